Context: an optimization exercise on an open-source flow, tuned for small area, a short achievable clock period and few clock cycles. The choices shown serve that exercise and are no tape-out recipe. The RTL was checked by simulation tests, not by an equivalence proof against the original design. Runs are listed by start time; runs that overlapped did not see each other's results, and the first one shown may already differ from the original design. Some runs may be left out. An edit can pass the tests and still lose a function that they never use. Power figures rest on the tool's default switching activity, not on a simulated workload.

==> flow/config.mk <==
export PLATFORM = sky130hd
export DESIGN_NAME = egvlc
export DESIGN_NICKNAME = egvlc
export VERILOG_FILES = /design/flow/design.v
export SDC_FILE = /design/flow/constraint.sdc
export NUM_CORES = 4
export LEC_CHECK = 0
export CAP_MARGIN = 20
export CORE_MARGIN = 2
export CORE_UTILIZATION = 40
export SLEW_MARGIN = 20
==> flow/constraint.sdc <==
create_clock -name core_clock -period 12.0 [get_ports {clk}]
set_input_delay 2.4000 -clock core_clock [delete_from_list [all_inputs] [get_ports {clk}]]
set_output_delay 2.4000 -clock core_clock [all_outputs]
set_load 0.01 [all_outputs]
==> flow/design.v <==
module egvlc (
  input  wire        clk,
  input  wire        rst,
  input  wire        reg_we,
  input  wire [7:0]  reg_addr,
  input  wire [31:0] reg_wdata,
  output reg  [31:0] reg_rdata,
  output wire        mem_req,
  output wire [31:0] mem_addr,
  input  wire        mem_ack,
  input  wire [7:0]  mem_rdata,
  output wire        irq
);
  localparam [7:0] OP_NOP      = 8'h00,
                   OP_CINIT    = 8'h01,
                   OP_RDBITS   = 8'h02,
                   OP_CLZ      = 8'h03,
                   OP_UE       = 8'h04,
                   OP_SE       = 8'h05,
                   OP_BALIGN   = 8'h06,
                   OP_ALIGN    = 8'h07,
                   OP_AACCFG   = 8'h10,
                   OP_H264SPS  = 8'h11,
                   OP_VP9KEY   = 8'h12,
                   OP_VP9PROPS = 8'h13,
                   OP_SELFTEST = 8'h1F;
  localparam [3:0] E_NONE = 4'd0, E_ILLEGAL = 4'd1, E_INPUT = 4'd2,
                   E_ABSENT = 4'd3, E_BADWIDTH = 4'd4, E_MARKER = 4'd5,
                   E_SHOWEX = 4'd6, E_NOTKEY = 4'd7, E_SYNC = 4'd8,
                   E_COLOR = 4'd9, E_RANGE = 4'd10;
  localparam [3:0] S_IDLE   = 4'd0,
                   S_DECODE = 4'd1,
                   S_EOP    = 4'd2,    
                   S_RFETCH = 4'd3,    
                   S_RDONE  = 4'd4,
                   S_CFETCH = 4'd5,    
                   S_CDONE  = 4'd6,
                   S_SEQ    = 4'd7,    
                   S_NEXT   = 4'd8,    
                   S_AFETCH = 4'd9,    
                   S_AACFIN = 4'd10;
  localparam [2:0] K_RD = 3'd0, K_CLZ = 3'd1, K_UE = 3'd2, K_SE = 3'd3,
                   K_ALIGN = 3'd4;
  localparam [5:0] P_RET    = 6'd0,
                   H_NAL    = 6'd1,  H_PROF  = 6'd2,  H_LVL   = 6'd3,
                   H_SPSID  = 6'd4,  H_CF    = 6'd5,  H_SEP   = 6'd6,
                   H_BDL    = 6'd7,  H_BDC   = 6'd8,  H_QP    = 6'd9,
                   H_SMF    = 6'd10, H_LFLAG = 6'd11, H_DELTA = 6'd12,
                   H_FNUM   = 6'd13, H_POCT  = 6'd14, H_POCL  = 6'd15,
                   H_DPOZ   = 6'd16, H_ONR   = 6'd17, H_OTB   = 6'd18,
                   H_NCYC   = 6'd19, H_CYC   = 6'd20, H_NREF  = 6'd21,
                   H_GAPS   = 6'd22, H_WM1   = 6'd23, H_HM1   = 6'd24,
                   H_FMO    = 6'd25, H_MBAFF = 6'd26, H_D8    = 6'd27,
                   H_CROP   = 6'd28, H_CL    = 6'd29, H_CR    = 6'd30,
                   H_CT     = 6'd31, H_CB    = 6'd32, H_DERIVE = 6'd33,
                   V_MARK   = 6'd40, V_LOW   = 6'd41, V_HIGH  = 6'd42,
                   V_RSV    = 6'd43, V_SHOWEX = 6'd44, V_FT   = 6'd45,
                   V_SHOWF  = 6'd46, V_ERRES = 6'd47, V_SYNC  = 6'd48,
                   V_BD     = 6'd49, V_CS    = 6'd50, V_FS    = 6'd51,
                   V_SSX    = 6'd52, V_SSY   = 6'd53, V_CRSV  = 6'd54,
                   V_SRGB   = 6'd55, V_ALIGN = 6'd56, V_W     = 6'd57,
                   V_H      = 6'd58, V_RF    = 6'd59, V_DW    = 6'd60,
                   V_DH     = 6'd61, V_COMMIT = 6'd62;
  reg        ctrl_strict, ctrl_ie;
  reg        st_done, st_ok, st_valid, st_sticky, st_drop;
  reg [3:0]  st_err;
  reg [2:0]  st_outw;
  reg [31:0] len_r, base_r;
  reg [63:0] pos, lenbits, res;
  reg [63:0] out_w, out_h;
  reg [31:0] out_dw, out_dh;
  reg [12:0] out_vp9;
  reg [3:0]  aac_ch;
  reg [23:0] aac_sr;
  reg [10:0] aac_spf;
  reg [3:0]  st;
  reg [31:0] cmd;
  reg        strict;              
  reg [5:0]  step;
  reg [2:0]  eop_kind;
  reg [6:0]  eop_n;
  reg [63:0] sp;                  
  reg [63:0] acc;                 
  reg [6:0]  cnt;                 
  reg [63:0] zc;                  
  reg [63:0] ev;                  
  reg        eabs;                
  reg [2:0]  ai;
  reg [7:0]  ab0, ab1, ab2, ab3, ab4;
  reg [7:0]  h_profile;
  reg        h_cf3;
  reg [3:0]  h_li;
  reg [5:0]  h_lj;
  reg [63:0] h_ncyc, h_kc;
  reg [63:0] h_wm1, h_hm1, h_cl, h_cr, h_ct, h_cb;
  reg        h_fmo;
  reg [1:0]  v_profile;
  reg [3:0]  v_bd;
  reg [2:0]  v_cs;
  reg        v_fs, v_ssx, v_ssy;
  reg [16:0] v_w, v_h, v_dw, v_dh;
  wire       busy = (st != S_IDLE);
  wire [7:0] opc  = cmd[7:0];
  wire [6:0] cmd_n = cmd[14:8];
  wire [2:0] cmd_req = cmd[18:16];
  wire exh  = (pos >= lenbits);
  wire over = (pos > lenbits);
  assign irq = st_done & ctrl_ie;
  wire [31:0] byte_idx = (st == S_AFETCH) ? {29'd0, ai} : sp[34:3];
  assign mem_addr = base_r + byte_idx;
  assign mem_req  = (st == S_AFETCH) || (st == S_CFETCH) ||
                    ((st == S_RFETCH) && (sp < lenbits));
  always @* begin
    case (reg_addr[7:2])
      6'h00: reg_rdata = {30'd0, ctrl_ie, ctrl_strict};
      6'h02: reg_rdata = {17'd0, st_outw, st_drop, st_sticky, over, exh,
                          st_err, st_valid, st_ok, st_done, busy};
      6'h03: reg_rdata = len_r;
      6'h04: reg_rdata = base_r;
      6'h06: reg_rdata = pos[31:0];
      6'h07: reg_rdata = pos[63:32];
      6'h08: reg_rdata = lenbits[31:0];
      6'h09: reg_rdata = lenbits[63:32];
      6'h0A: reg_rdata = res[31:0];
      6'h0B: reg_rdata = res[63:32];
      6'h0C: reg_rdata = out_w[31:0];
      6'h0D: reg_rdata = out_w[63:32];
      6'h0E: reg_rdata = out_h[31:0];
      6'h0F: reg_rdata = out_h[63:32];
      6'h10: reg_rdata = out_dw;
      6'h11: reg_rdata = out_dh;
      6'h12: reg_rdata = {19'd0, out_vp9};
      6'h13: reg_rdata = {28'd0, aac_ch};
      6'h14: reg_rdata = {8'd0, aac_sr};
      6'h15: reg_rdata = {21'd0, aac_spf};
      default: reg_rdata = 32'd0;
    endcase
  end
  wire [7:0] rbyte   = (sp < lenbits) ? mem_rdata : 8'd0;
  wire [3:0] r_avail = 4'd8 - {1'b0, sp[2:0]};
  wire [3:0] r_k     = ({3'd0, cnt} < {3'd0, r_avail}) ? cnt[3:0] : r_avail;
  wire [7:0] r_shl   = rbyte << sp[2:0];
  wire [7:0] r_field = r_shl >> (4'd8 - r_k);
  wire       r_go    = (sp >= lenbits) || mem_ack;
  wire [7:0] c_byte = mem_rdata & (8'hFF >> sp[2:0]);
  reg  [3:0] c_lz;
  always @* begin
    casez (c_byte)
      8'b1???????: c_lz = 4'd0;
      8'b01??????: c_lz = 4'd1;
      8'b001?????: c_lz = 4'd2;
      8'b0001????: c_lz = 4'd3;
      8'b00001???: c_lz = 4'd4;
      8'b000001??: c_lz = 4'd5;
      8'b0000001?: c_lz = 4'd6;
      8'b00000001: c_lz = 4'd7;
      default:     c_lz = 4'd8;
    endcase
  end
  wire [63:0] c_next = {sp[63:3] + 61'd1, 3'b000};
  wire [63:0] ue_val = (acc != 64'd0) ? acc - 64'd1 : 64'd0;
  wire [63:0] se_val = ue_val[0] ? ({1'b0, ue_val[63:1]} + 64'd1)
                                 : (64'd0 - {1'b0, ue_val[63:1]});
  wire [63:0] u_pos = pos + zc;
  wire [63:0] val = eabs ? 64'd0 : ev;
  wire [3:0]  a_sfi   = {ab0[2:0], ab1[7]};
  wire        a_expl  = (a_sfi == 4'd15) && (len_r > 32'd4);
  reg  [23:0] a_tab;
  always @* begin
    case (a_sfi)
      4'd0:  a_tab = 24'd96000;
      4'd1:  a_tab = 24'd88200;
      4'd2:  a_tab = 24'd64000;
      4'd3:  a_tab = 24'd48000;
      4'd4:  a_tab = 24'd44100;
      4'd5:  a_tab = 24'd32000;
      4'd6:  a_tab = 24'd24000;
      4'd7:  a_tab = 24'd22050;
      4'd8:  a_tab = 24'd16000;
      4'd9:  a_tab = 24'd12000;
      4'd10: a_tab = 24'd11025;
      4'd11: a_tab = 24'd8000;
      4'd12: a_tab = 24'd7350;
      default: a_tab = 24'd0;
    endcase
  end
  wire        a_sr_ok = (a_sfi < 4'd13) || a_expl;
  wire [23:0] a_sr    = a_expl ? {ab1[6:0], ab2, ab3, ab4[7]} : a_tab;
  wire [3:0]  a_ch    = a_expl ? ab4[6:3] : ab1[6:3];
  wire        a_fl    = a_expl ? ab4[2]   : ab1[2];
  wire [2:0]  a_w     = {cmd_req[2], cmd_req[1] & a_sr_ok, cmd_req[0]};
  wire [71:0] h_wmb  = {8'd0, h_wm1} + 72'd1;
  wire [71:0] h_hmb  = {8'd0, h_hm1} + 72'd1;
  wire [71:0] h_wfull = (h_wmb << 4) - (({8'd0, h_cl} + {8'd0, h_cr}) << 1);
  wire [71:0] h_hfull = (h_fmo ? (h_hmb << 4) : (h_hmb << 5)) -
                        (({8'd0, h_ct} + {8'd0, h_cb}) << 1);
  wire        h_range_bad = (h_wfull[71:63] != 9'd0) || (h_hfull[71:63] != 9'd0);
  wire h_prof_p = (h_profile == 8'd44)  || (h_profile == 8'd83)  ||
                  (h_profile == 8'd86)  || (h_profile == 8'd100) ||
                  (h_profile == 8'd110) || (h_profile == 8'd118) ||
                  (h_profile == 8'd122) || (h_profile == 8'd128) ||
                  (h_profile == 8'd244);
  wire opc_known = (opc == OP_NOP) || (opc == OP_CINIT) || (opc == OP_RDBITS) ||
                   (opc == OP_CLZ) || (opc == OP_UE) || (opc == OP_SE) ||
                   (opc == OP_BALIGN) || (opc == OP_ALIGN) ||
                   (opc == OP_AACCFG) || (opc == OP_H264SPS) ||
                   (opc == OP_VP9KEY) || (opc == OP_VP9PROPS) ||
                   (opc == OP_SELFTEST);
  wire illegal = !opc_known || cmd[15] || (cmd[31:19] != 13'd0) ||
                 ((opc != OP_RDBITS) && (cmd_n != 7'd0)) ||
                 ((opc != OP_AACCFG) && (cmd_req != 3'd0));
  reg        f_go, f_ok, f_valid;
  reg [3:0]  f_err;
  reg [2:0]  f_outw;
  reg        e_go, e_abs;
  reg [63:0] e_val;
  reg        l_go;
  reg [2:0]  l_kind;
  reg [6:0]  l_n;
  always @(posedge clk) begin
    f_go = 1'b0; f_ok = 1'b0; f_valid = 1'b0; f_err = E_NONE; f_outw = 3'd0;
    e_go = 1'b0; e_abs = 1'b0; e_val = 64'd0;
    l_go = 1'b0; l_kind = K_RD; l_n = 7'd0;
    if (rst) begin
      ctrl_strict <= 1'b1;
      ctrl_ie     <= 1'b0;
      st_done     <= 1'b0;
      st_ok       <= 1'b0;
      st_valid    <= 1'b0;
      st_err      <= E_NONE;
      st_sticky   <= 1'b0;
      st_drop     <= 1'b0;
      st_outw     <= 3'd0;
      len_r       <= 32'd0;
      base_r      <= 32'd0;
      pos         <= 64'd0;
      lenbits     <= 64'd0;
      res         <= 64'd0;
      out_w       <= 64'd0;
      out_h       <= 64'd0;
      out_dw      <= 32'd0;
      out_dh      <= 32'd0;
      out_vp9     <= 13'd0;
      aac_ch      <= 4'd0;
      aac_sr      <= 24'd0;
      aac_spf     <= 11'd0;
      st          <= S_IDLE;
      cmd         <= 32'd0;
      strict      <= 1'b1;
      step        <= P_RET;
    end else begin
      if (reg_we) begin
        case (reg_addr[7:2])
          6'h00: if (busy) st_drop <= 1'b1;
                 else begin ctrl_strict <= reg_wdata[0]; ctrl_ie <= reg_wdata[1]; end
          6'h01: if (busy) st_drop <= 1'b1;
                 else begin
                   cmd     <= reg_wdata;
                   strict  <= ctrl_strict;
                   st_done <= 1'b0;
                   st      <= S_DECODE;
                 end
          6'h02: begin
                   if (reg_wdata[1])  st_done <= 1'b0;
                   if (reg_wdata[11]) st_drop <= 1'b0;
                 end
          6'h03: if (busy) st_drop <= 1'b1; else len_r  <= reg_wdata;
          6'h04: if (busy) st_drop <= 1'b1; else base_r <= reg_wdata;
          6'h05: if (busy) st_drop <= 1'b1;
          default: ;
        endcase
      end
      case (st)
        S_DECODE: begin
          if (illegal) begin
            f_go = 1'b1; f_err = E_ILLEGAL;
          end else begin
            case (opc)
              OP_NOP: begin f_go = 1'b1; f_ok = 1'b1; end
              OP_CINIT: begin
                pos       <= 64'd0;
                lenbits   <= {29'd0, len_r, 3'd0};
                st_sticky <= 1'b0;
                f_go = 1'b1; f_ok = 1'b1;
              end
              OP_SELFTEST: begin
                res <= 64'd254;
                f_go = 1'b1; f_ok = 1'b1; f_valid = 1'b1;
              end
              OP_BALIGN: begin
                res <= {61'd0, pos[2:0]};
                f_go = 1'b1; f_ok = 1'b1; f_valid = 1'b1;
              end
              OP_RDBITS: begin
                if (cmd_n == 7'd0 || cmd_n > 7'd64) begin
                  res       <= 64'd0;
                  st_sticky <= 1'b1;
                  f_go = 1'b1; f_err = E_BADWIDTH;
                end else begin
                  step <= P_RET; l_go = 1'b1; l_kind = K_RD; l_n = cmd_n;
                end
              end
              OP_CLZ:   begin step <= P_RET; l_go = 1'b1; l_kind = K_CLZ;   end
              OP_UE:    begin step <= P_RET; l_go = 1'b1; l_kind = K_UE;    end
              OP_SE:    begin step <= P_RET; l_go = 1'b1; l_kind = K_SE;    end
              OP_ALIGN: begin step <= P_RET; l_go = 1'b1; l_kind = K_ALIGN; end
              OP_AACCFG: begin
                if (len_r < 32'd2) begin
                  f_go = 1'b1; f_err = E_INPUT;
                end else begin
                  ai <= 3'd0;
                  st <= S_AFETCH;
                end
              end
              default: begin    
                if (len_r == 32'd0) begin
                  f_go = 1'b1; f_err = E_INPUT;
                end else begin
                  pos       <= 64'd0;
                  lenbits   <= {29'd0, len_r, 3'd0};
                  st_sticky <= 1'b0;
                  step      <= (opc == OP_H264SPS) ? H_NAL : V_MARK;
                  st        <= S_NEXT;
                end
              end
            endcase
          end
        end
        S_EOP: begin
          case (eop_kind)
            K_RD, K_ALIGN: begin
              if (eop_kind == K_ALIGN && pos[2:0] == 3'd0) begin
                e_go = 1'b1; e_val = 64'd0;
              end else if (pos >= lenbits ||
                           (strict && (lenbits - pos) < {57'd0, eop_n})) begin
                e_go = 1'b1; e_abs = 1'b1;
              end else begin
                sp  <= pos;
                acc <= 64'd0;
                cnt <= eop_n;
                st  <= S_RFETCH;
              end
            end
            default: begin    
              zc <= 64'd0;
              sp <= pos;
              st <= (pos >= lenbits) ? S_CDONE : S_CFETCH;
            end
          endcase
        end
        S_RFETCH: begin
          if (r_go) begin
            acc <= (acc << r_k) | {56'd0, r_field};
            sp  <= sp + {60'd0, r_k};
            cnt <= cnt - {3'd0, r_k};
            if (cnt == {3'd0, r_k}) st <= S_RDONE;
          end
        end
        S_RDONE: begin
          pos <= sp;
          e_go = 1'b1;
          case (eop_kind)
            K_RD:    e_val = acc;
            K_ALIGN: e_val = {57'd0, eop_n};
            K_UE:    e_val = ue_val;
            default: e_val = se_val;
          endcase
        end
        S_CFETCH: begin
          if (mem_ack) begin
            if (c_byte != 8'd0) begin
              zc <= zc + {60'd0, c_lz} - {61'd0, sp[2:0]};
              st <= S_CDONE;
            end else begin
              zc <= zc + {60'd0, 4'd8 - {1'b0, sp[2:0]}};
              sp <= c_next;
              if (c_next >= lenbits) st <= S_CDONE;
            end
          end
        end
        S_CDONE: begin
          if (eop_kind == K_CLZ) begin
            e_go = 1'b1; e_val = zc;
          end else if (zc >= 64'd64 || u_pos >= lenbits) begin
            if (!strict) pos <= u_pos;
            e_go = 1'b1; e_abs = 1'b1;
          end else if (strict && (lenbits - u_pos) < (zc + 64'd1)) begin
            e_go = 1'b1; e_abs = 1'b1;
          end else begin
            sp    <= u_pos;
            acc   <= 64'd0;
            cnt   <= zc[6:0] + 7'd1;
            eop_n <= zc[6:0] + 7'd1;
            st    <= S_RFETCH;
          end
        end
        S_AFETCH: begin
          if (mem_ack) begin
            case (ai)
              3'd0: ab0 <= mem_rdata;
              3'd1: ab1 <= mem_rdata;
              3'd2: ab2 <= mem_rdata;
              3'd3: ab3 <= mem_rdata;
              default: ab4 <= mem_rdata;
            endcase
            if (ai == 3'd1) begin
              if ({ab0[2:0], mem_rdata[7]} == 4'd15 && len_r > 32'd4) ai <= 3'd2;
              else st <= S_AACFIN;
            end else if (ai == 3'd4) begin
              st <= S_AACFIN;
            end else begin
              ai <= ai + 3'd1;
            end
          end
        end
        S_AACFIN: begin
          if (a_w[0]) aac_ch  <= a_ch;
          if (a_w[1]) aac_sr  <= a_sr;
          if (a_w[2]) aac_spf <= a_fl ? 11'd960 : 11'd1024;
          f_go = 1'b1; f_ok = 1'b1; f_outw = a_w;
        end
        S_SEQ: begin
          if (step == P_RET) begin
            if (opc == OP_CLZ) begin
              res <= ev;
              f_go = 1'b1; f_ok = 1'b1; f_valid = 1'b1;
            end else if (eabs) begin
              res       <= 64'd0;
              st_sticky <= 1'b1;
              f_go = 1'b1; f_err = E_ABSENT;
            end else begin
              res <= ev;
              f_go = 1'b1; f_ok = 1'b1; f_valid = 1'b1;
            end
          end else if (eabs && strict) begin
            st_sticky <= 1'b1;
            f_go = 1'b1; f_err = E_ABSENT;
          end else begin
            if (eabs) st_sticky <= 1'b1;
            st <= S_NEXT;
            case (step)
              H_NAL:   step <= H_PROF;
              H_PROF:  begin h_profile <= val[7:0]; step <= H_LVL; end
              H_LVL:   step <= H_SPSID;
              H_SPSID: step <= h_prof_p ? H_CF : H_FNUM;
              H_CF:    begin h_cf3 <= (val == 64'd3); step <= (val == 64'd3) ? H_SEP : H_BDL; end
              H_SEP:   step <= H_BDL;
              H_BDL:   step <= H_BDC;
              H_BDC:   step <= H_QP;
              H_QP:    step <= H_SMF;
              H_SMF:   if (val[0]) begin h_li <= 4'd0; step <= H_LFLAG; end
                       else step <= H_FNUM;
              H_LFLAG: if (val[0]) begin h_lj <= 6'd0; step <= H_DELTA; end
                       else h_li <= h_li + 4'd1;
              H_DELTA: h_lj <= h_lj + 6'd1;
              H_FNUM:  step <= H_POCT;
              H_POCT:  step <= (val == 64'd0) ? H_POCL :
                               (val == 64'd1) ? H_DPOZ : H_NREF;
              H_POCL:  step <= H_NREF;
              H_DPOZ:  step <= H_ONR;
              H_ONR:   step <= H_OTB;
              H_OTB:   step <= H_NCYC;
              H_NCYC:  begin h_ncyc <= val; h_kc <= 64'd0; step <= H_CYC; end
              H_CYC:   h_kc <= h_kc + 64'd1;
              H_NREF:  step <= H_GAPS;
              H_GAPS:  step <= H_WM1;
              H_WM1:   begin h_wm1 <= val; step <= H_HM1; end
              H_HM1:   begin h_hm1 <= val; step <= H_FMO; end
              H_FMO:   begin h_fmo <= val[0]; step <= val[0] ? H_D8 : H_MBAFF; end
              H_MBAFF: step <= H_D8;
              H_D8:    step <= H_CROP;
              H_CROP:  if (val[0]) step <= H_CL;
                       else begin
                         h_cl <= 64'd0; h_cr <= 64'd0; h_ct <= 64'd0; h_cb <= 64'd0;
                         step <= H_DERIVE;
                       end
              H_CL:    begin h_cl <= val; step <= H_CR; end
              H_CR:    begin h_cr <= val; step <= H_CT; end
              H_CT:    begin h_ct <= val; step <= H_CB; end
              H_CB:    begin h_cb <= val; step <= H_DERIVE; end
              V_MARK:  if (val != 64'd2) begin f_go = 1'b1; f_err = E_MARKER; end
                       else step <= V_LOW;
              V_LOW:   begin v_profile[0] <= val[0]; step <= V_HIGH; end
              V_HIGH:  begin
                         v_profile[1] <= val[0];
                         step <= (val[0] && v_profile[0]) ? V_RSV : V_SHOWEX;
                       end
              V_RSV:   step <= V_SHOWEX;
              V_SHOWEX: if (val[0]) begin f_go = 1'b1; f_err = E_SHOWEX; end
                        else step <= V_FT;
              V_FT:    if (opc == OP_VP9KEY) begin
                         out_vp9[12] <= ~val[0];
                         f_go = 1'b1; f_ok = 1'b1;
                       end else if (val[0]) begin
                         f_go = 1'b1; f_err = E_NOTKEY;
                       end else step <= V_SHOWF;
              V_SHOWF: step <= V_ERRES;
              V_ERRES: step <= V_SYNC;
              V_SYNC:  if (val != 64'h498342) begin f_go = 1'b1; f_err = E_SYNC; end
                       else step <= V_BD;
              V_BD:    begin v_bd <= val[0] ? 4'd12 : 4'd10; step <= V_CS; end
              V_CS:    begin v_cs <= val[2:0]; step <= (val == 64'd7) ? V_SRGB : V_FS; end
              V_FS:    begin
                         v_fs <= val[0];
                         if (v_profile[0]) step <= V_SSX;
                         else begin v_ssx <= 1'b1; v_ssy <= 1'b1; step <= V_ALIGN; end
                       end
              V_SSX:   begin v_ssx <= val[0]; step <= V_SSY; end
              V_SSY:   begin v_ssy <= val[0]; step <= V_CRSV; end
              V_CRSV:  step <= V_ALIGN;
              V_SRGB:  begin
                         v_ssx <= 1'b0; v_ssy <= 1'b0; v_fs <= 1'b1;
                         if (!v_profile[0]) begin f_go = 1'b1; f_err = E_COLOR; end
                         else step <= V_ALIGN;
                       end
              V_ALIGN: step <= V_W;
              V_W:     begin v_w <= {1'b0, val[15:0]} + 17'd1; step <= V_H; end
              V_H:     begin v_h <= {1'b0, val[15:0]} + 17'd1; step <= V_RF; end
              V_RF:    if (val[0]) step <= V_DW;
                       else begin v_dw <= v_w; v_dh <= v_h; step <= V_COMMIT; end
              V_DW:    begin v_dw <= {1'b0, val[15:0]} + 17'd1; step <= V_DH; end
              V_DH:    begin v_dh <= {1'b0, val[15:0]} + 17'd1; step <= V_COMMIT; end
              default: ;
            endcase
          end
        end
        S_NEXT: begin
          case (step)
            H_NAL, H_PROF: begin l_go = 1'b1; l_kind = K_RD; l_n = 7'd8; end
            H_LVL:   begin l_go = 1'b1; l_kind = K_RD; l_n = 7'd16; end
            H_SPSID, H_CF, H_BDL, H_BDC, H_FNUM, H_POCT, H_POCL, H_NCYC,
            H_NREF, H_WM1, H_HM1, H_CL, H_CR, H_CT, H_CB:
                     begin l_go = 1'b1; l_kind = K_UE; end
            H_SEP, H_QP, H_SMF, H_DPOZ, H_GAPS, H_FMO, H_MBAFF, H_D8, H_CROP:
                     begin l_go = 1'b1; l_kind = K_RD; l_n = 7'd1; end
            H_ONR, H_OTB:
                     begin l_go = 1'b1; l_kind = K_SE; end
            H_LFLAG: if (h_li == (h_cf3 ? 4'd12 : 4'd8)) step <= H_FNUM;
                     else begin l_go = 1'b1; l_kind = K_RD; l_n = 7'd1; end
            H_DELTA: if (h_lj == ((h_li < 4'd6) ? 6'd16 : 6'd32)) begin
                       h_li <= h_li + 4'd1;
                       step <= H_LFLAG;
                     end else begin l_go = 1'b1; l_kind = K_SE; end
            H_CYC:   if (h_kc == h_ncyc || (!strict && pos >= lenbits && st_sticky))
                       step <= H_NREF;
                     else begin l_go = 1'b1; l_kind = K_SE; end
            H_DERIVE: begin
              if (strict && h_range_bad) begin
                f_go = 1'b1; f_err = E_RANGE;
              end else begin
                out_w <= h_wfull[63:0];
                out_h <= h_hfull[63:0];
                f_go = 1'b1; f_ok = 1'b1;
              end
            end
            V_MARK:  begin l_go = 1'b1; l_kind = K_RD; l_n = 7'd2; end
            V_LOW, V_HIGH, V_RSV, V_SHOWEX, V_FT, V_SHOWF, V_ERRES, V_FS,
            V_SSX, V_SSY, V_CRSV, V_SRGB, V_RF:
                     begin l_go = 1'b1; l_kind = K_RD; l_n = 7'd1; end
            V_SYNC:  begin l_go = 1'b1; l_kind = K_RD; l_n = 7'd24; end
            V_BD:    if (v_profile[1]) begin l_go = 1'b1; l_kind = K_RD; l_n = 7'd1; end
                     else begin v_bd <= 4'd8; step <= V_CS; end
            V_CS:    begin l_go = 1'b1; l_kind = K_RD; l_n = 7'd3; end
            V_ALIGN: begin l_go = 1'b1; l_kind = K_ALIGN; end
            V_W, V_H, V_DW, V_DH:
                     begin l_go = 1'b1; l_kind = K_RD; l_n = 7'd16; end
            V_COMMIT: begin
              out_w   <= {47'd0, v_w};
              out_h   <= {47'd0, v_h};
              out_dw  <= {15'd0, v_dw};
              out_dh  <= {15'd0, v_dh};
              out_vp9 <= {1'b1, v_profile, v_fs, v_ssy, v_ssx, v_cs, v_bd};
              f_go = 1'b1; f_ok = 1'b1;
            end
            default: ;
          endcase
        end
        default: ;
      endcase
      if (l_go) begin
        eop_kind <= l_kind;
        eop_n    <= (l_kind == K_ALIGN) ? (7'd8 - {4'd0, pos[2:0]}) : l_n;
        st       <= S_EOP;
      end
      if (e_go) begin
        ev   <= e_val;
        eabs <= e_abs;
        st   <= S_SEQ;
      end
      if (f_go) begin
        st_ok    <= f_ok;
        st_valid <= f_valid;
        st_err   <= f_err;
        st_outw  <= f_outw;
        st_done  <= 1'b1;
        st       <= S_IDLE;
      end
    end
  end
endmodule
==> flow/run.sh <==
#!/bin/bash
# synth_recipe.tcl (not shown) runs the flow's synth.tcl, then flattens the netlist and writes it again
# the make line also repeats each setting of config.mk as NAME=value (left out here)
make -C /OpenROAD-flow-scripts/flow DESIGN_CONFIG=/design/flow/config.mk WORK_HOME=/design/flow/orfs CLKGATE_MAP_FILE= SYNTH_SCRIPT=/design/flow/synth_recipe.tcl finish
==> results.cfg, run 1 <==
[setup_path]
r2r_cells = 40
setup.worst_path.end = acc[1]
crit_type = flop to flop
cp_num_cells = 40
end_kind = flop
critical_path.max_fanout = 71
cp_top_family = simple AND/OR/NAND/NOR gates
cp_slowest_cell = or4b_1
path_buf_inv = 2
max_stage_delay_ns = 0.54
r2r-end = acc[1]
cpMostUsedCell = o21ai_0
cp-start-kind = flop
worst_ep_required_time_ns = 12.48
critPathLaunch = zc[0]
arrival_ns = 11.73
r2r_start = zc[0]
r2r_slack_ns = 0.76

[cts]
cts_buffers = 179
cts_tree = built
post-cts-setup-buffers = 0
cts.sinks = 1405
clk_latency_ns = 0.93
cts_max_path_buffers = 4
cts-root-buf = clkbuf_16
cts_htree_levels = 4
cts.clk_slew.worst_paths_ns = 0.07
hold_buffers = 0

[sta]
hold_violations = 0
fin_crit_sh_pct = 93.68
rsz0062_at_grt = no
fmax_mhz = 88.96
skew_ns = 0.1124
final_max_slew_viol_count = 0
setup_tns_ns = 0
max-slew-margin-rel_pct = 10.80
report.final.setup_viol = 0
layout_min_cycle_time_ns = 11.24
worst_pin_slew_ns = 1.328

[power_and_ir_drop]
peakVddDrop_mv = 0.1283
p_leak_nw = 47.98
power-per-cell-area_nw_per_um2 = 146.6

[yosys]
yosysTopAreaCellShare_pct = 24.67
synthArstFlopShare_pct = 0
synthDistinctLibCells = 116
ys_seq_area_share_pct = 33.34
yosys_warnings = 1
avgSynthCellArea_um2 = 8.241
netlist_instances = 13590
ys_ff_latch = 1405
synth_ff_type = edfxtp_1
syn_area_um2 = 112000
synth_edf_count = 920
synthTopCellsByArea = edfxtp_1 (25%), dfxtp_1 (8.7%), ha_1 (8.5%)
yosysTopAreaCell = edfxtp_1

[global_route]
antenna_found_initial = 38
grt_overflow = 0
grt.total_usage_pct = 35.73
grt_pass1_wl_um = 746500
grt_pass1_vias = 101900
grt_max_degree = 93

[placed_design]
place.gp.congestion = 1.053
place_inst = 16920
port_buffers = 115
hpwl_um = 411400

[layout]
drive_gt1_share_pct = 5.894
final-seq-area_um2 = 37340
syn_to_final_growth_pct = 10.29
fillers = 28110
fin_nets = 14200
multiInputGateArea_um2 = 70220
instances_no_fill = 17270

[drt]
drtIter0Drc = 14210
wl_um = 528600
ant_nets = 0
via_count = 109700
drtPass1Iterations = 8
via_per_inst = 6.352
route.detailed.drc = 0
routedWlPerCell_um = 30.61

[die]
die-area_um2 = 284200
core_area_um2 = 278900
die_w_um = 533.1
placementRows = 194
io_pins = 118
initial_core_util_pct = 40.16
fp.dieH_um = 533.1

[outcome]
status = finished clean

[job]
maxCapViolCount = 0

[min_path]
hp-class = flop to flop
## power by group
part / leakage (nW) / internal (mW) / switching [mW] / total [mW]
sequential: 13.1 / 5.44 / 0.488 / 5.93
combinational: 31.9 / 2.00 / 4.38 / 6.38
clock: 3.01 / 3.43 / 2.38 / 5.80
## cells in the final DEF, fill, tap and decap left out, drive strengths merged, types with 54 or more instances in the layout
| cell | netlist | layout |
|---|---|---|
| nor2b | 152 | 152 |
| a22oi | 118 | 118 |
| or3 | 93 | 93 |
| xor2 | 413 | 413 |
| or2 | 55 | 55 |
| mux2i | 304 | 304 |
| clkbuf | 664 | 224 |
| buf | 128 | 287 |
| o221ai | 67 | 67 |
| nor2 | 1522 | 1522 |
| a21o | 324 | 324 |
| nand2 | 1560 | 1560 |
| clkinv | 7 | 60 |
| nor3 | 293 | 293 |
| o21bai | 109 | 109 |
| nand3 | 422 | 422 |
| o31ai | 63 | 63 |
| o21a | 93 | 93 |
| nand4 | 287 | 287 |
| dfxtp | 485 | 485 |
| a21oi | 1259 | 1259 |
| and3 | 207 | 207 |
| o211ai | 57 | 57 |
| inv | 457 | 473 |
| a211oi | 162 | 162 |
| a221oi | 108 | 108 |
| a22o | 82 | 82 |
| nand2b | 184 | 184 |
| clkdlybuf4s50 | 0 | 114 |
| o22ai | 54 | 54 |
| xnor2 | 596 | 596 |
| ha | 758 | 758 |
| a311oi | 63 | 63 |
| edfxtp | 920 | 920 |
| o21ai | 595 | 595 |
| and2 | 72 | 72 |
| nor4 | 134 | 134 |
| a31oi | 155 | 155 |
## repair_timing
item / in CTS / in global routing
gates resized for setup: 0 / 6
hold endpoints to repair: 0 / 0
setup endpoints to repair: 0 / 207
## synthesized netlist by cell type, drive strengths merged, types with 207 or more instances
library cell     n
nor2          1522
edfxtp         920
mux2i          304
nor3           293
ha             758
xnor2          596
nand4          287
and3           207
nand3          422
clkbuf         664
dfxtp          485
inv            457
nand2         1560
a21o           324
a21oi         1259
o21ai          595
xor2           413
## metal layers
metal / track usage [%] / part of all wire, % / vias to the layer above
li1: - / - / 49280
met1: 44.34 / 38 / 52990
met2: 53.92 / 43 / 6013
met3: 8.806 / 10 / 1400
met4: 25.88 / 8.7 / 14
met5: 0 / 0.044 / -
## final cells by class
type	count	area share (%)
clock inverters	99	1.027
flip-flops and latches	1405	30.23
well taps	3724	3.772
repair buffers	401	2.725
clock buffers	224	3.938
multi-input cells	10930	56.85
diodes	25	0.05065
inverters	464	1.410
## how the worst min path moves through the flow
stage | start | to | slack [ns] | cells past startpoint
finish | cmd[22] | cmd[22] | 0.45 | 2
global route | res[16] | res[16] | 0.48 | 2
CTS | res[58] | res[58] | 0.45 | 2
detailed placement | res[58] | res[58] | 0.44 | 2
global placement | res[47] | res[47] | 0.44 | 2
floorplan | cmd[25] | cmd[25] | 0.43 | 2
## worst min-delay path: cells and delay by family (launching register included)
kind,cells,cell delay [ns]
AND/OR/NAND/NOR,1,0.05
AO/OA/AOI/OAI,1,0.05
flip-flops,1,0.31
## cell families after synthesis
| logic type | share of synthesized area (%) |
|---|---|
| AND/OR/NAND/NOR | 21.78 |
| AO/OA/AOI/OAI | 21.16 |
| flip-flops | 33.34 |
| buffers and inverters | 4.322 |
| XOR/XNOR | 7.898 |
| adder cells (fa/ha/maj) | 8.647 |
| multiplexers | 2.858 |
## through the flow
step                      instance area, um2  setup slack [ns]  util, %  power, mW  hold WS (ns)
after floorplan                       112000             1.671        -      9.611        0.4308
after global placement                117300            0.5651    42.05      12.10        0.4397
after detailed placement              117300            0.5329    42.05      12.10        0.4434
after CTS                             123400            0.4249    44.25      17.86        0.4514
after global routing                  123500           0.09790    44.27      18.67        0.4753
final                                 123500            0.7586    44.29      18.11        0.4520
Testbench counts, summed over its fixed seeds: cycles 64,399.
==> run 2: changes to the inputs <==
==> flow/design.v (replaced) <==
module egvlc (
  input  wire        clk,
  input  wire        rst,
  input  wire        reg_we,
  input  wire [7:0]  reg_addr,
  input  wire [31:0] reg_wdata,
  output reg  [31:0] reg_rdata,
  output wire        mem_req,
  output wire [31:0] mem_addr,
  input  wire        mem_ack,
  input  wire [7:0]  mem_rdata,
  output wire        irq
);
  localparam [3:0] E_NONE = 4'd0, E_ILLEGAL = 4'd1, E_INPUT = 4'd2,
                   E_ABSENT = 4'd3, E_BADWIDTH = 4'd4, E_MARKER = 4'd5,
                   E_SHOWEX = 4'd6, E_NOTKEY = 4'd7, E_SYNC = 4'd8,
                   E_COLOR = 4'd9, E_RANGE = 4'd10;
  localparam [2:0] S_IDLE = 3'd0, S_FIN = 3'd1, S_RUN = 3'd2, S_AAC = 3'd3,
                   S_DRAIN = 3'd4;    
  localparam [2:0] F_OK = 3'd0, F_CINIT = 3'd1, F_SELF = 3'd2, F_BALIGN = 3'd3,
                   F_ILL = 3'd4, F_BADW = 3'd5, F_INPUT = 3'd6;
  localparam [2:0] K_RD = 3'b000, K_ALIGN = 3'b001, K_CLZ = 3'b100,
                   K_UE = 3'b110, K_SE = 3'b111;
  localparam [5:0] P_RET    = 6'd0,
                   H_NAL    = 6'd1,  H_PROF  = 6'd2,  H_LVL   = 6'd3,
                   H_SPSID  = 6'd4,  H_CF    = 6'd5,  H_SEP   = 6'd6,
                   H_BDL    = 6'd7,  H_BDC   = 6'd8,  H_QP    = 6'd9,
                   H_SMF    = 6'd10, H_LFLAG = 6'd11, H_DELTA = 6'd12,
                   H_FNUM   = 6'd13, H_POCT  = 6'd14, H_POCL  = 6'd15,
                   H_DPOZ   = 6'd16, H_ONR   = 6'd17, H_OTB   = 6'd18,
                   H_NCYC   = 6'd19, H_CYC   = 6'd20, H_NREF  = 6'd21,
                   H_GAPS   = 6'd22, H_WM1   = 6'd23, H_HM1   = 6'd24,
                   H_FMO    = 6'd25, H_MBAFF = 6'd26, H_D8    = 6'd27,
                   H_CROP   = 6'd28, H_CL    = 6'd29, H_CR    = 6'd30,
                   H_CT     = 6'd31, H_CB    = 6'd32, H_DERIVE = 6'd33,
                   H_CFD    = 6'd34, H_POCTD = 6'd35,
                   V_MARK   = 6'd40, V_LOW   = 6'd41, V_HIGH  = 6'd42,
                   V_RSV    = 6'd43, V_SHOWEX = 6'd44, V_FT   = 6'd45,
                   V_SHOWF  = 6'd46, V_ERRES = 6'd47, V_SYNC  = 6'd48,
                   V_BD     = 6'd49, V_CS    = 6'd50, V_FS    = 6'd51,
                   V_SSX    = 6'd52, V_SSY   = 6'd53, V_CRSV  = 6'd54,
                   V_SRGB   = 6'd55, V_ALIGN = 6'd56, V_W     = 6'd57,
                   V_H      = 6'd58, V_RF    = 6'd59, V_DW    = 6'd60,
                   V_DH     = 6'd61, V_COMMIT = 6'd62;
  reg        ctrl_strict, ctrl_ie;
  reg        st_done, st_ok, st_valid, st_sticky, st_drop;
  reg [3:0]  st_err;
  reg [2:0]  st_outw;
  reg [31:0] len_r, base_r;
  reg [35:0] pos;                 
  reg [31:0] lenb;                
  reg [63:0] res;                 
  reg [1:0]  res_md;              
  reg [63:0] out_w, out_h;
  reg [16:0] out_dw, out_dh;
  reg [11:0] out_vp9;             
  reg        out_key;             
  reg [3:0]  aac_ch;
  reg [23:0] aac_sr;
  reg        spf_w, spf_fl;       
  reg [2:0]  st;
  reg [2:0]  fin;                 
  reg        vkey;                
  reg        strict;
  reg [2:0]  rq;                  
  reg [5:0]  step;
  reg [2:0]  kind;
  reg        ph;                  
  reg        first;
  reg [6:0]  cnt;                 
  reg [35:0] sp;                  
  reg [63:0] acc;                 
  reg [7:0]  cb;                  
  reg        cbv;
  reg [7:0]  nb;                  
  reg        nbv;
  reg        inr;                 
  reg        pend;                
  reg [1:0]  dop;                 
  reg        pabs;                
  reg [69:0] hw, hh;              
  reg        h_pp, h_cf3;
  reg [3:0]  h_li;
  reg [5:0]  h_lj;
  reg [1:0]  v_prof;
  reg [1:0]  v_bd;
  reg [2:0]  v_cs;
  reg        v_fs, v_ssx, v_ssy;
  reg        a_x;                 
  wire busy = (st != S_IDLE);
  wire [35:0] lenbits = {1'b0, lenb, 3'b000};
  wire exh  = (pos >= lenbits);
  wire over = (pos > lenbits);
  assign irq = st_done & ctrl_ie;
  always @* begin
    case (reg_addr[7:2])
      6'h00: reg_rdata = {30'd0, ctrl_ie, ctrl_strict};
      6'h02: reg_rdata = {17'd0, st_outw, st_drop, st_sticky, over, exh,
                          st_err, st_valid, st_ok, st_done, busy};
      6'h03: reg_rdata = len_r;
      6'h04: reg_rdata = base_r;
      6'h06: reg_rdata = pos[31:0];
      6'h07: reg_rdata = {28'd0, pos[35:32]};
      6'h08: reg_rdata = {lenb[28:0], 3'b000};
      6'h09: reg_rdata = {29'd0, lenb[31:29]};
      6'h0A: reg_rdata = res_v[31:0];
      6'h0B: reg_rdata = res_v[63:32];
      6'h0C: reg_rdata = out_w[31:0];
      6'h0D: reg_rdata = out_w[63:32];
      6'h0E: reg_rdata = out_h[31:0];
      6'h0F: reg_rdata = out_h[63:32];
      6'h10: reg_rdata = {15'd0, out_dw};
      6'h11: reg_rdata = {15'd0, out_dh};
      6'h12: reg_rdata = {19'd0, out_key, out_vp9[11:4],
                          out_vp9[1:0] != 2'd0, out_vp9[1:0] == 2'd3,
                          out_vp9[1:0] == 2'd2, 1'b0};
      6'h13: reg_rdata = {28'd0, aac_ch};
      6'h14: reg_rdata = {8'd0, aac_sr};
      6'h15: reg_rdata = {21'd0, spf_w & ~spf_fl, spf_w & spf_fl,
                          spf_w & spf_fl, spf_w & spf_fl, spf_w & spf_fl,
                          4'd0, 2'd0};
      default: reg_rdata = 32'd0;
    endcase
  end
  wire        in_range = inr;
  wire [2:0]  off      = sp[2:0];
  wire        nul;
  wire        is_al    = (kind == K_ALIGN);
  wire [6:0]  cnt_e    = is_al ? {4'd0, 3'd0 - off} : cnt;
  wire        rd_empty = !ph && (cnt_e == 7'd0);
  wire [32:0] sp3p1    = {1'b0, sp[34:3]} + 33'd1;
  wire        inr1     = !sp[35] && (sp3p1 < {1'b0, lenb});
  wire        cur_need = (st == S_RUN) && !nul && inr && !cbv && !rd_empty;
  wire        pf_need  = (st == S_RUN) && !nul && cbv && !nbv && inr1;
  assign mem_addr = base_r + sp[34:3] + {31'd0, cbv};
  assign mem_req  = (st == S_AAC) || pend || cur_need || pf_need;
  wire [7:0] byt = !in_range ? 8'd0 : cbv ? cb : mem_rdata;
  wire [7:0] mb  = byt & (8'hFF >> off);
  reg  [3:0] lz;                       
  always @* begin
    casez (mb)
      8'b1???????: lz = 4'd0;
      8'b01??????: lz = 4'd1;
      8'b001?????: lz = 4'd2;
      8'b0001????: lz = 4'd3;
      8'b00001???: lz = 4'd4;
      8'b000001??: lz = 4'd5;
      8'b0000001?: lz = 4'd6;
      8'b00000001: lz = 4'd7;
      default:     lz = 4'd8;
    endcase
  end
  wire        found = (mb != 8'd0);
  wire [63:0] acc_m = first ? 64'd0 : acc;
  wire [35:0] zsum  = acc_m[35:0] + {32'd0, lz - {1'b0, off}};
  wire        a_hi  = (acc_m[35:6] != 30'd0);
  reg  [7:0]  lead, p_big, p_fit;
  reg  [31:0] p_lo;
  reg  [55:0] p_cn;
  reg  [63:0] p_acc;
  reg  [6:0]  zc_p, cn_p;
  reg  [3:0]  k_p, room_p;
  reg  [7:0]  fld_p;
  integer p;
  always @* begin
    for (p = 0; p < 8; p = p + 1) begin
      lead[p] = mb[7-p] && ((mb >> (8-p)) == 8'd0);
      zc_p    = {1'b0, acc_m[5:0]} + p[6:0] - {4'd0, off};
      room_p  = 4'd7 - p[3:0];
      p_big[p] = a_hi || zc_p[6];
      p_fit[p] = (zc_p <= {3'd0, room_p});
      k_p     = p_fit[p] ? zc_p[3:0] : room_p;
      cn_p    = zc_p - {3'd0, k_p};
      fld_p   = (byt << (p + 1)) >> (4'd8 - k_p);
      p_lo[4*p +: 4]  = p[3:0] + 4'd1 + k_p;
      p_cn[7*p +: 7]  = cn_p;
      p_acc[8*p +: 8] = (8'd1 << k_p) | fld_p;
    end
  end
  wire        zbig   = |(lead & p_big);
  wire        f_fit  = |(lead & p_fit);
  reg  [3:0]  f_lo;
  reg  [6:0]  f_cn;
  reg  [7:0]  f_acc;
  integer q;
  always @* begin
    f_lo = 4'd0; f_cn = 7'd0; f_acc = 8'd0;
    for (q = 0; q < 8; q = q + 1) begin
      f_lo  = f_lo  | ({4{lead[q]}} & p_lo[4*q +: 4]);
      f_cn  = f_cn  | ({7{lead[q]}} & p_cn[7*q +: 7]);
      f_acc = f_acc | ({8{lead[q]}} & p_acc[8*q +: 8]);
    end
  end
  wire [3:0] room   = 4'd8 - {1'b0, off};
  wire       fits   = (cnt_e <= {3'd0, room});
  wire [3:0] k      = fits ? cnt_e[3:0] : room;
  wire [7:0] b_shl  = byt << off;
  wire [7:0] field  = b_shl >> (4'd8 - k);
  wire [63:0] acc_r = (acc_m << k) | {56'd0, field};
  wire [6:0] cnt_n  = cnt_e - {3'd0, k};
  wire uel     = kind[1];               
  wire avail   = !in_range || cbv || mem_ack || rd_empty;
  wire go      = (st == S_RUN) && !nul && avail;
  reg        e_done, e_abs, sp_hold, to_rd;
  reg [3:0]  lo_add;
  reg [63:0] acc_n;
  reg [6:0]  cnt_nx;
  always @* begin
    e_done = 1'b0; e_abs = 1'b0; sp_hold = 1'b0; to_rd = 1'b0;
    lo_add = {1'b0, off};
    acc_n  = acc_r;
    cnt_nx = cnt_n;
    if (ph) begin
      if (!in_range) begin                   
        e_done = 1'b1; e_abs = uel; acc_n = acc_m;
      end else if (!found) begin
        lo_add = 4'd8; acc_n = {28'd0, zsum};
      end else if (!uel) begin                
        e_done = 1'b1; acc_n = {28'd0, zsum};
      end else if (zbig) begin
        e_done = 1'b1; e_abs = 1'b1; lo_add = lz;
      end else begin
        lo_add = f_lo;
        acc_n  = {56'd0, f_acc};
        cnt_nx = f_cn;
        to_rd  = 1'b1;
        e_done = f_fit;
      end
    end else begin
      if (rd_empty) begin                     
        e_done = 1'b1; acc_n = 64'd0; sp_hold = 1'b1;
      end else if (!in_range && (strict || first)) begin
        e_done = 1'b1; e_abs = 1'b1; sp_hold = 1'b1;
      end else begin
        lo_add = {1'b0, off} + k;
        e_done = fits;
      end
    end
  end
  wire [35:0] sp_n   = sp_hold ? sp : {sp[35:3] + {32'd0, lo_add[3]}, lo_add[2:0]};
  wire        crs  = lo_add[3];
  wire        commit = e_done && (kind != K_CLZ) && (!e_abs || (uel && !strict));
  wire [63:0] val   = e_abs ? 64'd0 : acc_r;      
  wire [63:0] eg_c  = ph ? {56'd0, f_acc} : acc_r;
  wire [63:0] a_eff = e_abs ? 64'd1 : eg_c;       
  wire [63:0] rv_in  = res_md[1] ? {1'b0, res[63:1]} : res;
  wire [63:0] rv_dec = rv_in - 64'd1;
  wire [63:0] res_v  = (res_md == 2'd1) ? rv_dec :
                       (res_md == 2'd2) ? (res[0] ? ~rv_dec : rv_in) : res;
  wire [69:0] sub_a  = dop[0] ? hh : hw;
  wire [69:0] sub_b  = !dop[1] ? 70'd1 : pabs ? 70'd2 : {5'd0, acc, 1'b0};
  wire [69:0] sub_d  = sub_a - sub_b;
  wire        h_bad  = (hw[69:63] != 7'd0) || (hh[69:63] != 7'd0);
  wire        cyc_stop = (hw == 70'd1) || (!strict && exh && st_sticky);
  assign nul = (step == H_DERIVE) || (step == V_COMMIT) ||
               (step == H_CFD) || (step == H_POCTD) ||
               ((step == H_CYC) && cyc_stop);
  wire [63:0] a_reg = pabs ? 64'd1 : acc;
  wire [16:0] v_inc = {1'b0, val[15:0]} + 17'd1;
  wire [7:0]  pv    = val[7:0];
  wire        prof_p = (pv == 8'd44)  || (pv == 8'd83)  || (pv == 8'd86) ||
                       (pv == 8'd100) || (pv == 8'd110) || (pv == 8'd118) ||
                       (pv == 8'd122) || (pv == 8'd128) || (pv == 8'd244);
  wire [3:0]  lim_l  = h_cf3 ? 4'd12 : 4'd8;
  wire [5:0]  lim_d  = (h_li < 4'd6) ? 6'd16 : 6'd32;
  wire [39:0] ab     = {acc[31:0], mem_rdata};
  wire [7:0]  ab0 = ab[15:8], ab1 = ab[7:0];
  wire [3:0]  a_sfi  = {ab0[2:0], ab1[7]};
  reg  [23:0] a_tab;
  always @* begin
    case (a_sfi)
      4'd0:  a_tab = 24'd96000;
      4'd1:  a_tab = 24'd88200;
      4'd2:  a_tab = 24'd64000;
      4'd3:  a_tab = 24'd48000;
      4'd4:  a_tab = 24'd44100;
      4'd5:  a_tab = 24'd32000;
      4'd6:  a_tab = 24'd24000;
      4'd7:  a_tab = 24'd22050;
      4'd8:  a_tab = 24'd16000;
      4'd9:  a_tab = 24'd12000;
      4'd10: a_tab = 24'd11025;
      4'd11: a_tab = 24'd8000;
      4'd12: a_tab = 24'd7350;
      default: a_tab = 24'd0;
    endcase
  end
  wire        len_gt4 = (len_r[31:3] != 29'd0) || (len_r[2] && len_r[1:0] != 2'd0);
  wire        a_sr_ok = a_x || (a_sfi < 4'd13);
  wire [23:0] a_sr    = a_x ? {ab[30:24], ab[23:8], ab[7]} : a_tab;
  wire [3:0]  a_ch    = ab[6:3];
  wire        a_fl    = ab[2];
  wire [2:0]  a_w     = {rq[2], rq[1] & a_sr_ok, rq[0]};
  wire [7:0] w_op = reg_wdata[7:0];
  wire [6:0] w_n  = reg_wdata[14:8];
  wire [2:0] w_rq = reg_wdata[18:16];
  wire w_known = (w_op == 8'h00) || (w_op == 8'h01) || (w_op == 8'h02) ||
                 (w_op == 8'h03) || (w_op == 8'h04) || (w_op == 8'h05) ||
                 (w_op == 8'h06) || (w_op == 8'h07) || (w_op == 8'h10) ||
                 (w_op == 8'h11) || (w_op == 8'h12) || (w_op == 8'h13) ||
                 (w_op == 8'h1F);
  wire w_ill = !w_known || reg_wdata[15] || (reg_wdata[31:19] != 13'd0) ||
               ((w_op != 8'h02) && (w_n != 7'd0)) ||
               ((w_op != 8'h10) && (w_rq != 3'd0));
  reg        br;
  always @* begin
    case (step)
      V_MARK:  br = (val[1:0] == 2'd2);
      V_SYNC:  br = (val[23:0] == 24'h498342);
      V_CS:    br = (val[2:0] == 3'd7);
      default: br = val[0];
    endcase
  end
  reg [5:0]  sq_sA, sq_sB;
  reg        sq_cA, sq_cB;
  reg [3:0]  sq_eA, sq_eB;
  wire [5:0] lf_next = (h_li + 4'd1 == lim_l) ? H_FNUM : H_LFLAG;
  always @* begin
    sq_cA = 1'b0; sq_cB = 1'b0; sq_eA = E_NONE; sq_eB = E_NONE;
    sq_sA = step; sq_sB = step;
    case (step)
      H_NAL:   begin sq_sA = H_PROF;  sq_sB = H_PROF;  end
      H_PROF:  begin sq_sA = H_LVL;   sq_sB = H_LVL;   end
      H_LVL:   begin sq_sA = H_SPSID; sq_sB = H_SPSID; end
      H_SPSID: begin sq_sA = h_pp ? H_CF : H_FNUM; sq_sB = sq_sA; end
      H_CF:    begin sq_sA = H_CFD;   sq_sB = H_CFD;   end
      H_SEP:   begin sq_sA = H_BDL;   sq_sB = H_BDL;   end
      H_BDL:   begin sq_sA = H_BDC;   sq_sB = H_BDC;   end
      H_BDC:   begin sq_sA = H_QP;    sq_sB = H_QP;    end
      H_QP:    begin sq_sA = H_SMF;   sq_sB = H_SMF;   end
      H_SMF:   begin sq_sA = H_LFLAG; sq_sB = H_FNUM;  end
      H_LFLAG: begin sq_sA = H_DELTA; sq_sB = lf_next; end
      H_DELTA: begin
                 sq_sA = (h_lj + 6'd1 == lim_d) ? lf_next : H_DELTA;
                 sq_sB = sq_sA;
               end
      H_FNUM:  begin sq_sA = H_POCT;  sq_sB = H_POCT;  end
      H_POCT:  begin sq_sA = H_POCTD; sq_sB = H_POCTD; end
      H_POCL:  begin sq_sA = H_NREF;  sq_sB = H_NREF;  end
      H_DPOZ:  begin sq_sA = H_ONR;   sq_sB = H_ONR;   end
      H_ONR:   begin sq_sA = H_OTB;   sq_sB = H_OTB;   end
      H_OTB:   begin sq_sA = H_NCYC;  sq_sB = H_NCYC;  end
      H_NCYC:  begin sq_sA = H_CYC;   sq_sB = H_CYC;   end
      H_CYC:   begin sq_sA = H_CYC;   sq_sB = H_CYC;   end
      H_NREF:  begin sq_sA = H_GAPS;  sq_sB = H_GAPS;  end
      H_GAPS:  begin sq_sA = H_WM1;   sq_sB = H_WM1;   end
      H_WM1:   begin sq_sA = H_HM1;   sq_sB = H_HM1;   end
      H_HM1:   begin sq_sA = H_FMO;   sq_sB = H_FMO;   end
      H_FMO:   begin sq_sA = H_D8;    sq_sB = H_MBAFF; end
      H_MBAFF: begin sq_sA = H_D8;    sq_sB = H_D8;    end
      H_D8:    begin sq_sA = H_CROP;  sq_sB = H_CROP;  end
      H_CROP:  begin sq_sA = H_CL;    sq_sB = H_DERIVE; end
      H_CL:    begin sq_sA = H_CR;    sq_sB = H_CR;    end
      H_CR:    begin sq_sA = H_CT;    sq_sB = H_CT;    end
      H_CT:    begin sq_sA = H_CB;    sq_sB = H_CB;    end
      H_CB:    begin sq_sA = H_DERIVE; sq_sB = H_DERIVE; end
      V_MARK:  begin sq_sA = V_LOW; sq_cB = 1'b1; sq_eB = E_MARKER; end
      V_LOW:   begin sq_sA = V_HIGH;  sq_sB = V_HIGH;  end
      V_HIGH:  begin sq_sA = v_prof[0] ? V_RSV : V_SHOWEX; sq_sB = V_SHOWEX; end
      V_RSV:   begin sq_sA = V_SHOWEX; sq_sB = V_SHOWEX; end
      V_SHOWEX: begin sq_cA = 1'b1; sq_eA = E_SHOWEX; sq_sB = V_FT; end
      V_FT:    begin
                 sq_cA = 1'b1; sq_eA = vkey ? E_NONE : E_NOTKEY;
                 sq_cB = vkey; sq_sB = V_SHOWF;
               end
      V_SHOWF: begin sq_sA = V_ERRES; sq_sB = V_ERRES; end
      V_ERRES: begin sq_sA = V_SYNC;  sq_sB = V_SYNC;  end
      V_SYNC:  begin sq_sA = v_prof[1] ? V_BD : V_CS; sq_cB = 1'b1; sq_eB = E_SYNC; end
      V_BD:    begin sq_sA = V_CS;    sq_sB = V_CS;    end
      V_CS:    begin sq_sA = V_SRGB;  sq_sB = V_FS;    end
      V_FS:    begin sq_sA = v_prof[0] ? V_SSX : V_ALIGN; sq_sB = sq_sA; end
      V_SSX:   begin sq_sA = V_SSY;   sq_sB = V_SSY;   end
      V_SSY:   begin sq_sA = V_CRSV;  sq_sB = V_CRSV;  end
      V_CRSV:  begin sq_sA = V_ALIGN; sq_sB = V_ALIGN; end
      V_SRGB:  begin
                 sq_cA = !v_prof[0]; sq_eA = E_COLOR; sq_sA = V_ALIGN;
                 sq_cB = sq_cA;      sq_eB = E_COLOR; sq_sB = V_ALIGN;
               end
      V_ALIGN: begin sq_sA = V_W;     sq_sB = V_W;     end
      V_W:     begin sq_sA = V_H;     sq_sB = V_H;     end
      V_H:     begin sq_sA = V_RF;    sq_sB = V_RF;    end
      V_RF:    begin sq_sA = V_DW;    sq_sB = V_COMMIT; end
      V_DW:    begin sq_sA = V_DH;    sq_sB = V_DH;    end
      V_DH:    begin sq_sA = V_COMMIT; sq_sB = V_COMMIT; end
      default: ;
    endcase
  end
  reg        f_go, f_ok, f_valid;
  reg [3:0]  f_err;
  reg [2:0]  f_outw;
  reg        l_go;                  
  reg [5:0]  l_step;
  reg [9:0]  l_el;
  wire [9:0] el_A = step_elem(sq_sA, 3'd0);
  wire [9:0] el_B = step_elem(sq_sB, 3'd0);
  function [9:0] step_elem(input [5:0] stp, input [2:0] spl);
    case (stp)
      H_NAL, H_PROF:
               step_elem = {K_RD, 7'd8};
      H_LVL, V_W, V_H, V_DW, V_DH:
               step_elem = {K_RD, 7'd16};
      H_SPSID, H_CF, H_BDL, H_BDC, H_FNUM, H_POCT, H_POCL, H_NCYC,
      H_NREF, H_WM1, H_HM1, H_CL, H_CR, H_CT, H_CB:
               step_elem = {K_UE, 7'd0};
      H_ONR, H_OTB, H_DELTA, H_CYC:
               step_elem = {K_SE, 7'd0};
      V_MARK:  step_elem = {K_RD, 7'd2};
      V_SYNC:  step_elem = {K_RD, 7'd24};
      V_CS:    step_elem = {K_RD, 7'd3};
      V_ALIGN: step_elem = {K_ALIGN, 7'd0};
      default: step_elem = {K_RD, 7'd1};
    endcase
  endfunction
  always @(posedge clk) begin
    f_go = 1'b0; f_ok = 1'b0; f_valid = 1'b0; f_err = E_NONE; f_outw = 3'd0;
    l_go = 1'b0; l_step = step; l_el = el_B;
    if (rst) begin
      ctrl_strict <= 1'b1;
      ctrl_ie     <= 1'b0;
      st_done     <= 1'b0;
      st_ok       <= 1'b0;
      st_valid    <= 1'b0;
      st_err      <= E_NONE;
      st_sticky   <= 1'b0;
      st_drop     <= 1'b0;
      st_outw     <= 3'd0;
      len_r       <= 32'd0;
      base_r      <= 32'd0;
      pos         <= 36'd0;
      lenb        <= 32'd0;
      res         <= 64'd0;
      res_md      <= 2'd0;
      out_w       <= 64'd0;
      out_h       <= 64'd0;
      out_dw      <= 17'd0;
      out_dh      <= 17'd0;
      out_vp9     <= 12'd0;
      out_key     <= 1'b0;
      aac_ch      <= 4'd0;
      aac_sr      <= 24'd0;
      spf_w       <= 1'b0;
      spf_fl      <= 1'b0;
      st          <= S_IDLE;
      pend        <= 1'b0;
      dop         <= 2'd0;
    end else begin
      pend <= mem_req && !mem_ack && (st != S_AAC);
      dop  <= 2'd0;
      if (reg_we) begin
        case (reg_addr[7:2])
          6'h00: if (busy) st_drop <= 1'b1;
                 else begin ctrl_strict <= reg_wdata[0]; ctrl_ie <= reg_wdata[1]; end
          6'h01: if (busy) st_drop <= 1'b1;
                 else begin
                   st_done <= 1'b0;
                   strict  <= ctrl_strict;
                   vkey    <= (w_op == 8'h12);
                   rq      <= w_rq;
                   cbv     <= 1'b0;
                   nbv     <= 1'b0;
                   inr     <= !exh;
                   first   <= 1'b1;
                   sp      <= pos;
                   step    <= P_RET;
                   cnt     <= w_n;
                   st      <= S_RUN;
                   if (w_ill) begin
                     st <= S_FIN; fin <= F_ILL;
                   end else begin
                     case (w_op)
                       8'h01: begin
                         pos <= 36'd0; lenb <= len_r; st_sticky <= 1'b0;
                         st <= S_FIN; fin <= F_OK;
                       end
                       8'h02: begin
                         kind <= K_RD; ph <= 1'b0;
                         if (w_n == 7'd0 || w_n > 7'd64) begin
                           st <= S_FIN; fin <= F_BADW;
                         end
                       end
                       8'h03: begin kind <= K_CLZ; ph <= 1'b1; end
                       8'h04: begin kind <= K_UE;  ph <= 1'b1; end
                       8'h05: begin kind <= K_SE;  ph <= 1'b1; end
                       8'h06: begin st <= S_FIN; fin <= F_BALIGN; end
                       8'h07: begin
                         kind <= K_ALIGN; ph <= 1'b0;
                       end
                       8'h10: begin
                         sp <= 36'd0; a_x <= 1'b0;
                         if (len_r[31:1] == 31'd0) begin
                           st <= S_FIN; fin <= F_INPUT;
                         end else st <= S_AAC;
                       end
                       8'h11, 8'h12, 8'h13: begin
                         if (len_r == 32'd0) begin
                           st <= S_FIN; fin <= F_INPUT;
                         end else begin
                           pos <= 36'd0; lenb <= len_r; st_sticky <= 1'b0;
                           sp  <= 36'd0; inr <= 1'b1;
                           kind <= K_RD; ph <= 1'b0;
                           if (w_op == 8'h11) begin
                             step <= H_NAL; cnt <= 7'd8;
                           end else begin
                             step <= V_MARK; cnt <= 7'd2;
                           end
                         end
                       end
                       8'h1F: begin st <= S_FIN; fin <= F_SELF; end
                       default: begin st <= S_FIN; fin <= F_OK; end    
                     endcase
                   end
                 end
          6'h02: begin
                   if (reg_wdata[1])  st_done <= 1'b0;
                   if (reg_wdata[11]) st_drop <= 1'b0;
                 end
          6'h03: if (busy) st_drop <= 1'b1; else len_r  <= reg_wdata;
          6'h04: if (busy) st_drop <= 1'b1; else base_r <= reg_wdata;
          6'h05: if (busy) st_drop <= 1'b1;
          default: ;
        endcase
      end
      if (st == S_RUN || st == S_DRAIN) begin
        if (go && !sp_hold && crs) begin
          if (nbv) begin
            cb <= nb; cbv <= 1'b1; nbv <= 1'b0;
          end else if (cbv && mem_ack) begin
            cb <= mem_rdata; cbv <= 1'b1;
          end else cbv <= 1'b0;
          inr <= inr1;
        end else begin
          if (go && !cbv && inr && mem_ack) begin cb <= mem_rdata; cbv <= 1'b1; end
          if (cbv && mem_ack) begin nb <= mem_rdata; nbv <= 1'b1; end
        end
      end
      if (dop[1]) begin
        if (dop[0]) hh <= sub_d; else hw <= sub_d;
      end
      case (st)
        S_FIN: begin
          f_go = 1'b1;
          case (fin)
            F_OK:     f_ok = 1'b1;
            F_SELF:   begin res <= 64'd254; res_md <= 2'd0; f_ok = 1'b1; f_valid = 1'b1; end
            F_BALIGN: begin res <= {61'd0, pos[2:0]}; res_md <= 2'd0; f_ok = 1'b1; f_valid = 1'b1; end
            F_ILL:    f_err = E_ILLEGAL;
            F_BADW:   begin res <= 64'd0; res_md <= 2'd0; st_sticky <= 1'b1; f_err = E_BADWIDTH; end
            default:  f_err = E_INPUT;
          endcase
        end
        S_AAC: begin
          if (mem_ack) begin
            acc <= {acc[55:0], mem_rdata};
            sp  <= {sp[35:3] + 33'd1, 3'b000};
            if ((sp[5:3] == 3'd1 && !(a_sfi == 4'd15 && len_gt4)) ||
                sp[5:3] == 3'd4) begin
              if (a_w[0]) aac_ch <= a_ch;
              if (a_w[1]) aac_sr <= a_sr;
              if (a_w[2]) begin spf_w <= 1'b1; spf_fl <= a_fl; end
              f_go = 1'b1; f_ok = 1'b1; f_outw = a_w;
            end
            if (sp[5:3] == 3'd1) a_x <= 1'b1;
          end
        end
        S_DRAIN: begin
          if (mem_ack) begin
            st_done <= 1'b1;
            st      <= S_IDLE;
          end
        end
        S_RUN: begin
          if (nul) begin
            case (step)
              H_CYC: begin l_go = 1'b1; l_step = H_NREF; l_el = step_elem(H_NREF, 3'd0); end
              H_CFD: begin
                h_cf3 <= (a_reg == 64'd4);
                l_go = 1'b1;
                l_step = (a_reg == 64'd4) ? H_SEP : H_BDL;
                l_el = step_elem(l_step, 3'd0);
              end
              H_POCTD: begin
                l_go = 1'b1;
                l_step = (a_reg == 64'd1) ? H_POCL :
                         (a_reg == 64'd2) ? H_DPOZ : H_NREF;
                l_el = step_elem(l_step, 3'd0);
              end
              H_DERIVE: begin
                if (dop[1]) begin
                end else if (strict && h_bad) begin
                  f_go = 1'b1; f_err = E_RANGE;
                end else begin
                  out_w <= hw[63:0];
                  out_h <= hh[63:0];
                  f_go = 1'b1; f_ok = 1'b1;
                end
              end
              default: begin    
                out_w   <= {47'd0, hw[16:0]};
                out_h   <= {47'd0, hh[16:0]};
                out_dw  <= hw[33:17];
                out_dh  <= hh[33:17];
                out_vp9 <= {v_prof, v_fs, v_ssy, v_ssx, v_cs, 2'b00, v_bd};
                out_key <= 1'b1;
                f_go = 1'b1; f_ok = 1'b1;
              end
            endcase
          end else if (go) begin
            if (!sp_hold) sp <= sp_n;
            acc   <= acc_n;
            cnt   <= cnt_nx;
            first <= 1'b0;
            if (to_rd) ph <= 1'b0;
            if (commit) pos <= sp_n;
            if (e_done) begin
              pabs <= e_abs;
              if (step == P_RET) begin
                f_go = 1'b1;
                res_md <= 2'd0;
                if (kind == K_CLZ) begin
                  res <= acc_n;
                  f_ok = 1'b1; f_valid = 1'b1;
                end else if (e_abs) begin
                  res <= 64'd0; st_sticky <= 1'b1;
                  f_err = E_ABSENT;
                end else begin
                  case (kind)
                    K_RD:    res <= acc_n;
                    K_ALIGN: res <= {61'd0, 3'd0 - pos[2:0]};
                    default: begin res <= acc_n; res_md <= {kind[0], !kind[0]}; end
                  endcase
                  f_ok = 1'b1; f_valid = 1'b1;
                end
              end else if (e_abs && strict) begin
                st_sticky <= 1'b1;
                f_go = 1'b1; f_err = E_ABSENT;
              end else begin
                if (e_abs) st_sticky <= 1'b1;
                if (br ? sq_cA : sq_cB) begin
                  f_go = 1'b1;
                  f_err = br ? sq_eA : sq_eB;
                  f_ok = (f_err == E_NONE);
                  if (step == V_FT && vkey) out_key <= ~val[0];
                end else begin
                  l_go = 1'b1;
                  l_step = br ? sq_sA : sq_sB;
                  l_el   = br ? el_A : el_B;
                end
                case (step)
                  H_PROF:  h_pp <= prof_p;
                  H_SMF:   h_li <= 4'd0;
                  H_LFLAG: if (val[0]) h_lj <= 6'd0; else h_li <= h_li + 4'd1;
                  H_DELTA: if (h_lj + 6'd1 == lim_d) h_li <= h_li + 4'd1;
                           else h_lj <= h_lj + 6'd1;
                  H_NCYC:  hw <= {6'd0, a_eff};
                  H_CYC:   hw <= sub_d;
                  H_WM1:   hw <= {2'd0, a_eff, 4'd0};
                  H_HM1:   hh <= {6'd0, a_eff};
                  H_FMO:   hh <= val[0] ? {hh[65:0], 4'd0} : {hh[64:0], 5'd0};
                  H_CROP:  if (val[0]) begin hw[2] <= 1'b1; hh[2] <= 1'b1; end
                  H_CL, H_CR: dop <= 2'b10;
                  H_CT, H_CB: dop <= 2'b11;
                  V_LOW:   v_prof[0] <= val[0];
                  V_HIGH:  v_prof[1] <= val[0];
                  V_SYNC:  v_bd <= 2'd1;
                  V_BD:    v_bd <= val[0] ? 2'd3 : 2'd2;
                  V_CS:    v_cs <= val[2:0];
                  V_FS:    begin v_fs <= val[0]; v_ssx <= 1'b1; v_ssy <= 1'b1; end
                  V_SSX:   v_ssx <= val[0];
                  V_SSY:   v_ssy <= val[0];
                  V_SRGB:  begin v_ssx <= 1'b0; v_ssy <= 1'b0; v_fs <= 1'b1; end
                  V_W:     hw[16:0] <= v_inc;
                  V_H:     hh[16:0] <= v_inc;
                  V_RF:    begin hw[33:17] <= hw[16:0]; hh[33:17] <= hh[16:0]; end
                  V_DW:    hw[33:17] <= v_inc;
                  V_DH:    hh[33:17] <= v_inc;
                  default: ;
                endcase
              end
            end
          end
        end
        default: ;
      endcase
      if (l_go && !f_go) begin
        step  <= l_step;
        kind  <= l_el[9:7];
        ph    <= l_el[9];
        cnt   <= l_el[6:0];
        first <= 1'b1;
      end
      if (f_go) begin
        st_ok    <= f_ok;
        st_valid <= f_valid;
        st_err   <= f_err;
        st_outw  <= f_outw;
        if (mem_req && !mem_ack && st != S_AAC) begin
          st <= S_DRAIN;
        end else begin
          st_done <= 1'b1;
          st      <= S_IDLE;
        end
      end
    end
  end
endmodule
--- a/flow/config.mk
+++ b/flow/config.mk
@@ -9,3 +9,4 @@
 export CORE_MARGIN = 2
 export CORE_UTILIZATION = 40
+export SETUP_SLACK_MARGIN = 5
 export SLEW_MARGIN = 20
==> results.cfg, run 2 <==
[global_route]
grt_pass1_vias = 68960
antenna_found_initial = 29
grt_overflow = 0
grt.total_usage_pct = 41.25
grt_max_degree = 222
grt_pass1_wl_um = 513700

[setup_path]
crit_type = flop to output port
crit_chain = mux2i_2, ha_2, nor2b_4, nand4b_1, or3_4, nor4_4, nand4b_1, or4b_4, or3_4, or3_4, o21ai_2, xor2_1, nand2_1, o2111ai_1, nand4_1, buf_2
r2r_slack_ns = 5.00
worst_ep_required_time_ns = 9.60
critPathLaunch = res_md[1]
r2r_start = sp[1]
cp_slowest_cell = or4b_4
cp-start-kind = flop
critical_path.max_fanout = 6
cpMostUsedCell = or3_4
end_kind = output port
r2r_cells = 24
arrival_ns = 5.32
setup.worst_path.end = reg_rdata[30]
r2r-end = cnt[3]
max_stage_delay_ns = 0.53

[sta]
setup_slack_ns = 4.285
rsz0062_at_grt = yes
fin_crit_sh_pct = 64.29
hold_violations = 0
layout_min_cycle_time_ns = 7.715
skew_ns = 0.1167
setup_tns_ns = 0
fmax_mhz = 129.6
max-slew-margin-rel_pct = 9.969
report.final.setup_viol = 0
worst_pin_slew_ns = 1.350
hold_slack_ns = 0.4537
final_max_slew_viol_count = 0

[drt]
via_count = 77630
ant_nets = 0
routedWlPerCell_um = 33.11
via_per_inst = 6.962
drtPass1Iterations = 12
route.detailed.drc = 0
drtIter0Drc = 14160
wl_um = 369200

[layout]
mostFrequentLayoutCells = nand2_1 (1433), a21oi_1 (755), nor2_1 (720), dfxtp_1 (417), buf_4 (408)
instances_no_fill = 11150
fillers = 16370
syn_to_final_growth_pct = 17.26
layout_commonest_cell = nand2_1
top_regs = hh (70), hw (70)
drive_gt1_share_pct = 14.84
final_area_um2 = 77970
fin_nets = 9226
utilization_pct = 47.26

[yosys]
synth_compound_area_share_pct = 27.84
netlist_instances = 8895
synthXorXnorAreaFrac_pct = 4.187
yosys_warnings = 1
yosysTopAreaCellShare_pct = 13.95
yosys.area_share.simple_pct = 24.07
yosysMostFrequentCell = nand2_1
synthAdderAreaFrac_pct = 5.698
ys_top_cells_by_count = nand2_1 (1454), a21oi_1 (783), nor2_1 (767)
synthTopCellsByArea = edfxtp_1 (14%), dfxtp_1 (13%), nand2_1 (8.2%)
synth_comb_area_leader = compound AO/OA/AOI/OAI gates
ys_ff_latch = 730
ys_seq_area_share_pct = 26.63
synthMuxAreaShare_pct = 6.072
synth_ff_type = dfxtp_1
syn_area_um2 = 66500
synth_edf_count = 309
yosysTopAreaCell = edfxtp_1
synthArstFlopShare_pct = 0
synthDistinctLibCells = 129
avgSynthCellArea_um2 = 7.476

[cts]
cts_htree_levels = 3
cts_buffers = 89
clk_latency_ns = 0.78
cts.sinks = 730
cts_tree = built
cts.clk_slew.worst_paths_ns = 0.06
cts-root-buf = clkbuf_16
cts_max_path_buffers = 3
hold_buffers = 0

[min_path]
hp-class = flop to flop

[die]
placementRows = 149
fp.dieH_um = 411.7
core_area_um2 = 165000
io_pins = 118
die_w_um = 411.7
initial_core_util_pct = 40.30
die-area_um2 = 169500

[placed_design]
hpwl_um = 270800
pre_cts_slack_ns = 2.222
place_inst = 10720
dpl_cell_area_um2 = 69990
place.gp.congestion = 1.055
port_buffers = 115

[power_and_ir_drop]
power-per-cell-area_nw_per_um2 = 93.95
peakVddDrop_mv = 0.1294
p_leak_nw = 28.40
power.total_mw = 7.325

[outcome]
status = finished clean

[job]
maxCapViolCount = 0
-- run 2: cells by family (layout without fill, tap and decap cells) --
family / count (synthesis) / count (layout)
compound gates: 2762 / 2762
buf+inv: 936 / 976
flops: 730 / 730
other cells: 2 / 28
fa+ha+maj: 298 / 298
mux: 357 / 357
simple gates: 3493 / 3494
xor+xnor: 317 / 317
-- run 2: what timing repair did --
action,4_1_cts,5_1_grt
resized for setup,594,229
endpoints found under the setup margin,488,225
setup buffers,146,99
hold endpoints to repair,0,0
pin swaps,143,151
cloned,9,5
-- run 2: final cells by class --
cell class / count / area [um2] / area share [%]
Inverter: 202 / 828.3 / 1.062
Multi-Input combinational cell: 7245 / 48000 / 61.56
Antenna cell: 11 / 27.53 / 0.03530
Tap cell: 2189 / 2739 / 3.513
Sequential cell: 730 / 17720 / 22.73
Clock buffer: 115 / 2479 / 3.179
Timing Repair Buffer: 610 / 5605 / 7.189
Timing Repair inverter: 1 / 8.758 / 0.01123
Clock inverter: 48 / 566.8 / 0.7269
-- run 2: worst min-delay path by stage --
| stage | start | end | slack [ns] | cells past startpoint |
|---|---|---|---|---|
| final | out_w[19] | out_w[19] | 0.45 | 2 |
| after global routing | out_h[18] | out_h[18] | 0.46 | 2 |
| after CTS | out_h[22] | out_h[22] | 0.45 | 2 |
| after detailed placement | out_h[22] | out_h[22] | 0.44 | 2 |
| after global placement | out_dh[0] | out_dh[0] | 0.44 | 2 |
| after floorplan | st_err[2] | st_err[2] | 0.43 | 1 |
-- run 2: critical path, delay by kind of cell, from the launching register on --
| kind | cells | cell delay [ns] |
|---|---|---|
| AO/OA/AOI/OAI | 2 | 0.25 |
| XOR/XNOR | 1 | 0.15 |
| adder cells (fa/ha/maj) | 1 | 0.22 |
| buffers and inverters | 1 | 0.29 |
| flip-flops | 1 | 0.39 |
| multiplexers | 1 | 0.23 |
| AND/OR/NAND/NOR | 10 | 3.02 |
-- run 2: per-layer routing --
layer  GRT usage, %  wire, um  vias up
met5              0       343        -
met4          21.22     24450       38
met3          16.13     58070     1234
met2          56.13    142900     6184
met1          55.67    143400    37320
li1               -         -    32860
-- run 2: report_power, final --
| group | switching (mW) | leakage, nW | internal [mW] | total [mW] |
|---|---|---|---|---|
| logic | 1.15 | 20.6 | 0.568 | 1.72 |
| registers | 0.0907 | 6.35 | 2.63 | 2.72 |
| clock network | 1.29 | 1.49 | 1.59 | 2.88 |
| total | 2.54 | 28.4 | 4.79 | 7.33 |
Testbench counts for the RTL of run 2, summed over its fixed seeds: cycles 23,788.
==> run 3: changes to the inputs <==
--- a/flow/design.v
+++ b/flow/design.v
@@ -5,5 +5,5 @@
   input  wire [7:0]  reg_addr,
   input  wire [31:0] reg_wdata,
-  output reg  [31:0] reg_rdata,
+  output wire [31:0] reg_rdata,
   output wire        mem_req,
   output wire [31:0] mem_addr,
@@ -50,4 +50,5 @@
   reg [35:0] pos;                 
   reg [31:0] lenb;                
+  reg [31:0] lenbm1;              
   reg [63:0] res;                 
   reg [1:0]  res_md;              
@@ -93,34 +94,26 @@
   wire over = (pos > lenbits);
   assign irq = st_done & ctrl_ie;
-  always @* begin
-    case (reg_addr[7:2])
-      6'h00: reg_rdata = {30'd0, ctrl_ie, ctrl_strict};
-      6'h02: reg_rdata = {17'd0, st_outw, st_drop, st_sticky, over, exh,
-                          st_err, st_valid, st_ok, st_done, busy};
-      6'h03: reg_rdata = len_r;
-      6'h04: reg_rdata = base_r;
-      6'h06: reg_rdata = pos[31:0];
-      6'h07: reg_rdata = {28'd0, pos[35:32]};
-      6'h08: reg_rdata = {lenb[28:0], 3'b000};
-      6'h09: reg_rdata = {29'd0, lenb[31:29]};
-      6'h0A: reg_rdata = res_v[31:0];
-      6'h0B: reg_rdata = res_v[63:32];
-      6'h0C: reg_rdata = out_w[31:0];
-      6'h0D: reg_rdata = out_w[63:32];
-      6'h0E: reg_rdata = out_h[31:0];
-      6'h0F: reg_rdata = out_h[63:32];
-      6'h10: reg_rdata = {15'd0, out_dw};
-      6'h11: reg_rdata = {15'd0, out_dh};
-      6'h12: reg_rdata = {19'd0, out_key, out_vp9[11:4],
-                          out_vp9[1:0] != 2'd0, out_vp9[1:0] == 2'd3,
-                          out_vp9[1:0] == 2'd2, 1'b0};
-      6'h13: reg_rdata = {28'd0, aac_ch};
-      6'h14: reg_rdata = {8'd0, aac_sr};
-      6'h15: reg_rdata = {21'd0, spf_w & ~spf_fl, spf_w & spf_fl,
-                          spf_w & spf_fl, spf_w & spf_fl, spf_w & spf_fl,
-                          4'd0, 2'd0};
-      default: reg_rdata = 32'd0;
-    endcase
-  end
+  egvlc_rmux u_rmux (
+    .a       (reg_addr[7:2]),
+    .ctrl    ({ctrl_ie, ctrl_strict}),
+    .status  ({st_outw, st_drop, st_sticky, over, exh,
+               st_err, st_valid, st_ok, st_done, busy}),
+    .len_r   (len_r),
+    .base_r  (base_r),
+    .pos     (pos),
+    .lenb    (lenb),
+    .res     (res),
+    .res_md  (res_md),
+    .out_w   (out_w),
+    .out_h   (out_h),
+    .out_dw  (out_dw),
+    .out_dh  (out_dh),
+    .vp9     ({out_key, out_vp9[11:4], out_vp9[1:0] != 2'd0,
+               out_vp9[1:0] == 2'd3, out_vp9[1:0] == 2'd2}),
+    .aac_ch  (aac_ch),
+    .aac_sr  (aac_sr),
+    .spf     ({spf_w & ~spf_fl, spf_w & spf_fl}),
+    .rdata   (reg_rdata)
+  );
   wire        in_range = inr;
   wire [2:0]  off      = sp[2:0];
@@ -129,9 +122,8 @@
   wire [6:0]  cnt_e    = is_al ? {4'd0, 3'd0 - off} : cnt;
   wire        rd_empty = !ph && (cnt_e == 7'd0);
-  wire [32:0] sp3p1    = {1'b0, sp[34:3]} + 33'd1;
-  wire        inr1     = !sp[35] && (sp3p1 < {1'b0, lenb});
+  wire        inr1     = inr && (sp[34:3] != lenbm1);
   wire        cur_need = (st == S_RUN) && !nul && inr && !cbv && !rd_empty;
   wire        pf_need  = (st == S_RUN) && !nul && cbv && !nbv && inr1;
-  assign mem_addr = base_r + sp[34:3] + {31'd0, cbv};
+  egvlc_madd u_madd (.base(base_r), .idx(sp[34:3]), .ci(cbv), .addr(mem_addr));
   assign mem_req  = (st == S_AAC) || pend || cur_need || pf_need;
   wire [7:0] byt = !in_range ? 8'd0 : cbv ? cb : mem_rdata;
@@ -159,20 +151,20 @@
   reg  [55:0] p_cn;
   reg  [63:0] p_acc;
-  reg  [6:0]  zc_p, cn_p;
-  reg  [3:0]  k_p, room_p;
+  reg  [6:0]  zc_p;
+  reg  [2:0]  room_p, k_p;
   reg  [7:0]  fld_p;
   integer p;
   always @* begin
     for (p = 0; p < 8; p = p + 1) begin
-      lead[p] = mb[7-p] && ((mb >> (8-p)) == 8'd0);
-      zc_p    = {1'b0, acc_m[5:0]} + p[6:0] - {4'd0, off};
-      room_p  = 4'd7 - p[3:0];
-      p_big[p] = a_hi || zc_p[6];
-      p_fit[p] = (zc_p <= {3'd0, room_p});
-      k_p     = p_fit[p] ? zc_p[3:0] : room_p;
-      cn_p    = zc_p - {3'd0, k_p};
-      fld_p   = (byt << (p + 1)) >> (4'd8 - k_p);
-      p_lo[4*p +: 4]  = p[3:0] + 4'd1 + k_p;
-      p_cn[7*p +: 7]  = cn_p;
+      lead[p]  = mb[7-p] && ((mb >> (8-p)) == 8'd0);
+      zc_p     = first ? {4'd0, p[2:0] - off} : ({1'b0, acc_m[5:0]} + p[6:0]);
+      room_p   = 3'd7 - p[2:0];
+      p_fit[p] = first ? ({4'd0, p[2:0] - off} <= {4'd0, room_p})
+                       : ({1'b0, acc_m[5:0]} + 7'd2 * p[6:0] <= 7'd7);
+      k_p      = p_fit[p] ? zc_p[2:0] : room_p;
+      fld_p    = (byt << (p + 1)) >> (4'd8 - {1'b0, k_p});
+      p_big[p] = !first && (a_hi || ({1'b0, acc_m[5:0]} >= 7'd64 - p[6:0]));
+      p_lo[4*p +: 4]  = p[3:0] + 4'd1 + {1'b0, k_p};
+      p_cn[7*p +: 7]  = zc_p - {4'd0, k_p};
       p_acc[8*p +: 8] = (8'd1 << k_p) | fld_p;
     end
@@ -192,11 +184,12 @@
     end
   end
+  wire [7:0] t_rd   = {1'b0, cnt_e} + {5'd0, off};
+  wire       fits   = (t_rd <= 8'd8);
   wire [3:0] room   = 4'd8 - {1'b0, off};
-  wire       fits   = (cnt_e <= {3'd0, room});
   wire [3:0] k      = fits ? cnt_e[3:0] : room;
   wire [7:0] b_shl  = byt << off;
   wire [7:0] field  = b_shl >> (4'd8 - k);
   wire [63:0] acc_r = (acc_m << k) | {56'd0, field};
-  wire [6:0] cnt_n  = cnt_e - {3'd0, k};
+  wire [6:0] cnt_n  = t_rd[6:0] - 7'd8;
   wire uel     = kind[1];               
   wire avail   = !in_range || cbv || mem_ack || rd_empty;
@@ -233,5 +226,5 @@
         e_done = 1'b1; e_abs = 1'b1; sp_hold = 1'b1;
       end else begin
-        lo_add = {1'b0, off} + k;
+        lo_add = fits ? t_rd[3:0] : 4'd8;
         e_done = fits;
       end
@@ -244,8 +237,4 @@
   wire [63:0] eg_c  = ph ? {56'd0, f_acc} : acc_r;
   wire [63:0] a_eff = e_abs ? 64'd1 : eg_c;       
-  wire [63:0] rv_in  = res_md[1] ? {1'b0, res[63:1]} : res;
-  wire [63:0] rv_dec = rv_in - 64'd1;
-  wire [63:0] res_v  = (res_md == 2'd1) ? rv_dec :
-                       (res_md == 2'd2) ? (res[0] ? ~rv_dec : rv_in) : res;
   wire [69:0] sub_a  = dop[0] ? hh : hw;
   wire [69:0] sub_b  = !dop[1] ? 70'd1 : pabs ? 70'd2 : {5'd0, acc, 1'b0};
@@ -429,4 +418,5 @@
       pos         <= 36'd0;
       lenb        <= 32'd0;
+      lenbm1      <= 32'hFFFFFFFF;
       res         <= 64'd0;
       res_md      <= 2'd0;
@@ -471,4 +461,5 @@
                        8'h01: begin
                          pos <= 36'd0; lenb <= len_r; st_sticky <= 1'b0;
+                         lenbm1 <= len_r - 32'd1;
                          st <= S_FIN; fin <= F_OK;
                        end
@@ -497,4 +488,5 @@
                          end else begin
                            pos <= 36'd0; lenb <= len_r; st_sticky <= 1'b0;
+                           lenbm1 <= len_r - 32'd1;
                            sp  <= 36'd0; inr <= 1'b1;
                            kind <= K_RD; ph <= 1'b0;
@@ -627,5 +619,11 @@
                     K_RD:    res <= acc_n;
                     K_ALIGN: res <= {61'd0, 3'd0 - pos[2:0]};
-                    default: begin res <= acc_n; res_md <= {kind[0], !kind[0]}; end
+                    default: begin
+                      if (kind[0]) begin
+                        res <= {1'b0, acc_n[63:1]}; res_md <= {2{acc_n[0]}};
+                      end else begin
+                        res <= acc_n; res_md <= 2'b01;
+                      end
+                    end
                   endcase
                   f_ok = 1'b1; f_valid = 1'b1;
@@ -704,2 +702,55 @@
   end
 endmodule
+module egvlc_rmux (
+  input  wire [5:0]  a,
+  input  wire [1:0]  ctrl,
+  input  wire [14:0] status,
+  input  wire [31:0] len_r, base_r,
+  input  wire [35:0] pos,
+  input  wire [31:0] lenb,
+  input  wire [63:0] res,
+  input  wire [1:0]  res_md,
+  input  wire [63:0] out_w, out_h,
+  input  wire [16:0] out_dw, out_dh,
+  input  wire [11:0] vp9,
+  input  wire [3:0]  aac_ch,
+  input  wire [23:0] aac_sr,
+  input  wire [1:0]  spf,
+  output reg  [31:0] rdata
+);
+  wire [63:0] rv_dec = res - 64'd1;
+  wire [63:0] res_v  = res_md[0] ? (rv_dec ^ {64{res_md[1]}}) : res;
+  always @* begin
+    case (a)
+      6'h00: rdata = {30'd0, ctrl};
+      6'h02: rdata = {17'd0, status};
+      6'h03: rdata = len_r;
+      6'h04: rdata = base_r;
+      6'h06: rdata = pos[31:0];
+      6'h07: rdata = {28'd0, pos[35:32]};
+      6'h08: rdata = {lenb[28:0], 3'b000};
+      6'h09: rdata = {29'd0, lenb[31:29]};
+      6'h0A: rdata = res_v[31:0];
+      6'h0B: rdata = res_v[63:32];
+      6'h0C: rdata = out_w[31:0];
+      6'h0D: rdata = out_w[63:32];
+      6'h0E: rdata = out_h[31:0];
+      6'h0F: rdata = out_h[63:32];
+      6'h10: rdata = {15'd0, out_dw};
+      6'h11: rdata = {15'd0, out_dh};
+      6'h12: rdata = {19'd0, vp9, 1'b0};
+      6'h13: rdata = {28'd0, aac_ch};
+      6'h14: rdata = {8'd0, aac_sr};
+      6'h15: rdata = {21'd0, spf[1], {4{spf[0]}}, 6'd0};
+      default: rdata = 32'd0;
+    endcase
+  end
+endmodule
+module egvlc_madd (
+  input  wire [31:0] base,
+  input  wire [31:0] idx,
+  input  wire        ci,
+  output wire [31:0] addr
+);
+  assign addr = base + idx + {31'd0, ci};
+endmodule
--- a/flow/config.mk
+++ b/flow/config.mk
@@ -11,2 +11,5 @@
 export SETUP_SLACK_MARGIN = 5
 export SLEW_MARGIN = 20
+export SYNTH_HIERARCHICAL = 1
+export SYNTH_MINIMUM_KEEP_SIZE = 0
+export TNS_END_PERCENT = 5
==> results.cfg, run 3 <==
[outcome]
status = finished clean

[cts]
cts_tree = built
cts_max_path_buffers = 3
cts_buffers = 94
cts.clk_slew.worst_paths_ns = 0.06
hold_buffers = 0
cts-root-buf = clkbuf_16
cts_htree_levels = 3
clk_latency_ns = 0.77
cts.sinks = 762

[die]
fp.dieH_um = 409.7
placementRows = 148
initial_core_util_pct = 40.35
die_w_um = 409.7
core_area_um2 = 163100
die-area_um2 = 167800
io_pins = 118

[layout]
layout_commonest_cell = nand2_1
fin_nets = 8892
fillers = 16320
syn_to_final_growth_pct = 14.58
mostFrequentLayoutCells = nand2_1 (1391), a21oi_1 (710), nor2_1 (694), o21ai_0 (451), dfxtp_1 (449)
top_regs = hh (70), hw (70)
final_area_um2 = 75420
drive_gt1_share_pct = 11.93

[yosys]
ys_top_cells_by_count = nand2_1 (1404), nor2_1 (723), a21oi_1 (722)
synthArstFlopShare_pct = 0
yosysMostFrequentCell = nand2_1
synth_edf_count = 309
yosysTopAreaCellShare_pct = 14.10
synthAdderAreaFrac_pct = 5.029
yosysTopAreaCell = edfxtp_1
synthMuxAreaShare_pct = 6.852
synth_comb_area_leader = compound AO/OA/AOI/OAI gates
avgSynthCellArea_um2 = 7.589
synth_ff_type = dfxtp_1
ys_ff_latch = 762
synthDistinctLibCells = 127
yosys_warnings = 8
synth_compound_area_share_pct = 27.20
syn_area_um2 = 65830
ys_seq_area_share_pct = 27.87
synthTopCellsByArea = edfxtp_1 (14%), dfxtp_1 (14%), nand2_1 (8.0%)
synthXorXnorAreaFrac_pct = 4.750
netlist_instances = 8674
yosys.area_share.simple_pct = 23.15

[setup_path]
cp-start-kind = input pin
crit_type = input pin to output port
worst_ep_required_time_ns = 9.60
critical_path.max_fanout = 5
arrival_ns = 5.28
end_kind = output port

[drt]
routedWlPerCell_um = 33.67
via_count = 74750
route.detailed.drc = 0
wl_um = 365100
via_per_inst = 6.894
drtIter0Drc = 12930
drtPass1Iterations = 7
ant_nets = 0

[global_route]
grt_pass1_vias = 67150
antenna_found_initial = 24
grt.total_usage_pct = 41.42
grt_pass1_wl_um = 508900
grt_overflow = 0
grt_max_degree = 164

[sta]
hold_slack_ns = 0.4529
setup_slack_ns = 4.320
hold_violations = 0
max-slew-margin-rel_pct = 13.49
rsz0062_at_grt = yes
fmax_mhz = 130.2
fin_crit_sh_pct = 64.00
worst_pin_slew_ns = 1.298
layout_min_cycle_time_ns = 7.680
final_max_slew_viol_count = 0
report.final.setup_viol = 0
setup_tns_ns = 0
skew_ns = 0.07311

[placed_design]
port_buffers = 115
dpl_cell_area_um2 = 69010
hpwl_um = 271600
place.gp.congestion = 1.062
pre_cts_slack_ns = 2.097

[power_and_ir_drop]
peakVddDrop_mv = 0.1089
power-per-cell-area_nw_per_um2 = 103.9
p_leak_nw = 27.42

[job]
maxCapViolCount = 0

[min_path]
hp-class = flop to flop
[run 3: changes by cell type in the layout (fill, tap and decap cells not counted), moves of 38 or more]
cell	delta
a211oi_1	-49
a21o_1	-66
a21oi_1	-45
a22oi_1	+54
a31oi_1	+38
buf_4	-79
mux2i_1	+63
nand2_1	-42
nand3_1	-74
o21ai_0	+93
[run 3: repair_timing]
| item | 4_1_cts | 5_1_grt |
|---|---|---|
| cloned | 10 | 0 |
| setup buffers | 108 | 38 |
| pin swaps | 71 | 30 |
| resized for setup | 368 | 97 |
| endpoints found under the setup margin | 460 | 440 |
[run 3: worst paths after layout]
kind | startpoint | endpoint | slack, ns | cells past startpoint
worst max register to register | kind[1] | hw[30] | 4.66 | 22
worst min-delay path | out_w[21] | out_w[21] | 0.45 | 2
worst max-delay path | reg_addr[7] | reg_rdata[9] | 4.32 | 10
worst min register to register | out_w[21] | out_w[21] | 0.45 | 2
[run 3: logic make-up (layout without fill, tap and decap cells)]
logic type / after synthesis / in the layout
AO/OA/AOI/OAI: 2706 / 2706
XOR/XNOR: 357 / 357
adder cells (fa/ha/maj): 261 / 261
buffers and inverters: 868 / 852
flip-flops: 762 / 762
multiplexers: 419 / 419
other: 0 / 9
AND/OR/NAND/NOR: 3301 / 3302
[run 3: layout make-up]
class                      instances  area, um2  share of cell area [%]
inverter                         180      728.2                  0.9655
multi-input combinational       7045      45600                   60.46
tap                             2175       2721                   3.608
sequential                       762      18360                   24.34
clock buffer                     128       2756                   3.654
antenna                            9      22.52                 0.02986
clock inverter                    48      626.9                  0.8311
timing repair buffer             496       4612                   6.115
[run 3: per-module statistics from Yosys (local to each module, per instance)]
module	cells	area, um2
egvlc_rmux	801	5296
egvlc	7631	58880
egvlc_madd	242	1649
[run 3: report_power, final]
group / internal (mW) / switching [mW]
clock: 1.83 / 1.35
combinational: 0.599 / 1.21
sequential: 2.73 / 0.110
total: 5.16 / 2.68
[run 3: metrics by stage]
stage	utilization (%)	power, mW	instances
final	46.23	7.838	10840
after global routing	46.22	7.992	10830
after floorplan	-	3.835	8674
after CTS	45.81	7.694	10800
after global placement	42.28	4.454	10500
after detailed placement	42.30	4.457	10500
[run 3: routing by layer]
layer / track usage [%] / routed length (um)
met1: 55.28 / 143100
met2: 59.88 / 150400
met3: 12.86 / 49540
met4: 20.73 / 21990
met5: 0 / 140
[run 3: worst max-delay path, cell delays in order]
cell and delay, ns:
buf_12 0.12, buf_12 0.12, buf_4 0.12, nor4b_1 0.80, buf_4 0.27, a22oi_1 0.07
nand3_1 0.33, a211oi_1 0.15, o221ai_1 0.19, clkdlybuf4s50_1 0.69
Testbench counts for the RTL of run 3, summed over its fixed seeds: cycles 23,788.
==> run 4: changes to the inputs <==
--- a/flow/config.mk
+++ b/flow/config.mk
@@ -8,5 +8,5 @@
 export CAP_MARGIN = 20
 export CORE_MARGIN = 2
-export CORE_UTILIZATION = 40
+export CORE_UTILIZATION = 50
 export SETUP_SLACK_MARGIN = 5
 export SLEW_MARGIN = 20
==> results.cfg, run 4 <==
[setup_path]
r2r_start = kind[1]
critical_path.max_fanout = 9
r2r_slack_ns = 4.79
cp_slowest_cell = a222oi_1
path_buf_inv = 4
critPathLaunch = reg_addr[7]
max_stage_delay_ns = 0.97
r2r_cells = 25
cp_top_family = compound AO/OA/AOI/OAI gates
worst_ep_required_time_ns = 9.60
crit_type = input pin to output port
arrival_ns = 5.08
crit_chain = buf_12, nand4bb_4, buf_6, nor2_4, buf_12, a222oi_1, nand4_1, a21o_1, a31oi_1, o211ai_2, buf_2
cp-start-kind = input pin
end_kind = output port
setup.worst_path.end = reg_rdata[25]
cpMostUsedCell = buf_12
r2r-end = hw[30]
cp_num_cells = 11

[die]
fp.dieH_um = 366.8
core_area_um2 = 131100
die-area_um2 = 134600
io_pins = 118
die_w_um = 366.8
placementRows = 133
initial_core_util_pct = 50.20

[yosys]
netlist_instances = 8674
yosysTopAreaCellShare_pct = 14.10
ys_seq_area_share_pct = 27.87
ys_top_cells_by_count = nand2_1 (1404), nor2_1 (723), a21oi_1 (722)
synth_edf_count = 309
synthDistinctLibCells = 127
yosysTopAreaCell = edfxtp_1
yosysMostFrequentCell = nand2_1
avgSynthCellArea_um2 = 7.589
synth_ff_type = dfxtp_1
syn_area_um2 = 65830
yosys_warnings = 8
synthTopCellsByArea = edfxtp_1 (14%), dfxtp_1 (14%), nand2_1 (8.0%)
ys_ff_latch = 762
synthArstFlopShare_pct = 0

[global_route]
grt_pass1_wl_um = 490700
grt_pass1_vias = 68010
grt_max_degree = 165
grt.total_usage_pct = 49.12
antenna_found_initial = 23
grt_overflow = 0

[outcome]
status = finished clean

[drt]
route.detailed.drc = 0
routedWlPerCell_um = 33.36
drtPass1Iterations = 12
via_count = 75830
via_per_inst = 7.279
wl_um = 347500
drtIter0Drc = 14260
ant_nets = 0

[layout]
syn_to_final_growth_pct = 13.42
drive_gt1_share_pct = 11.99
fin_nets = 8886
layout_commonest_cell = nand2_1
fillers = 12510
mostFrequentLayoutCells = nand2_1 (1390), a21oi_1 (709), nor2_1 (692), o21ai_0 (456), dfxtp_1 (443)
top_regs = hh (70), hw (70)

[sta]
layout_min_cycle_time_ns = 7.482
rsz0062_at_grt = yes
fin_crit_sh_pct = 62.35
setup_tns_ns = 0
final_max_slew_viol_count = 0
skew_ns = 0.04424
fmax_mhz = 133.7
worst_pin_slew_ns = 1.384
report.final.setup_viol = 0
hold_violations = 0
setup_slack_ns = 4.518
max-slew-margin-rel_pct = 6.742

[cts]
cts_tree = built
cts_htree_levels = 3
cts.sinks = 762
clk_latency_ns = 0.75
cts_buffers = 93
cts_max_path_buffers = 3
cts-root-buf = clkbuf_16
cts.clk_slew.worst_paths_ns = 0.06

[placed_design]
hpwl_um = 252800
port_buffers = 115
place.gp.congestion = 1.055
pre_cts_slack_ns = 1.746

[power_and_ir_drop]
power.internal_mw = 5.071
p_comb_share_pct = 23.6
switching_power_mw = 2.660
p_leak_nw = 27.37
power_frac_seq_pct = 36.8
power-per-cell-area_nw_per_um2 = 103.6
clkPwrFrac_pct = 39.6
switching_share_pct = 34.41
peakVddDrop_mv = 0.1040

[min_path]
hp-class = flop to flop

[job]
maxCapViolCount = 0
run 4: cell counts after synthesis:
No cell type changed its count.
run 4: repair_timing:
item,4_1_cts,5_1_grt
hold buffers,0,0
pin swaps,61,49
setup buffers,110,46
setup endpoints to repair,447,432
cloned,7,1
resized for setup,339,146
run 4: power groups by stage:
stage	Clock, mW	Sequential (mW)	Combinational (mW)
after floorplan	0	2.82	1.01
after global placement	0	2.89	1.55
after detailed placement	0	2.89	1.55
after CTS	3.04	2.83	1.65
after global routing	3.13	2.84	1.88
final	3.06	2.85	1.82
run 4: cell type report:
class / instances / area, um2 / area share (%)
Inverter: 180 / 726.9 / 0.9737
Timing Repair Buffer: 490 / 4413 / 5.911
Antenna cell: 10 / 25.02 / 0.03352
Tap cell: 1755 / 2196 / 2.941
Clock buffer: 123 / 2615 / 3.503
Sequential cell: 762 / 18370 / 24.61
Multi-Input combinational cell: 7046 / 45700 / 61.21
Clock inverter: 51 / 613.1 / 0.8212
run 4: worst min-delay path: stages, from the launching register on:
cell	delay [ns]
dfxtp_1	0.31
nand2_1	0.05
a21oi_1	0.05
run 4: metal layers:
layer	wire, um	up-vias	global-route usage (%)
li1	-	31960	-
met1	129000	36110	63.02
met2	135700	6390	67.77
met3	55970	1341	21.07
met4	26290	30	29.11
met5	539	-	0.7123
run 4: Yosys stat by module, one instance, submodules excluded:
module | times used | flip-flops and latches
egvlc_madd | 1 | 0
egvlc | 1 | 762
egvlc_rmux | 1 | 0
run 4: cell families (layout without fill, tap and decap cells):
| group | Yosys count | after routing | synth area share (%) |
|---|---|---|---|
| buffers and inverters | 868 | 844 | 5.145 |
| xor gates and xnor gates | 357 | 357 | 4.750 |
| DFF | 762 | 762 | 27.87 |
| and+or+nand+nor | 3301 | 3303 | 23.15 |
| AOI/OAI and AO/OA | 2706 | 2706 | 27.20 |
| muxes | 419 | 419 | 6.852 |
| other | 0 | 10 | 0 |
| adders and majority gates | 261 | 261 | 5.029 |
run 4: worst min path at each step:
stage               from   endpoint  slack (ns)  cells after the start
3_3_place_gp   out_w[39]  out_w[39]        0.44                      2
4_1_cts        out_w[21]  out_w[21]        0.45                      2
2_1_floorplan  out_h[60]  out_h[60]        0.43                      2
6_report       out_w[20]  out_w[20]        0.45                      2
5_1_grt         out_w[7]   out_w[7]        0.47                      2
3_5_place_dp   out_w[21]  out_w[21]        0.44                      2
run 4: stage by stage:
step / cell area (um2) / cells / power [mW] / hold WS, ns / utilization, %
detailed placement: 68370 / 10070 / 4.443 / 0.4430 / 52.14
global route: 74630 / 10410 / 7.845 / 0.4692 / 56.92
floorplan: 65830 / 8674 / 3.835 / 0.4285 / -
finish: 74660 / 10420 / 7.732 / 0.4506 / 56.93
CTS: 73750 / 10360 / 7.526 / 0.4517 / 56.25
global placement: 68350 / 10070 / 4.437 / 0.4387 / 52.13
==> run 5: changes to the inputs <==
--- a/flow/design.v
+++ b/flow/design.v
@@ -92,5 +92,5 @@
   wire [35:0] lenbits = {1'b0, lenb, 3'b000};
   wire exh  = (pos >= lenbits);
-  wire over = (pos > lenbits);
+  wire over = exh && (pos != lenbits);
   assign irq = st_done & ctrl_ie;
   egvlc_rmux u_rmux (
@@ -231,5 +231,6 @@
     end
   end
-  wire [35:0] sp_n   = sp_hold ? sp : {sp[35:3] + {32'd0, lo_add[3]}, lo_add[2:0]};
+  wire [32:0] sp3_inc = sp[35:3] + 33'd1;
+  wire [35:0] sp_n   = sp_hold ? sp : {lo_add[3] ? sp3_inc : sp[35:3], lo_add[2:0]};
   wire        crs  = lo_add[3];
   wire        commit = e_done && (kind != K_CLZ) && (!e_abs || (uel && !strict));
@@ -544,5 +545,5 @@
           if (mem_ack) begin
             acc <= {acc[55:0], mem_rdata};
-            sp  <= {sp[35:3] + 33'd1, 3'b000};
+            sp  <= {sp3_inc, 3'b000};
             if ((sp[5:3] == 3'd1 && !(a_sfi == 4'd15 && len_gt4)) ||
                 sp[5:3] == 3'd4) begin
==> results.cfg, run 5 <==
[outcome]
status = finished clean

[sta]
report.final.setup_viol = 0
fin_crit_sh_pct = 61.35
final_max_slew_viol_count = 0
rsz0062_at_grt = yes
layout_min_cycle_time_ns = 7.362
setup_tns_ns = 0
fmax_mhz = 135.8
hold_violations = 0
max-slew-margin-rel_pct = 13.19
worst_pin_slew_ns = 1.302
skew_ns = 0.09526

[yosys]
netlist_instances = 8753
ys_top_cells_by_count = nand2_1 (1408), a21oi_1 (823), nor2_1 (637)
yosysTopAreaCell = edfxtp_1
ys_seq_area_share_pct = 27.80
yosys_warnings = 8
synth_ff_type = dfxtp_1
synthDistinctLibCells = 122
avgSynthCellArea_um2 = 7.539
yosysMostFrequentCell = nand2_1
synthTopCellsByArea = edfxtp_1 (14%), dfxtp_1 (14%), nand2_1 (8.0%)
syn_area_um2 = 65990
ys_ff_latch = 762
synth_edf_count = 309
synthArstFlopShare_pct = 0
yosysTopAreaCellShare_pct = 14.06

[setup_path]
max_stage_delay_ns = 0.65
cpMostUsedCell = buf_4
arrival_ns = 4.96
cp_top_family = compound AO/OA/AOI/OAI gates
end_kind = output port
crit_type = input pin to output port
path_buf_inv = 7
worst_ep_required_time_ns = 9.60
critical_path.max_fanout = 8
crit_chain = buf_8, buf_12, nand2b_4, buf_4, nor2_4, buf_12, buf_4, buf_4, a222oi_1, nand4_1, a211oi_1, o21ai_1, buf_2
cp-start-kind = input pin
cp_slowest_cell = a222oi_1

[layout]
final_area_um2 = 74760
final-seq-area_um2 = 18360
mostFrequentLayoutCells = nand2_1 (1391), a21oi_1 (804), nor2_1 (602), dfxtp_1 (450), o21ai_0 (442)
layout_commonest_cell = nand2_1
syn_to_final_growth_pct = 13.29
fillers = 12490
multiInputGateArea_um2 = 45930
drive_gt1_share_pct = 11.61
fin_nets = 8898
top_regs = hh (70), hw (70)

[die]
die_w_um = 367.3
placementRows = 133
io_pins = 118
core_area_um2 = 131300
initial_core_util_pct = 50.26
fp.dieH_um = 367.3
die-area_um2 = 134900

[job]
maxCapViolCount = 0

[global_route]
grt_max_degree = 133
grt_overflow = 0
grt_pass1_vias = 68020
grt_pass1_wl_um = 491700
grt.total_usage_pct = 49.21
antenna_found_initial = 27

[cts]
cts-root-buf = clkbuf_16
cts_buffers = 90
cts_tree = built
hold_buffers = 0
cts_htree_levels = 3
cts.sinks = 762
cts.clk_slew.worst_paths_ns = 0.06
cts_max_path_buffers = 3
clk_latency_ns = 0.77

[drt]
via_per_inst = 7.247
drtIter0Drc = 13530
wl_um = 348300
via_count = 75540
route.detailed.drc = 0
routedWlPerCell_um = 33.41
ant_nets = 0
drtPass1Iterations = 12

[placed_design]
port_buffers = 115
dpl_cell_area_um2 = 68340
hpwl_um = 252500
place.gp.congestion = 1.065

[min_path]
hp-class = flop to flop

[power_and_ir_drop]
power-per-cell-area_nw_per_um2 = 103.0
p_leak_nw = 27.75
peakVddDrop_mv = 0.1269
power.total_mw = 7.696
-- run 5: cell count changes after synthesis, sizes merged, moves of 24 or more --
cell    delta
a211oi    +41
a21oi    +101
nor2      -89
a31oi     -25
a21o      +30
and2      +31
o21ai     -24
buf       +26
xnor2     -33
-- run 5: logic make-up (layout without fill, tap and decap cells) --
group | Yosys count | in the layout | synth area share (%)
XOR/XNOR | 343 | 343 | 4.552
AO/OA/AOI/OAI | 2761 | 2765 | 27.38
AND/OR/NAND/NOR | 3296 | 3299 | 23.19
flip-flops | 762 | 762 | 27.80
buffers and inverters | 903 | 799 | 5.275
multiplexers | 423 | 423 | 6.731
other | 2 | 15 | 0.01138
adder cells (fa/ha/maj) | 263 | 263 | 5.055
-- run 5: final timing paths --
check | from | endpoint | slack [ns] | cells after the start
setup reg to reg | kind[0] | cnt[3] | 4.79 | 29
hold / removal | out_h[30] | out_h[30] | 0.45 | 2
hold reg to reg | out_h[30] | out_h[30] | 0.45 | 2
setup / recovery | reg_addr[2] | reg_rdata[5] | 4.64 | 13
-- run 5: tightest hold or removal path, cell delays in order (launching register included) --
cell     delay [ns]
dfxtp_1        0.31
nand2_1        0.05
a21oi_1        0.05
-- run 5: Yosys stat by module, one instance, submodules excluded --
module	times used	flip-flops and latches	cell area, um2	cells
egvlc	1	762	59040	7710
egvlc_madd	1	0	1649	242
egvlc_rmux	1	0	5296	801
-- run 5: what timing repair did --
item | in CTS | in global routing
cloned | 19 | 0
setup buffers | 113 | 18
resized for setup | 450 | 72
endpoints found under the setup margin | 472 | 207
pin swaps | 81 | 34
-- run 5: layout make-up --
cell class	instances	share of cell area (%)
clock buffer	124	3.470
tap	1755	2.937
timing repair buffer	466	5.987
sequential	762	24.55
inverter	166	0.8670
antenna	11	0.03682
clock inverter	43	0.7113
multi-input combinational	7097	61.44
-- run 5: metrics by stage --
step | setup WS [ns] | utilization (%) | cells | hold WS [ns]
6_report | 4.638 | 56.94 | 10420 | 0.4505
5_1_grt | 4.669 | 56.92 | 10420 | 0.4620
4_1_cts | 4.861 | 56.53 | 10390 | 0.4507
3_5_place_dp | 1.661 | 52.05 | 10100 | 0.4429
3_3_place_gp | 1.734 | 52.05 | 10090 | 0.4382
2_1_floorplan | 3.837 | - | 8755 | 0.4285
-- run 5: metal layers --
metal	vias up	GRT usage, %	share of wire, %
met5	-	0	0.041
met4	24	31.25	8.1
met3	1390	19.50	16
met2	6180	69.59	40
met1	35870	61.98	36
li1	32080	-	-
-- run 5: where the power goes --
| part | switching [mW] | leakage [nW] | total (mW) | internal, mW |
|---|---|---|---|---|
| sequential | 0.106 | 6.59 | 2.84 | 2.73 |
| combinational | 1.25 | 19.6 | 1.86 | 0.619 |
| clock | 1.31 | 1.53 | 2.99 | 1.68 |
| total | 2.66 | 27.8 | 7.70 | 5.03 |
Testbench counts for the RTL of run 5, summed over its fixed seeds: cycles 23,788.
==> run 6: changes to the inputs <==
--- a/flow/config.mk
+++ b/flow/config.mk
@@ -8,5 +8,5 @@
 export CAP_MARGIN = 20
 export CORE_MARGIN = 2
-export CORE_UTILIZATION = 50
+export CORE_UTILIZATION = 60
 export SETUP_SLACK_MARGIN = 5
 export SLEW_MARGIN = 20
==> results.cfg, run 6 <==
[die]
initial_core_util_pct = 60.54
io_pins = 118
fp.dieH_um = 335.6
die-area_um2 = 112700
core_area_um2 = 109000
placementRows = 121
die_w_um = 335.6

[yosys]
yosysTopAreaCellShare_pct = 14.06
yosysTopAreaCell = edfxtp_1
synthArstFlopShare_pct = 0
synthDistinctLibCells = 122
avgSynthCellArea_um2 = 7.539
yosys_warnings = 8
synth_ff_type = dfxtp_1
synthTopCellsByArea = edfxtp_1 (14%), dfxtp_1 (14%), nand2_1 (8.0%)
syn_area_um2 = 65990
ys_seq_area_share_pct = 27.80
netlist_instances = 8753
ys_ff_latch = 762
synth_edf_count = 309
yosysMostFrequentCell = nand2_1
ys_top_cells_by_count = nand2_1 (1408), a21oi_1 (823), nor2_1 (637)

[sta]
skew_ns = 0.05074
hold_slack_ns = 0.4513
setup_tns_ns = 0
rsz0062_at_grt = yes
worst_pin_slew_ns = 1.376
hold_violations = 0
report.final.setup_viol = 0
max-slew-margin-rel_pct = 7.316
final_max_slew_viol_count = 0
layout_min_cycle_time_ns = 7.607
fmax_mhz = 131.5
fin_crit_sh_pct = 63.39

[setup_path]
r2r_cells = 27
crit_type = input pin to output port
critPathLaunch = reg_addr[6]
cp-start-kind = input pin
critical_path.max_fanout = 11
end_kind = output port
r2r_slack_ns = 4.60
arrival_ns = 5.21
r2r_start = kind[1]
r2r-end = kind[0]
setup.worst_path.end = reg_rdata[25]
worst_ep_required_time_ns = 9.60

[layout]
top_regs = hh (70), hw (70)
syn_to_final_growth_pct = 11.25
fillers = 9374
utilization_pct = 67.35
layout_commonest_cell = nand2_1
drive_gt1_share_pct = 10.67
fin_nets = 8843
final_area_um2 = 73420
mostFrequentLayoutCells = nand2_1 (1388), a21oi_1 (812), nor2_1 (605), dfxtp_1 (450), o21ai_0 (444)

[min_path]
hp-class = flop to flop

[cts]
hold_buffers = 0
cts_max_path_buffers = 3
cts-root-buf = clkbuf_16
cts.clk_slew.worst_paths_ns = 0.06
cts.sinks = 762
clk_latency_ns = 0.73
cts_tree = built
cts_htree_levels = 3
cts_buffers = 88

[outcome]
status = finished clean

[power_and_ir_drop]
power-per-cell-area_nw_per_um2 = 102.3
power_frac_seq_pct = 37.9
peakVddDrop_mv = 0.1255
clkPwrFrac_pct = 37.7
switching_share_pct = 34.68
p_comb_share_pct = 24.4
switching_power_mw = 2.604
p_leak_nw = 27.26
power.internal_mw = 4.904

[placed_design]
port_buffers = 115
place.gp.congestion = 1.104
hpwl_um = 238900
dpl_cell_area_um2 = 67820

[global_route]
grt_pass1_vias = 70330
grt_max_degree = 103
grt_pass1_wl_um = 480200
grt_overflow = 0
antenna_found_initial = 30
grt.total_usage_pct = 57.24

[drt]
route.detailed.drc = 0
wl_um = 336100
ant_nets = 0
via_per_inst = 7.791
routedWlPerCell_um = 33.46
drtIter0Drc = 17060
drtPass1Iterations = 12
via_count = 78250

[job]
maxCapViolCount = 0
run 6: cell counts after synthesis:
No cell type changed its count.
run 6: final cells by class:
| cell class | instances | area (um2) | area share, % |
|---|---|---|---|
| inverters | 166 | 648.1 | 0.8828 |
| clock inverters | 43 | 427.9 | 0.5829 |
| clock buffers | 120 | 2532 | 3.449 |
| diodes | 29 | 72.57 | 0.09885 |
| well taps | 1414 | 1769 | 2.410 |
| flip-flops and latches | 762 | 18350 | 25.00 |
| repair buffers | 415 | 3845 | 5.237 |
| multi-input cells | 7095 | 45770 | 62.34 |
run 6: critical path, stage by stage:
cell	delay [ns]
clkbuf_4	0.19
nand4bb_4	0.29
nor2_4	0.11
buf_12	0.18
a222oi_1	0.79
nand4_1	0.38
a21o_1	0.27
a31oi_2	0.16
o211ai_2	0.11
dlygate4sd2_1	0.30
run 6: cell families after synthesis:
| group | share of synthesized area (%) |
|---|---|
| other cells | 0.01138 |
| simple gates | 23.19 |
| fa+ha+maj | 5.055 |
| xor+xnor | 4.552 |
| compound gates | 27.38 |
| flops | 27.80 |
| buf+inv | 5.275 |
| mux | 6.731 |
run 6: Yosys stat by module, one instance, submodules excluded:
module      flops+latches  cells inside  copies in the design  cell area (um2)
egvlc                 762          7710                     1            59040
egvlc_rmux              0           801                     1             5296
egvlc_madd              0           242                     1             1649
run 6: power groups by stage:
stage,registers (mW),clock network (mW),logic [mW]
floorplan,2.82,0,1.03
global placement,2.88,0,1.53
detailed placement,2.88,0,1.55
CTS,2.83,2.78,1.67
global route,2.84,2.87,1.86
finish,2.84,2.83,1.83
run 6: stage by stage:
step,power (mW),setup WS [ns],instances
3_5_place_dp,4.429,1.821,9739
4_1_cts,7.274,4.708,10000
6_report,7.508,4.393,10040
3_3_place_gp,4.408,1.905,9736
5_1_grt,7.568,4.489,10020
2_1_floorplan,3.849,3.837,8755
run 6: worst min path at each step:
stage	slack, ns	cells past startpoint	from	endpoint
6_report	0.45	2	out_w[22]	out_w[22]
5_1_grt	0.47	2	out_w[12]	out_w[12]
4_1_cts	0.45	2	out_h[28]	out_h[28]
3_5_place_dp	0.44	2	out_w[33]	out_w[33]
3_3_place_gp	0.44	2	out_h[34]	out_h[34]
2_1_floorplan	0.43	2	out_h[60]	out_h[60]
run 6: timing repair:
item / in CTS / in global routing
gates resized for setup: 386 / 54
setup endpoints to repair: 475 / 315
setup buffers: 87 / 11
gates cloned: 13 / 0
pin swaps: 60 / 16
endpoints found under the hold margin: 0 / 0
run 6: layer usage:
metal  wire (um)  share of wire, %  vias up  GRT usage [%]
met5         870              0.26        -          3.170
met2      124900                37     7936          76.15
met4       31950               9.5       36          38.99
met1      113800                34    36060          68.98
li1            -                 -    32010              -
met3       64610                19     2206          32.06
==> run 7: changes to the inputs <==
--- a/flow/design.v
+++ b/flow/design.v
@@ -340,5 +340,8 @@
       H_MBAFF: begin sq_sA = H_D8;    sq_sB = H_D8;    end
       H_D8:    begin sq_sA = H_CROP;  sq_sB = H_CROP;  end
-      H_CROP:  begin sq_sA = H_CL;    sq_sB = H_DERIVE; end
+      H_CROP:  begin
+                 sq_sA = H_CL;
+                 sq_cB = 1'b1; sq_eB = (strict && h_bad) ? E_RANGE : E_NONE;
+               end
       H_CL:    begin sq_sA = H_CR;    sq_sB = H_CR;    end
       H_CR:    begin sq_sA = H_CT;    sq_sB = H_CT;    end
@@ -370,7 +373,7 @@
       V_W:     begin sq_sA = V_H;     sq_sB = V_H;     end
       V_H:     begin sq_sA = V_RF;    sq_sB = V_RF;    end
-      V_RF:    begin sq_sA = V_DW;    sq_sB = V_COMMIT; end
+      V_RF:    begin sq_sA = V_DW;    sq_cB = 1'b1; end
       V_DW:    begin sq_sA = V_DH;    sq_sB = V_DH;    end
-      V_DH:    begin sq_sA = V_COMMIT; sq_sB = V_COMMIT; end
+      V_DH:    begin sq_cA = 1'b1;    sq_cB = 1'b1; end
       default: ;
     endcase
@@ -640,4 +643,16 @@
                   f_ok = (f_err == E_NONE);
                   if (step == V_FT && vkey) out_key <= ~val[0];
+                  if (step == H_CROP && f_err == E_NONE) begin
+                    out_w <= hw[63:0];
+                    out_h <= hh[63:0];
+                  end
+                  if (step == V_RF || step == V_DH) begin
+                    out_w   <= {47'd0, hw[16:0]};
+                    out_h   <= {47'd0, hh[16:0]};
+                    out_dw  <= (step == V_RF) ? hw[16:0] : hw[33:17];
+                    out_dh  <= (step == V_RF) ? hh[16:0] : v_inc;
+                    out_vp9 <= {v_prof, v_fs, v_ssy, v_ssx, v_cs, 2'b00, v_bd};
+                    out_key <= 1'b1;
+                  end
                 end else begin
                   l_go = 1'b1;
--- a/flow/config.mk
+++ b/flow/config.mk
@@ -8,5 +8,5 @@
 export CAP_MARGIN = 20
 export CORE_MARGIN = 2
-export CORE_UTILIZATION = 60
+export CORE_UTILIZATION = 50
 export SETUP_SLACK_MARGIN = 5
 export SLEW_MARGIN = 20
==> results.cfg, run 7 <==
[outcome]
status = finished clean

[yosys]
synthDistinctLibCells = 127
yosys_warnings = 8
synthArstFlopShare_pct = 0
ys_seq_area_share_pct = 27.20
avgSynthCellArea_um2 = 7.591
yosysTopAreaCell = edfxtp_1
ys_ff_latch = 762
ys_top_cells_by_count = nand2_1 (1506), nor2_1 (792), a21oi_1 (669)
synth_edf_count = 309
syn_area_um2 = 67450
synthTopCellsByArea = edfxtp_1 (14%), dfxtp_1 (13%), nand2_1 (8.4%)
yosysMostFrequentCell = nand2_1
netlist_instances = 8886
yosysTopAreaCellShare_pct = 13.76
synth_ff_type = dfxtp_1

[placed_design]
pre_cts_slack_ns = 1.846
hpwl_um = 257900
place_inst = 10280
port_buffers = 115
place.gp.congestion = 1.064

[sta]
layout_min_cycle_time_ns = 7.600
setup_tns_ns = 0
final_max_slew_viol_count = 0
fin_crit_sh_pct = 63.33
report.final.setup_viol = 0
max-slew-margin-rel_pct = 15.51
fmax_mhz = 131.6
worst_pin_slew_ns = 1.267
setup_slack_ns = 4.400
hold_violations = 0
rsz0062_at_grt = yes
skew_ns = 0.05955

[cts]
cts_htree_levels = 3
cts_buffers = 92
cts.sinks = 762
cts_max_path_buffers = 3
cts_tree = built
cts-root-buf = clkbuf_16
clk_latency_ns = 0.75
cts.clk_slew.worst_paths_ns = 0.06
hold_buffers = 0

[power_and_ir_drop]
power.total_mw = 7.644
p_leak_nw = 28.70
peakVddDrop_mv = 0.09776
power-per-cell-area_nw_per_um2 = 99.54

[layout]
syn_to_final_growth_pct = 13.85
layout_commonest_cell = nand2_1
fin_nets = 9126
instances_no_fill = 10670
mostFrequentLayoutCells = nand2_1 (1487), nor2_1 (762), a21oi_1 (647), o21ai_0 (476), dfxtp_1 (446)
drive_gt1_share_pct = 12.41
fillers = 12480
top_regs = hh (70), hw (70)

[global_route]
grt_max_degree = 165
grt_pass1_wl_um = 495700
grt_overflow = 0
antenna_found_initial = 27
grt_pass1_vias = 68650
grt.total_usage_pct = 48.91

[drt]
drtIter0Drc = 13780
route.detailed.drc = 0
routedWlPerCell_um = 33.16
ant_nets = 0
via_per_inst = 7.230
via_count = 77130
wl_um = 353800
drtPass1Iterations = 11

[die]
die_w_um = 371.3
placementRows = 134
core_area_um2 = 133600
die-area_um2 = 137900
fp.dieH_um = 371.3
initial_core_util_pct = 50.48
io_pins = 118

[setup_path]
cpMostUsedCell = buf_6
arrival_ns = 8.15
end_kind = flop
worst_ep_required_time_ns = 12.55
critPathLaunch = mem_rdata[7]
crit_type = input pin to flop
critical_path.max_fanout = 4
max_stage_delay_ns = 0.49
r2r_start = sp[0]
cp-start-kind = input pin
cp_slowest_cell = fa_2

[min_path]
hp-class = flop to flop
min_from = aac_sr[11]

[job]
maxCapViolCount = 0
## run 7: cell count changes in the layout (fill, tap and decap cells not counted), moves of 32 or more
cell / delta
o21ai_0: +32
nor2_1: +157
buf_4: +102
mux2i_1: +101
nand3_1: -82
a21oi_1: -165
nand2_1: +99
## run 7: report_power, final
group | switching, mW | internal (mW)
combinational | 1.26 | 0.647
sequential | 0.0983 | 2.73
clock | 1.28 | 1.61
total | 2.65 | 5.00
## run 7: final timing paths
| path | end | slack (ns) | depth (start not counted) |
|---|---|---|---|
| max reg2reg | out_dh[11] | 4.52 | 31 |
| max | res[24] | 4.40 | 29 |
| min | aac_sr[11] | 0.45 | 2 |
| min reg2reg | aac_sr[11] | 0.45 | 2 |
## run 7: cell families after synthesis
| kind of cell | share of synthesized area [%] |
|---|---|
| flip-flops | 27.20 |
| buffers and inverters | 5.604 |
| AO/OA/AOI/OAI | 25.90 |
| other | 0.01113 |
| adder cells (fa/ha/maj) | 4.964 |
| XOR/XNOR | 4.882 |
| multiplexers | 8.395 |
| AND/OR/NAND/NOR | 23.05 |
## run 7: routing by layer
layer | part of all wire [%] | global-route usage, % | up-vias
met5 | 0.14 | 0.9790 | -
met4 | 7.6 | 28.60 | 36
met3 | 16 | 19.64 | 1500
met2 | 40 | 68.84 | 6519
met1 | 37 | 62.54 | 36510
li1 | - | - | 32570
## run 7: metrics by stage
step	area (um2)	hold slack, ns	util (%)
finish	76790	0.4531	57.47
global route	76760	0.4767	57.44
CTS	75870	0.4511	56.78
detailed placement	69920	0.4451	52.32
global placement	69890	0.4388	52.31
floorplan	67460	0.4205	-
## run 7: modules after synthesis (local to each module, per instance)
module / cells / copies in the design / flops+latches
egvlc: 7843 / 1 / 762
egvlc_rmux: 801 / 1 / 0
egvlc_madd: 242 / 1 / 0
## run 7: timing repair
action | CTS | global route
endpoints found under the setup margin | 651 | 623
gates cloned | 15 | 5
resized for setup | 379 | 99
pin swaps | 103 | 63
setup buffers | 142 | 41
## run 7: worst max-delay path: cells and delay by family
kind                       cells  cell delay [ns]
and+or+nand+nor                9             2.15
muxes                          1             0.29
buffers and inverters          6             0.73
adders and majority gates      3             0.98
AOI/OAI and AO/OA              9             1.48
xor gates and xnor gates       1             0.10
## run 7: layout make-up
cell class / instances / area, um2 / share of cell area, %
Antenna cell: 12 / 30.03 / 0.03910
Clock buffer: 131 / 2760 / 3.594
Clock inverter: 41 / 321.6 / 0.4187
Inverter: 181 / 709.4 / 0.9238
Multi-Input combinational cell: 7227 / 47170 / 61.43
Sequential cell: 762 / 18360 / 23.91
Tap cell: 1768 / 2212 / 2.881
Timing Repair Buffer: 546 / 5228 / 6.807
Testbench counts for the RTL of run 7, summed over its fixed seeds: cycles 23,659.

what the ideal ports hide:
The results above use ideal ports. As a check the final layouts listed here were re-extracted and re-timed, cells and wires unchanged. Step 1: set_driving_cell puts a clkbuf_16 on clk and a buf_2 on each other input, an assumption about the parent block. Step 2, shift: input delay + t, output delay - t, t = (earliest + latest rising clock arrival at the registers) / 2. This alone moves slack from input paths to output paths. Slacks: ideal ports / drivers / drivers and shift; pairs: ideal ports / drivers.
| run | t (ns) | setup WS [ns] | worst register clock-pin slew, ns |
|---|---|---|---|
| run 1 | 0.972 | 0.759 / 0.759 / 0.759 | 0.08 / 0.08 |
| run 2 | 0.809 | 4.285 / 4.200 / 4.277 | 0.07 / 0.07 |
| run 3 | 0.827 | 4.320 / 4.227 / 3.938 | 0.07 / 0.07 |
| run 4 | 0.820 | 4.518 / 4.450 / 4.096 | 0.07 / 0.07 |
| run 5 | 0.802 | 4.638 / 4.503 / 4.067 | 0.08 / 0.08 |
| run 6 | 0.779 | 4.393 / 4.354 / 3.841 | 0.07 / 0.07 |
| run 7 | 0.798 | 4.400 / 4.316 / 3.650 | 0.07 / 0.07 |
After both steps every run listed still meets setup and hold. The setup slack of run 7, which loses most, moves by -0.084 ns with the drivers and by -0.750 ns with both steps.
